From an optimization exercise on the open Yosys and OpenROAD flow, aimed at small area; shortcuts taken in it are not production practice. RTL that was checked went through simulation tests only; none was proved equivalent to the original. Runs are listed by start time; runs that overlapped did not see each other's results, and the first one shown may already differ from the original design. The series may have gaps, and a smaller design here may also do less where the tests do not look. For runs 3 to 5, only the layout was checked, not whether the RTL still works. Power and IR drop assume default switching activity.

File: flow/design.v
module dccap_framer #(
    parameter integer MAX_RETRIES   = 3,
    parameter integer BACKOFF_TICKS = 5000,
    parameter integer SETTLE_TICKS  = 10000
) (
    input  wire        clk,
    input  wire        rst,
    input  wire        tick,
    input  wire        cmd_ill,      
    input  wire        cmd_fr,       
    input  wire [3:0]  cmd_op,
    input  wire [7:0]  cmd_a,
    input  wire [15:0] cmd_d,
    output reg         bus_req,
    output reg         bus_rd,
    output reg  [1:0]  bus_len,
    output reg  [23:0] bus_wdata,
    input  wire        bus_ack,
    input  wire        bus_ok,
    input  wire [15:0] bus_rdata,
    output wire [31:0] fr_status,
    output reg  [31:0] result
);
    localparam [7:0]  RESULT_BASE   = 8'h00;
    localparam [7:0]  ID_ADDR       = 8'h7F;
    localparam [15:0] EXPECTED_ID   = 16'h3055;
    localparam [7:0]  CONFIG_ADDR   = 8'h1A;
    localparam [15:0] CONFIG_VAL    = 16'h1E01;
    localparam [15:0] RESET_PATTERN = 16'h8000;
    localparam [7:0]  MUX_ADDR      = 8'h1B;
    localparam [15:0] MUX_VAL       = 16'hC20D;
    localparam [15:0] CLKDIV_VAL    = 16'h1001;
    localparam [15:0] DRIVE_VAL     = 16'h8800;
    localparam [15:0] SETTLE_VAL    = 16'h000A;
    localparam [15:0] RCOUNT_VAL    = 16'hFFFF;
    localparam [3:0] OP_WRREG  = 4'h1;
    localparam [3:0] OP_RDREG  = 4'h2;
    localparam [3:0] OP_RDRES  = 4'h3;
    localparam [3:0] OP_RDID   = 4'h4;
    localparam [3:0] OP_DEVRST = 4'h5;
    localparam [3:0] OP_INIT   = 4'h6;
    localparam [2:0] U_TX1    = 3'd0;    
    localparam [2:0] U_TX3    = 3'd1;    
    localparam [2:0] U_RX     = 3'd2;    
    localparam [2:0] U_IDCHK  = 3'd3;
    localparam [2:0] U_SETTLE = 3'd4;    
    localparam [2:0] U_FIN    = 3'd5;
    localparam [1:0] FIN_NONE = 2'd0;
    localparam [1:0] FIN_V16  = 2'd1;
    localparam [1:0] FIN_RAW  = 2'd2;
    localparam [1:0] W_NONE    = 2'd0;
    localparam [1:0] W_BACKOFF = 2'd1;
    localparam [1:0] W_SETTLE  = 2'd2;
    localparam [3:0] E_NONE          = 4'd0;
    localparam [3:0] E_BUS_ERROR     = 4'd1;
    localparam [3:0] E_INVALID_PARAM = 4'd2;
    localparam integer WCNT_W = $clog2(SETTLE_TICKS + 1);
    reg              busy;
    reg [3:0]        err;
    reg              ovr, ill, idmm;
    reg [4:0]        pc;
    reg [1:0]        attempt;
    reg [1:0]        wkind;
    reg [WCNT_W-1:0] wcnt;
    reg [WCNT_W-1:0] wneed;
    reg [15:0]       v0, v1;
    reg [3:0]        opc;
    reg [7:0]        fa;
    reg [15:0]       fd;
    assign fr_status = {21'd0, idmm, ill, ovr, err, 3'd0, busy};
    reg [23:0] init_wr;     
    always @(*) begin
        case (pc)
            5'd3:  init_wr = {8'h14, CLKDIV_VAL};
            5'd4:  init_wr = {8'h15, CLKDIV_VAL};
            5'd5:  init_wr = {8'h16, CLKDIV_VAL};
            5'd6:  init_wr = {8'h17, CLKDIV_VAL};
            5'd7:  init_wr = {8'h1E, DRIVE_VAL};
            5'd8:  init_wr = {8'h1F, DRIVE_VAL};
            5'd9:  init_wr = {8'h20, DRIVE_VAL};
            5'd10: init_wr = {8'h21, DRIVE_VAL};
            5'd11: init_wr = {8'h10, SETTLE_VAL};
            5'd12: init_wr = {8'h11, SETTLE_VAL};
            5'd13: init_wr = {8'h12, SETTLE_VAL};
            5'd14: init_wr = {8'h13, SETTLE_VAL};
            5'd15: init_wr = {8'h08, RCOUNT_VAL};
            5'd16: init_wr = {8'h09, RCOUNT_VAL};
            5'd17: init_wr = {8'h0A, RCOUNT_VAL};
            5'd18: init_wr = {8'h0B, RCOUNT_VAL};
            5'd19: init_wr = {MUX_ADDR, MUX_VAL};
            default: init_wr = {CONFIG_ADDR, CONFIG_VAL};
        endcase
    end
    reg [2:0]  u_kind;
    reg [23:0] u_bytes;     
    reg        u_rxsel;     
    reg [1:0]  u_fin;
    always @(*) begin
        u_kind  = U_FIN;
        u_bytes = 24'd0;
        u_rxsel = 1'b0;
        u_fin   = FIN_NONE;
        case (opc)
            OP_WRREG: begin
                if (pc == 5'd0) begin u_kind = U_TX3; u_bytes = {fa, fd}; end
                else            begin u_kind = U_FIN; u_fin = FIN_NONE; end
            end
            OP_RDREG, OP_RDID: begin
                case (pc)
                    5'd0: begin
                        u_kind  = U_TX1;
                        u_bytes = {(opc == OP_RDID) ? ID_ADDR : fa, 16'd0};
                    end
                    5'd1:    begin u_kind = U_RX; u_rxsel = 1'b0; end
                    default: begin u_kind = U_FIN; u_fin = FIN_V16; end
                endcase
            end
            OP_RDRES: begin
                case (pc)
                    5'd0: begin u_kind = U_TX1; u_bytes = {RESULT_BASE + {fa[6:0], 1'b0}, 16'd0}; end
                    5'd1: begin u_kind = U_RX;  u_rxsel = 1'b0; end
                    5'd2: begin u_kind = U_TX1; u_bytes = {RESULT_BASE + {fa[6:0], 1'b0} + 8'd1, 16'd0}; end
                    5'd3: begin u_kind = U_RX;  u_rxsel = 1'b1; end
                    default: begin u_kind = U_FIN; u_fin = FIN_RAW; end
                endcase
            end
            OP_DEVRST: begin
                if (pc == 5'd0) begin u_kind = U_TX3; u_bytes = {CONFIG_ADDR, RESET_PATTERN}; end
                else            begin u_kind = U_FIN; u_fin = FIN_NONE; end
            end
            OP_INIT: begin
                if (pc == 5'd0)       begin u_kind = U_TX1; u_bytes = {ID_ADDR, 16'd0}; end
                else if (pc == 5'd1)  begin u_kind = U_RX; u_rxsel = 1'b0; end
                else if (pc == 5'd2)  u_kind = U_IDCHK;
                else if (pc <= 5'd20) begin u_kind = U_TX3; u_bytes = init_wr; end
                else if (pc == 5'd21) u_kind = U_SETTLE;
                else                  begin u_kind = U_FIN; u_fin = FIN_NONE; end
            end
            default: begin u_kind = U_FIN; u_fin = FIN_NONE; end
        endcase
    end
    wire running = busy && (wkind == W_NONE);
    wire is_bus  = (u_kind == U_TX1) || (u_kind == U_TX3) || (u_kind == U_RX);
    always @(*) begin
        bus_req   = running && is_bus;
        bus_rd    = (u_kind == U_RX);
        bus_len   = (u_kind == U_TX3) ? 2'd3 : (u_kind == U_TX1) ? 2'd1 : 2'd2;
        bus_wdata = (u_kind == U_RX) ? 24'd0 : u_bytes;
    end
    always @(posedge clk) begin
        if (rst) begin
            busy    <= 1'b0;
            err     <= E_NONE;
            ovr     <= 1'b0;
            ill     <= 1'b0;
            idmm    <= 1'b0;
            result  <= 32'd0;
            pc      <= 5'd0;
            attempt <= 2'd1;
            wkind   <= W_NONE;
            wcnt    <= {WCNT_W{1'b0}};
            wneed   <= {WCNT_W{1'b0}};
            v0      <= 16'd0;
            v1      <= 16'd0;
            opc     <= 4'd0;
            fa      <= 8'd0;
            fd      <= 16'd0;
        end else begin
            if (busy) begin
                if (wkind != W_NONE) begin
                    if (wcnt >= wneed) begin
                        if (wkind == W_BACKOFF) attempt <= attempt + 2'd1;
                        else                    pc <= pc + 5'd1;
                        wkind <= W_NONE;
                        wcnt  <= {WCNT_W{1'b0}};
                        wneed <= {WCNT_W{1'b0}};
                    end else if (tick) begin
                        wcnt <= wcnt + 1'b1;
                    end
                end else begin
                    case (u_kind)
                        U_TX1, U_TX3, U_RX: begin
                            if (bus_ack) begin
                                if (bus_ok) begin
                                    if (u_kind == U_RX) begin
                                        if (u_rxsel) v1 <= bus_rdata;
                                        else         v0 <= bus_rdata;
                                    end
                                    pc      <= pc + 5'd1;
                                    attempt <= 2'd1;
                                end else if (attempt < MAX_RETRIES) begin
                                    wkind <= W_BACKOFF;
                                    wneed <= BACKOFF_TICKS;
                                    wcnt  <= {WCNT_W{1'b0}};
                                end else begin
                                    err     <= E_BUS_ERROR;
                                    busy    <= 1'b0;
                                    attempt <= 2'd1;
                                    wkind   <= W_NONE;
                                end
                            end
                        end
                        U_IDCHK: begin
                            result <= {16'd0, v0};
                            idmm   <= (v0 != EXPECTED_ID);
                            pc     <= pc + 5'd1;
                        end
                        U_SETTLE: begin
                            wkind <= W_SETTLE;
                            wneed <= SETTLE_TICKS;
                            wcnt  <= {WCNT_W{1'b0}};
                        end
                        default: begin  
                            case (u_fin)
                                FIN_V16: result <= {16'd0, v0};
                                FIN_RAW: result <= {4'd0, v0[11:0], v1};
                                default: ;
                            endcase
                            err  <= E_NONE;
                            busy <= 1'b0;
                        end
                    endcase
                end
            end
            if (cmd_ill) ill <= 1'b1;
            if (cmd_fr) begin
                if (busy) begin
                    ovr <= 1'b1;
                end else if (cmd_op == OP_RDRES && cmd_a >= 8'd4) begin
                    err <= E_INVALID_PARAM;
                end else begin
                    opc     <= cmd_op;
                    fa      <= cmd_a;
                    fd      <= cmd_d;
                    pc      <= 5'd0;
                    attempt <= 2'd1;
                    wkind   <= W_NONE;
                    wcnt    <= {WCNT_W{1'b0}};
                    wneed   <= {WCNT_W{1'b0}};
                    err     <= E_NONE;
                    if (cmd_op == OP_INIT) idmm <= 1'b0;
                    busy    <= 1'b1;
                end
            end
        end
    end
endmodule
module dccap_act #(
    parameter integer TICK_HZ          = 1000000,
    parameter [31:0]  TOGGLE_RELOAD_MAX = 32'd65535,
    parameter integer RELOAD_OFFSET    = 0,
    parameter integer PWM_PERIOD       = 999,
    parameter integer DT_TICKS         = 2000,
    parameter [23:0]  RESET_TOGGLE_HZ  = 24'd0
) (
    input  wire        clk,
    input  wire        rst,
    input  wire        tick,
    input  wire        set_duty,     
    input  wire [15:0] duty_arg,
    input  wire        set_hz,       
    input  wire [23:0] hz_arg,
    output reg         out_a,
    output reg         out_b,
    output wire        out_pwm,
    output wire [31:0] act_status,
    output wire [31:0] toggle_hz,
    output wire [31:0] toggle_reload,
    output wire [31:0] pwm_ccr,
    output wire [31:0] pwm_ccr_next
);
    localparam integer PWM_W = $clog2(PWM_PERIOD + 1);
    localparam integer DT_W  = $clog2(DT_TICKS + 1);
    localparam [1:0] HB_IDLE     = 2'd0;
    localparam [1:0] HB_CLAIM    = 2'd1;
    localparam [1:0] HB_DEADTIME = 2'd2;
    localparam [31:0] RESET_Q      = (RESET_TOGGLE_HZ == 24'd0) ? 32'd0 : TICK_HZ / (2 * RESET_TOGGLE_HZ);
    localparam [31:0] RESET_RELOAD = (RESET_TOGGLE_HZ == 24'd0) ? 32'd0 :
                                     (RESET_Q < 32'd1) ? 32'd1 :
                                     (RESET_Q > TOGGLE_RELOAD_MAX) ? TOGGLE_RELOAD_MAX : RESET_Q;
    wire signed [15:0] duty_req = duty_arg;
    wire [6:0]  duty_clamped = (duty_req < 16'sd0)   ? 7'd0 :
                               (duty_req > 16'sd100) ? 7'd100 : duty_req[6:0];
    wire [31:0] cmp_full     = ({25'd0, duty_clamped} * (PWM_PERIOD + 1)) / 100;
    wire [PWM_W-1:0] cmp     = (cmp_full > PWM_PERIOD) ? PWM_PERIOD[PWM_W-1:0] : cmp_full[PWM_W-1:0];
    wire [31:0] hz_quot    = TICK_HZ / {7'd0, hz_arg, 1'b0};
    wire [31:0] new_reload = (hz_quot < 32'd1) ? 32'd1 :
                             (hz_quot > TOGGLE_RELOAD_MAX) ? TOGGLE_RELOAD_MAX : hz_quot;
    reg [6:0]       duty;
    reg [PWM_W-1:0] ccr_active;
    reg [PWM_W-1:0] ccr_shadow;
    reg             ccr_upd;
    reg [PWM_W-1:0] pwm_cnt;
    reg [23:0]      tog_hz;
    reg [31:0]      tog_reload;
    reg [31:0]      tog_cnt;
    reg             tog_run;
    reg             pending;
    reg [1:0]       hb_phase;
    reg             hb_target;    
    reg [DT_W-1:0]  hb_dt;
    assign out_pwm = (pwm_cnt < ccr_active);
    wire tog_event = tog_run && ({1'b0, tog_cnt} + 33'd1 >= {1'b0, tog_reload} + RELOAD_OFFSET);
    always @(posedge clk) begin
        if (rst) begin
            duty       <= 7'd0;
            ccr_active <= {PWM_W{1'b0}};
            ccr_shadow <= {PWM_W{1'b0}};
            ccr_upd    <= 1'b0;
            pwm_cnt    <= {PWM_W{1'b0}};
            tog_hz     <= RESET_TOGGLE_HZ;
            tog_reload <= RESET_RELOAD;
            tog_cnt    <= 32'd0;
            tog_run    <= (RESET_TOGGLE_HZ != 24'd0);
            pending    <= 1'b0;
            out_a      <= 1'b0;
            out_b      <= 1'b0;
            hb_phase   <= HB_IDLE;
            hb_target  <= 1'b0;
            hb_dt      <= {DT_W{1'b0}};
        end else begin
            if (tick) begin
                if (tog_run) begin
                    if (tog_event) begin
                        tog_cnt <= 32'd0;
                        pending <= 1'b1;
                    end else begin
                        tog_cnt <= tog_cnt + 32'd1;
                    end
                end
                if (pwm_cnt == PWM_PERIOD) begin
                    pwm_cnt <= {PWM_W{1'b0}};
                    if (ccr_upd) begin
                        ccr_active <= ccr_shadow;
                        ccr_upd    <= 1'b0;
                    end
                end else begin
                    pwm_cnt <= pwm_cnt + 1'b1;
                end
                if (hb_phase == HB_DEADTIME && hb_dt < DT_TICKS)
                    hb_dt <= hb_dt + 1'b1;
            end
            case (hb_phase)
                HB_IDLE: begin
                    if (pending) hb_phase <= HB_CLAIM;
                end
                HB_CLAIM: begin
                    pending   <= 1'b0;
                    hb_target <= (out_a && !out_b);
                    out_a     <= 1'b0;
                    out_b     <= 1'b0;
                    hb_dt     <= {DT_W{1'b0}};
                    hb_phase  <= HB_DEADTIME;
                end
                HB_DEADTIME: begin
                    if (hb_dt >= DT_TICKS) begin
                        out_a    <= !hb_target;
                        out_b    <= hb_target;
                        hb_phase <= HB_IDLE;
                    end
                end
                default: hb_phase <= HB_IDLE;
            endcase
            if (set_duty) begin
                duty       <= duty_clamped;
                ccr_shadow <= cmp;
                ccr_upd    <= 1'b1;
            end
            if (set_hz && hz_arg != 24'd0) begin
                tog_reload <= new_reload;
                tog_cnt    <= 32'd0;
                tog_run    <= 1'b1;
                tog_hz     <= hz_arg;
            end
        end
    end
    wire [1:0] dir  = (out_a && !out_b) ? 2'd1 : (!out_a && out_b) ? 2'd2 : 2'd0;
    wire [1:0] view = pending ? 2'd1 : (hb_phase != HB_IDLE) ? 2'd2 : 2'd0;
    assign act_status    = {6'd0, view, 1'b0, duty, 7'd0, out_pwm, dir, hb_phase, tog_run, pending, out_b, out_a};
    assign toggle_hz     = {8'd0, tog_hz};
    assign toggle_reload = tog_reload;
    assign pwm_ccr       = {{(32-PWM_W){1'b0}}, ccr_active};
    assign pwm_ccr_next  = {ccr_upd, {(31-PWM_W){1'b0}}, ccr_shadow};
endmodule
module dccap_fa (
    input  wire        clk,
    input  wire        rst,          
    input  wire        tick,         
    input  wire        cmd_we,
    input  wire [31:0] cmd_wdata,
    input  wire [2:0]  rd_addr,
    output reg  [31:0] rd_data,
    output wire        busy,         
    output wire        bus_req,
    output wire        bus_rd,
    output wire [1:0]  bus_len,
    output wire [23:0] bus_wdata,
    input  wire        bus_ack,
    input  wire        bus_ok,
    input  wire [15:0] bus_rdata,
    output wire        out_a,
    output wire        out_b,
    output wire        out_pwm
);
    wire [3:0]  op = cmd_wdata[31:28];
    wire [3:0]  z  = cmd_wdata[27:24];
    wire [7:0]  a  = cmd_wdata[23:16];
    wire [15:0] d  = cmd_wdata[15:0];
    reg legal_fr, legal_act;
    always @(*) begin
        legal_fr  = 1'b0;
        legal_act = 1'b0;
        if (z == 4'd0) begin
            case (op)
                4'h1:             legal_fr  = 1'b1;
                4'h2, 4'h3:       legal_fr  = (d == 16'd0);
                4'h4, 4'h5, 4'h6: legal_fr  = (a == 8'd0) && (d == 16'd0);
                4'h8:             legal_act = (a == 8'd0);
                4'h9:             legal_act = 1'b1;
                default: ;
            endcase
        end
    end
    wire cmd_ill  = cmd_we && !legal_fr && !legal_act;
    wire cmd_fr   = cmd_we && legal_fr;
    wire set_duty = cmd_we && legal_act && (op == 4'h8);
    wire set_hz   = cmd_we && legal_act && (op == 4'h9);
    wire [31:0] fr_status, result;
    wire [31:0] act_status, toggle_hz, toggle_reload, pwm_ccr, pwm_ccr_next;
    dccap_framer u_framer (
        .clk       (clk),
        .rst       (rst),
        .tick      (tick),
        .cmd_ill   (cmd_ill),
        .cmd_fr    (cmd_fr),
        .cmd_op    (op),
        .cmd_a     (a),
        .cmd_d     (d),
        .bus_req   (bus_req),
        .bus_rd    (bus_rd),
        .bus_len   (bus_len),
        .bus_wdata (bus_wdata),
        .bus_ack   (bus_ack),
        .bus_ok    (bus_ok),
        .bus_rdata (bus_rdata),
        .fr_status (fr_status),
        .result    (result)
    );
    dccap_act u_act (
        .clk           (clk),
        .rst           (rst),
        .tick          (tick),
        .set_duty      (set_duty),
        .duty_arg      (d),
        .set_hz        (set_hz),
        .hz_arg        (cmd_wdata[23:0]),
        .out_a         (out_a),
        .out_b         (out_b),
        .out_pwm       (out_pwm),
        .act_status    (act_status),
        .toggle_hz     (toggle_hz),
        .toggle_reload (toggle_reload),
        .pwm_ccr       (pwm_ccr),
        .pwm_ccr_next  (pwm_ccr_next)
    );
    assign busy = fr_status[0];
    always @(*) begin
        case (rd_addr)
            3'd0:    rd_data = 32'd0;           
            3'd1:    rd_data = fr_status;
            3'd2:    rd_data = result;
            3'd3:    rd_data = act_status;
            3'd4:    rd_data = toggle_hz;
            3'd5:    rd_data = toggle_reload;
            3'd6:    rd_data = pwm_ccr;
            default: rd_data = pwm_ccr_next;
        endcase
    end
endmodule
File: flow/config.mk
export PLATFORM = sky130hd
export DESIGN_NAME = dccap_fa
export DESIGN_NICKNAME = dccap_fa
export VERILOG_FILES = /design/flow/design.v
export SDC_FILE = /design/flow/constraint.sdc
export NUM_CORES = 4
export LEC_CHECK = 0
export CAP_MARGIN = 20
export CORE_MARGIN = 2
export CORE_UTILIZATION = 40
export SLEW_MARGIN = 20
File: flow/run.sh
#!/bin/bash
# synth_recipe.tcl (not shown) runs the flow's synth.tcl, then flattens the netlist and writes it again
# the make line also repeats each setting of config.mk as NAME=value (left out here)
make -C /OpenROAD-flow-scripts/flow DESIGN_CONFIG=/design/flow/config.mk WORK_HOME=/design/flow/orfs CLKGATE_MAP_FILE= SYNTH_SCRIPT=/design/flow/synth_recipe.tcl finish
File: flow/constraint.sdc
create_clock -name core_clock -period 125.0 [get_ports {clk}]
set_input_delay 25.0000 -clock core_clock [delete_from_list [all_inputs] [get_ports {clk}]]
set_output_delay 25.0000 -clock core_clock [all_outputs]
set_load 0.01 [all_outputs]
==> results of run 1 <==
[routing by layer]
metal	up-vias	GRT usage [%]
met5	-	0
met4	14	8.88
met3	318	3.33
met2	1728	44.4
met1	22300	36.9
li1	23100	-
[layout make-up]
type	instances	area, um^2
well taps	1500	1880
clock buffers	54	1040
fillers	11500	63200
multi-input cells	5482	37400
inverters	268	1010
repair buffers	207	1840
clock inverters	10	100
flip-flops and latches	292	5850
[final timing paths]
kind / start / end / slack (ps) / depth (start not counted)
setup / recovery: cmd_wdata[21] / u_act.tog_reload[0]$_SDFFE_PP0P_ / 17120 / 320
hold reg to reg: u_framer.fd[9]$_SDFFE_PP0P_ / u_framer.fd[9]$_SDFFE_PP0P_ / 450 / 2
hold / removal: u_framer.fd[9]$_SDFFE_PP0P_ / u_framer.fd[9]$_SDFFE_PP0P_ / 450 / 2
setup reg to reg: u_act.tog_cnt[0]$_SDFFE_PP0P_ / u_act.tog_cnt[9]$_SDFFE_PP0P_ / 118590 / 22
[state kept, by name, summed over array words and instances (netlist names), 11 cells and up]
name,cells
u_act.hb_dt,11
u_act.tog_cnt,32
u_act.tog_hz,24
u_act.tog_reload,31
u_framer.fd,16
u_framer.init_wr,16
u_framer.result,28
u_framer.v0,16
u_framer.v1,16
u_framer.wcnt,14
u_framer.wneed,14
[metrics by stage]
| stage | utilization [%] | power, mW | instance area, um^2 | worst slack (ps) | hold slack [ps] |
|---|---|---|---|---|---|
| floorplan | - | 0.427 | 45200 | 28600 | 429 |
| global placement | 42.7 | 0.503 | 48000 | 19660 | 441 |
| detailed placement | 42.7 | 0.504 | 48000 | 18290 | 446 |
| CTS | 43.8 | 0.608 | 49200 | 18570 | 454 |
| global route | 43.8 | 0.658 | 49200 | 9870 | 467 |
| finish | 43.8 | 0.614 | 49200 | 17120 | 453 |
[cell usage in the layout, fill, tap and decap left out, types with 27 or more instances in the layout]
cell | synthesis | layout
mux2i_1 | 67 | 67
o31ai_1 | 35 | 35
o21ai_0 | 392 | 390
a211oi_1 | 72 | 70
and3_1 | 76 | 76
o21bai_1 | 57 | 57
nor3_1 | 125 | 121
nor2_1 | 643 | 640
a21o_1 | 217 | 217
mux2_2 | 132 | 132
nand3_1 | 140 | 138
o211ai_1 | 35 | 35
clkdlybuf4s50_1 | 0 | 116
nand2b_1 | 92 | 92
ha_1 | 544 | 544
or3_1 | 47 | 47
a21oi_1 | 629 | 627
nor3b_1 | 52 | 52
o21a_1 | 131 | 131
nor2b_1 | 96 | 96
nand3b_1 | 27 | 27
a21boi_0 | 48 | 48
nand4_1 | 61 | 61
a221oi_1 | 44 | 44
xnor2_1 | 233 | 233
inv_1 | 267 | 264
buf_4 | 5 | 88
nor4_1 | 34 | 34
xor2_1 | 142 | 142
nand2_1 | 662 | 662
a311oi_1 | 36 | 35
and2_1 | 67 | 67
a31oi_1 | 64 | 62
clkbuf_16 | 0 | 36
dfxtp_1 | 292 | 292
[synth_stat cells, drive strengths merged (37+ instances only)]
cell type	count	area share [%]
nor2	646	5.4
a21boi	50	0.83
a221oi	45	0.89
nand3	141	1.6
nor3	128	1.5
o21ai	414	4.6
xor2	142	2.8
xnor2	234	4.6
dfxtp	292	13
o31ai	37	0.66
inv	267	2.2
a21o	217	3.6
and3	76	1.1
nor3b	54	0.93
o21bai	58	0.97
clkbuf	209	1.7
nand4	61	0.84
nand2	663	5.5
nor4	38	0.60
ha	544	15
or3	48	0.68
mux2	145	3.6
a311oi	40	0.83
a31oi	65	0.91
and2	72	1.0
mux2i	68	1.5
nand2b	92	1.3
o21a	132	2.2
nor2b	96	1.3
a211oi	79	1.4
a21oi	636	7.1
buf	45	0.47
[logic make-up (layout without fill, tap and decap cells)]
| family | after synthesis | after routing | share of synthesized area (%) |
|---|---|---|---|
| DFF | 292 | 292 | 12.9 |
| other | 1 | 1 | 0.00830 |
| muxes | 214 | 214 | 5.21 |
| xor gates and xnor gates | 377 | 377 | 7.38 |
| adders and majority gates | 564 | 564 | 15.9 |
| buffers and inverters | 522 | 539 | 4.44 |
| and+or+nand+nor | 2234 | 2234 | 23.7 |
| AOI/OAI and AO/OA | 2092 | 2092 | 30.4 |
[critical path, delay by kind of cell]
family	cells	cell delay, ps
AO/OA/AOI/OAI	198	49240
AND/OR/NAND/NOR	78	19420
multiplexers	5	1940
buffers and inverters	11	3180
adder cells (fa/ha/maj)	28	9390
[power groups by stage]
stage / combinational, mW / sequential, mW / clock, mW
2_1_floorplan: 0.332 / 0.0953 / 0
3_3_place_gp: 0.407 / 0.0954 / 0
3_5_place_dp: 0.409 / 0.0954 / 0
4_1_cts: 0.410 / 0.0934 / 0.105
5_1_grt: 0.456 / 0.0934 / 0.109
6_report: 0.417 / 0.0934 / 0.104
==> metrics.md, run 1 <==
| Metric | Value |
|---|---|
| Via count | 47.4k |
| First drt pass iteration count | 6 |
| FMAX | 9.27 MHz |
| Number of flops mapped to enable cells by yosys | 0 |
| Slew Limit Headroom | 27.6% |
| Clock Skews | 26.4 ps |
| Max FO, Critical Path | 34 |
| Syn Area/Cell | 7.18 um^2 |
| Power density over cell area | 12.5 nW/um^2 |
| Antenna viol nets, final | 0 |
| Vias in the first global route | 44.2k |
| First-pass GRT wire length | 254 mm |
| Peak VDD IR | 0.0000403 V |
| Root Buffer | clkbuf_16 |
| Arr. time, crit path | 108310 ps |
| Final Setup Violations | 0 |
| Fin. Hold Viols | 0 |
| Post-CTS setup buffer count | 0 |
| CP startpoint kind | input port |
| RD Place Congestion | 0.982 |
| Largest net degree at the start of global routing | 72 |
| Clk sinks | 292 |
| Clock Latency Late Sink | 560 ps |
| Crit path time final | 107880 ps |
| Sequential Power Share | 15.2% |
| Crit Path Category | in2reg |
| DRT iter0 DRCs | 4014 |
| Crit path max-delay cell type | clkdlybuf4s50_1 |
| Worst-Margin Slew | 1090 ps |
| Post-DP HPWL | 126 mm |
| YS warnings | 3 |
| Max-slew violations | 0 |
| Pint | 0.318 mW |
| Combinational Power Share | 67.9% |
| Leakage | 21.2 nW |
| Post-CTS Hold Buffers | 0 |
| Netlist cell types | 131 |
| Maxcap violations | 0 |
| CP peak stage delay | 960 ps |
| Routed length per instance | 21.0 um |
| GRT Overall Usage | 27.1% |
| Wl on met1 | 72.8 mm |
| DRC | 0 |
| Final std cells w/o fill | 7813 |
| CP endpoint kind | register |
| Routed vias/inst | 6.07 |
| Top FF cell, synth | dfxtp_1 |
| Row count | 123 |
| Switching part of the total | 48.3% |
| Clock Pin Slew Worst Setup and Hold Paths | 60 ps |
| Period utilisation layout | 86.3% |
| Flops & latches, synth | 292 |
| Share of layout cells above drive strength 1 | 6.57% |
| IO Count | 121 |
| Clock power frac | 16.9% |
| Antenna violations before repair | 11 |
| Max Used Layer | met5 |
| WL final | 164 mm |
| CTS Buffer Depth | 3 |
| Critical Path RT | 125430 ps |
| Post-Syn Instances | 6296 |
| Setup_tns | 0 ps |
| Hold WC Path Type | reg2reg |
| RSZ-0062 raised after global routing | false |
| Syn-to-layout area delta | 8.79% |
| Die area | 116000 um^2 |
| # nets final | 6906 |
| IO buf count | 120 |
| Register area share after synthesis | 12.9% |
| Congestion Overflow GR | 0 |
| Status | timing/DRC/antenna clean |
| CTS tree | done |
| H-Tree Depth | 2 |
| Num CTS Buffers | 36 |
| Core Area | 112000 um^2 |
| Post-placement cell count | 7749 |
| Die height | 340 um |
| Initial Util | 40.2% |
| CTS resizes | 0 |
| FFs w/ async S/R, synth | 0% |
| Psw | 0.297 mW |
| Die Width | 340 um |
| Met2 wire length | 73.4 mm |
| Diode count | 0 |
| Met3 wire len | 11.9 mm |
| Critical Path Most Common Cell | o21ai_0 |
| Synthesized area | 45200 um^2 |
==> run 2, diff against run 1 <==
==> flow/design.v (replaced) <==
module dccap_framer (
    input  wire        clk,
    input  wire        rst,
    input  wire        tick,
    input  wire        cmd_ill,      
    input  wire        cmd_fr,       
    input  wire        op2, op3, op4, op5, op6,
    input  wire [7:0]  cmd_a,
    input  wire [15:0] cmd_d,
    output wire        bus_req,
    output wire        bus_rd,
    output wire [1:0]  bus_len,
    output reg  [23:0] bus_wdata,
    input  wire        bus_ack,
    input  wire        bus_ok,
    input  wire [15:0] bus_rdata,
    output wire [5:0]  fr_st,        
    output reg  [27:0] result
);
    localparam [4:0] S_FIN_R  = 5'd0;
    localparam [4:0] S_TX3W   = 5'd1;
    localparam [4:0] S_FIN_W  = 5'd2;
    localparam [4:0] S_TX1I   = 5'd5;
    localparam [4:0] S_RXI    = 5'd6;
    localparam [4:0] S_IDCHK  = 5'd7;
    localparam [4:0] S_SETTLE = 5'd26;
    localparam [4:0] S_FIN_I  = 5'd27;
    localparam [4:0] S_TX1A   = 5'd28;
    localparam [4:0] S_RXA    = 5'd29;
    localparam [4:0] S_TX1B   = 5'd30;
    localparam [4:0] S_RXB    = 5'd31;
    integer i;
    reg        busy;
    reg [1:0]  err;
    reg        ovr, ill, idmm;
    reg [4:0]  st;
    reg [1:0]  att;         
    reg        wt;          
    reg [13:0] wc;
    reg [27:0] w;
    assign fr_st = {idmm, ill, ovr, err, busy};
    wire is_tx1  = (st == S_TX1I) | (st == S_TX1A) | (st == S_TX1B);
    wire is_rx   = (st == S_RXI)  | (st == S_RXA)  | (st == S_RXB);
    wire is_tx3i = (st[4:3] == 2'b01) | (st[4:3] == 2'b10) | (st[4:1] == 4'b1100);
    wire is_tx3w = (st == S_TX3W);
    wire is_bus  = is_tx1 | is_rx | is_tx3i | is_tx3w;
    wire is_set  = (st == S_SETTLE);
    reg [23:0] rom;
    always @(*) begin
        case (st)
            5'd8:  rom = 24'h141001;
            5'd9:  rom = 24'h151001;
            5'd10: rom = 24'h161001;
            5'd11: rom = 24'h171001;
            5'd12: rom = 24'h1E8800;
            5'd13: rom = 24'h1F8800;
            5'd14: rom = 24'h208800;
            5'd15: rom = 24'h218800;
            5'd16: rom = 24'h10000A;
            5'd17: rom = 24'h11000A;
            5'd18: rom = 24'h12000A;
            5'd19: rom = 24'h13000A;
            5'd20: rom = 24'h08FFFF;
            5'd21: rom = 24'h09FFFF;
            5'd22: rom = 24'h0AFFFF;
            5'd23: rom = 24'h0BFFFF;
            5'd24: rom = 24'h1BC20D;
            default: rom = 24'h1A1E01;
        endcase
    end
    assign bus_req = busy & ~wt & is_bus;
    assign bus_rd  = is_rx;
    assign bus_len = {~is_tx1, ~is_rx};
    always @(*) begin
        if (is_tx3i)      bus_wdata = rom;
        else if (is_rx)   bus_wdata = 24'd0;
        else if (is_tx3w) bus_wdata = w[23:0];
        else              bus_wdata = {w[23:16], 16'd0};
    end
    reg [4:0] st_inc;
    reg       c;
    always @(*) begin
        c = 1'b1;
        for (i = 0; i < 5; i = i + 1) begin
            st_inc[i] = st[i] ^ c;
            c = c & st[i];
        end
    end
    reg [13:0] wc_inc;
    always @(*) begin
        c = 1'b1;
        for (i = 0; i < 14; i = i + 1) begin
            wc_inc[i] = wc[i] ^ c;
            c = c & wc[i];
        end
    end
    wire wc_end = is_set ? (wc[13] & wc[10] & wc[9] & wc[8] & wc[4])
                         : (wc[12] & wc[9] & wc[8] & wc[7] & wc[3]);
    always @(posedge clk) begin
        if (rst) begin
            busy   <= 1'b0;
            err    <= 2'd0;
            ovr    <= 1'b0;
            ill    <= 1'b0;
            idmm   <= 1'b0;
            result <= 28'd0;
            wt     <= 1'b0;
        end else begin
            if (busy) begin
                if (wt) begin
                    if (wc_end) begin
                        wt <= 1'b0;
                        if (is_set) st  <= st_inc;
                        else        att <= {att[0], ~att[0]};
                    end else if (tick) begin
                        wc <= wc_inc;
                    end
                end else if (is_bus) begin
                    if (bus_ack) begin
                        if (bus_ok) begin
                            if (st == S_RXA) begin
                                w[15:0] <= bus_rdata;
                                w[16]   <= 1'b1;
                            end else if (is_rx) begin
                                w <= {w[11:0], bus_rdata};
                            end
                            st  <= st_inc;
                            att <= 2'd0;
                        end else if (att != 2'd2) begin
                            wt <= 1'b1;
                            wc <= 14'd0;
                        end else begin
                            err  <= 2'd1;
                            busy <= 1'b0;
                        end
                    end
                end else if (st == S_IDCHK) begin
                    result <= w;
                    idmm   <= (w[15:0] != 16'h3055);
                    st     <= st_inc;
                end else if (is_set) begin
                    wt <= 1'b1;
                    wc <= 14'd0;
                end else begin
                    if (st == S_FIN_R) result <= w;
                    err  <= 2'd0;
                    busy <= 1'b0;
                end
            end
            if (cmd_ill) ill <= 1'b1;
            if (cmd_fr) begin
                if (busy) begin
                    ovr <= 1'b1;
                end else if (op3 & |cmd_a[7:2]) begin
                    err <= 2'd2;
                end else begin
                    st  <= op3 ? S_TX1A : (op2 | op4) ? S_TX1B : op6 ? S_TX1I : S_TX3W;
                    att <= 2'd0;
                    wt  <= 1'b0;
                    err <= 2'd0;
                    if (op6) idmm <= 1'b0;
                    busy <= 1'b1;
                    w[15:0]  <= cmd_d | {op5, 15'd0};
                    w[23:16] <= (op3 ? {cmd_a[6:0], 1'b0} : cmd_a)
                              | ((op4 | op6) ? 8'h7F : 8'h00)
                              | (op5 ? 8'h1A : 8'h00);
                end
            end
        end
    end
endmodule
module dccap_act (
    input  wire        clk,
    input  wire        rst,
    input  wire        tick,
    input  wire        set_duty,     
    input  wire [15:0] duty_arg,
    input  wire        set_hz,       
    input  wire [23:0] hz_arg,
    output wire        out_a,
    output wire        out_b,
    output wire        out_pwm,
    output wire [8:0]  act_lo,       
    output wire [1:0]  view,         
    output reg  [6:0]  duty,         
    output reg  [6:0]  duty_act,     
    output reg         ccr_upd,
    output reg  [23:0] tog_hz,
    output wire [15:0] tog_reload
);
    integer i, j;
    reg [3:0]  pwm_lo;       
    reg [6:0]  pwm_hi;       
    reg [15:0] tog_cnt;
    reg        pending;
    reg [1:0]  hb_phase;     
    reg        hb_a, hb_b;   
    reg [10:0] hb_dt;
    wire hb_dead = hb_phase[1];
    assign out_a = hb_a & ~hb_dead;
    assign out_b = hb_b & ~hb_dead;
    wire hz_load  = set_hz & |hz_arg;
    wire hz_small = ~|tog_hz[23:3];
    wire tog_run  = |tog_hz;
    reg [18:0] rem;
    reg [18:0] dif;
    reg [15:0] q;
    reg        br, a_, b_, ovf;
    always @(*) begin
        rem = 19'd500000;
        for (i = 15; i >= 0; i = i - 1) begin
            br  = 1'b0;
            dif = rem;
            for (j = 0; j < 19; j = j + 1) begin
                if (j + i <= 18) begin
                    a_ = rem[j+i];
                    b_ = tog_hz[j];
                    dif[j+i] = a_ ^ b_ ^ br;
                    br = (~a_ & b_) | (~(a_ ^ b_) & br);
                end
            end
            ovf = 1'b0;
            for (j = 0; j < 24; j = j + 1)
                if (j >= 19 - i) ovf = ovf | tog_hz[j];
            q[i] = ~br & ~ovf;
            if (q[i]) rem = dif;
        end
    end
    assign tog_reload = hz_small ? {16{tog_run}} : {q[15:1], q[0] | ~|q};
    reg [15:0] cnt_inc;
    reg        c;
    always @(*) begin
        c = 1'b1;
        for (i = 0; i < 16; i = i + 1) begin
            cnt_inc[i] = tog_cnt[i] ^ c;
            c = c & tog_cnt[i];
        end
    end
    wire tog_event = tog_run & (cnt_inc == tog_reload);
    wire lo9  = pwm_lo[3] & pwm_lo[0];
    wire hi99 = pwm_hi[6] & pwm_hi[5] & pwm_hi[1] & pwm_hi[0];
    wire wrap = lo9 & hi99;
    reg [3:0] lo_inc;
    reg [6:0] hi_inc;
    always @(*) begin
        c = 1'b1;
        for (i = 0; i < 4; i = i + 1) begin
            lo_inc[i] = pwm_lo[i] ^ c;
            c = c & pwm_lo[i];
        end
        c = 1'b1;
        for (i = 0; i < 7; i = i + 1) begin
            hi_inc[i] = pwm_hi[i] ^ c;
            c = c & pwm_hi[i];
        end
    end
    reg lt;
    always @(*) begin
        lt = 1'b0;
        for (i = 0; i < 7; i = i + 1)
            lt = (~pwm_hi[i] & duty_act[i]) | (~(pwm_hi[i] ^ duty_act[i]) & lt);
    end
    wire da100 = duty_act[6] & duty_act[5] & duty_act[2];
    assign out_pwm = lt & ~(da100 & wrap);
    wire        neg   = duty_arg[15];
    wire [6:0]  dl    = duty_arg[6:0];
    wire        gt100 = |duty_arg[14:7] | (dl[6] & dl[5] & (dl[4] | dl[3] | (dl[2] & (dl[1] | dl[0]))));
    wire [6:0]  duty_new = neg ? 7'd0 : gt100 ? 7'd100 : dl;
    reg [10:0] dt_inc;
    always @(*) begin
        c = 1'b1;
        for (i = 0; i < 11; i = i + 1) begin
            dt_inc[i] = hb_dt[i] ^ c;
            c = c & hb_dt[i];
        end
    end
    wire dt_done = hb_dt[10] & hb_dt[9] & hb_dt[8] & hb_dt[7] & hb_dt[6] & hb_dt[4];
    always @(posedge clk) begin
        if (tick) begin
            if (tog_event) tog_cnt <= 16'd0;
            else           tog_cnt <= cnt_inc;
        end
        if (hb_phase == 2'd1)         hb_dt <= 11'd0;
        else if (tick)                hb_dt <= dt_inc;
        if (hz_load) tog_cnt <= 16'd0;
        if (rst) begin
            duty     <= 7'd0;
            duty_act <= 7'd0;
            ccr_upd  <= 1'b0;
            pwm_lo   <= 4'd0;
            pwm_hi   <= 7'd0;
            tog_hz   <= 24'd0;
            pending  <= 1'b0;
            hb_phase <= 2'd0;
            hb_a     <= 1'b0;
            hb_b     <= 1'b0;
        end else begin
            if (tick) begin
                if (tog_event) pending <= 1'b1;
                if (lo9) begin
                    pwm_lo <= 4'd0;
                    if (hi99) begin
                        pwm_hi <= 7'd0;
                        if (ccr_upd) begin
                            duty_act <= duty;
                            ccr_upd  <= 1'b0;
                        end
                    end else begin
                        pwm_hi <= hi_inc;
                    end
                end else begin
                    pwm_lo <= lo_inc;
                end
            end
            case (hb_phase)
                2'd0: if (pending) hb_phase <= 2'd1;
                2'd1: begin
                    pending  <= 1'b0;
                    hb_phase <= 2'd2;
                end
                default: if (dt_done) begin
                    hb_a     <= ~hb_a;
                    hb_b     <= hb_a;
                    hb_phase <= 2'd0;
                end
            endcase
            if (set_duty) begin
                duty    <= duty_new;
                ccr_upd <= 1'b1;
            end
            if (hz_load) tog_hz <= hz_arg;
        end
    end
    assign view   = {~pending & (hb_phase != 2'd0), pending};
    assign act_lo = {out_pwm, out_b, out_a, hb_phase, tog_run, pending, out_b, out_a};
endmodule
module dccap_fa (
    input  wire        clk,
    input  wire        rst,          
    input  wire        tick,         
    input  wire        cmd_we,
    input  wire [31:0] cmd_wdata,
    input  wire [2:0]  rd_addr,
    output reg  [31:0] rd_data,
    output wire        busy,         
    output wire        bus_req,
    output wire        bus_rd,
    output wire [1:0]  bus_len,
    output wire [23:0] bus_wdata,
    input  wire        bus_ack,
    input  wire        bus_ok,
    input  wire [15:0] bus_rdata,
    output wire        out_a,
    output wire        out_b,
    output wire        out_pwm
);
    wire [3:0]  op = cmd_wdata[31:28];
    wire [3:0]  z  = cmd_wdata[27:24];
    wire [7:0]  a  = cmd_wdata[23:16];
    wire [15:0] d  = cmd_wdata[15:0];
    wire z0 = ~|z;
    wire a0 = ~|a;
    wire d0 = ~|d;
    wire op1 = (op == 4'h1);
    wire op2 = (op == 4'h2);
    wire op3 = (op == 4'h3);
    wire op4 = (op == 4'h4);
    wire op5 = (op == 4'h5);
    wire op6 = (op == 4'h6);
    wire op8 = (op == 4'h8);
    wire op9 = (op == 4'h9);
    wire legal_fr  = z0 & (op1 | ((op2 | op3) & d0) | ((op4 | op5 | op6) & a0 & d0));
    wire legal_act = z0 & ((op8 & a0) | op9);
    wire cmd_ill  = cmd_we & ~legal_fr & ~legal_act;
    wire cmd_fr   = cmd_we & legal_fr;
    wire set_duty = cmd_we & z0 & op8 & a0;
    wire set_hz   = cmd_we & z0 & op9;
    wire [5:0]  fr_st;        
    wire [27:0] result;
    wire [23:0] tog_hz;
    wire [15:0] tog_reload;
    wire [6:0]  duty, duty_act;
    wire        ccr_upd;
    wire [8:0]  act_lo;       
    wire [1:0]  view;
    dccap_framer u_framer (
        .clk       (clk),
        .rst       (rst),
        .tick      (tick),
        .cmd_ill   (cmd_ill),
        .cmd_fr    (cmd_fr),
        .op2       (op2),
        .op3       (op3),
        .op4       (op4),
        .op5       (op5),
        .op6       (op6),
        .cmd_a     (a),
        .cmd_d     (d),
        .bus_req   (bus_req),
        .bus_rd    (bus_rd),
        .bus_len   (bus_len),
        .bus_wdata (bus_wdata),
        .bus_ack   (bus_ack),
        .bus_ok    (bus_ok),
        .bus_rdata (bus_rdata),
        .fr_st     (fr_st),
        .result    (result)
    );
    dccap_act u_act (
        .clk        (clk),
        .rst        (rst),
        .tick       (tick),
        .set_duty   (set_duty),
        .duty_arg   (d),
        .set_hz     (set_hz),
        .hz_arg     (cmd_wdata[23:0]),
        .out_a      (out_a),
        .out_b      (out_b),
        .out_pwm    (out_pwm),
        .act_lo     (act_lo),
        .view       (view),
        .duty       (duty),
        .duty_act   (duty_act),
        .ccr_upd    (ccr_upd),
        .tog_hz     (tog_hz),
        .tog_reload (tog_reload)
    );
    assign busy = fr_st[0];
    wire [6:0] cx = rd_addr[0] ? duty : duty_act;
    reg  [8:0] c5;            
    reg        cc;
    integer i;
    always @(*) begin
        c5[1:0] = cx[1:0];
        cc = 1'b0;
        for (i = 2; i < 9; i = i + 1) begin
            c5[i] = (i < 7 ? cx[i] : 1'b0) ^ cx[i-2] ^ cc;
            cc    = ((i < 7 ? cx[i] : 1'b0) & cx[i-2]) | (((i < 7 ? cx[i] : 1'b0) ^ cx[i-2]) & cc);
        end
    end
    wire       cx100 = cx[6] & cx[5] & cx[2];
    wire [9:0] ccr   = {c5[8:3], cx100 ? 4'b0111 : {c5[2:0], 1'b0}};
    always @(*) begin
        case (rd_addr)
            3'd0:    rd_data = 32'd0;           
            3'd1:    rd_data = {21'd0, fr_st[5:3], 2'b00, fr_st[2:1], 3'd0, fr_st[0]};
            3'd2:    rd_data = {4'd0, result};
            3'd3:    rd_data = {6'd0, view, 1'b0, duty, 7'd0, act_lo};
            3'd4:    rd_data = {8'd0, tog_hz};
            3'd5:    rd_data = {16'd0, tog_reload};
            3'd6:    rd_data = {22'd0, ccr};
            default: rd_data = {ccr_upd, 21'd0, ccr};
        endcase
    end
endmodule
--- a/flow/config.mk
+++ b/flow/config.mk
@@ -6,4 +6,5 @@
 export NUM_CORES = 4
 export LEC_CHECK = 0
+export ABC_AREA = 1
 export CAP_MARGIN = 20
 export CORE_MARGIN = 2
==> metrics.md, run 2 <==
| Metric | Value |
|---|---|
| Routed vias/inst | 5.29 |
| Worst setup endpoint | rd_data[0] |
| Netlist cell types | 67 |
| Clock Skews | 16.0 ps |
| Antenna viol nets, final | 0 |
| Worst r2r dst | u_act.tog_cnt[5]$_SDFFE_PP0P_ |
| Max FO, Critical Path | 27 |
| H-Tree Depth | 4 |
| Fin. Hold Viols | 0 |
| Clk sinks | 182 |
| FMAX | 10.5 MHz |
| Core Area | 39800 um^2 |
| Root Buffer | clkbuf_16 |
| Top FF cell, synth | dfxtp_1 |
| Worst-Margin Slew | 1010 ps |
| Flops & latches, synth | 182 |
| Via count | 14.6k |
| Synthesized area | 16200 um^2 |
| Vias in the first global route | 14.4k |
| Register area share after synthesis | 25.5% |
| FFs w/ async S/R, synth | 0% |
| Top post-synthesis cells by count | nand2_1 (461), inv_1 (328), nor2_1 (179) |
| Clock Pin Slew Worst Setup and Hold Paths | 70 ps |
| Commonest non-fill, non-tap cells in the layout | nand2_1 (461), inv_1 (327), nor2_1 (176) |
| Area share of the largest cell type after synthesis | 18.3% |
| Hold path cells | 2 |
| CTS resizes | 0 |
| Reg area | 4130 um^2 |
| Syn-to-layout area delta | 14.1% |
| Critical Path Most Common Cell | fa_1 |
| IO buf count | 117 |
| Diode count | 0 |
| GRT Overall Usage | 24.6% |
| Die height | 205 um |
| Initial Util | 40.7% |
| Share of layout cells above drive strength 1 | 7.67% |
| Die Width | 205 um |
| Slew Limit Headroom | 31.7% |
| Congestion Overflow GR | 0 |
| CP endpoint kind | output pin |
| Hold WC Path Type | reg2reg |
| Number of flops mapped to enable cells by yosys | 49 |
| Worst r2r src | u_act.tog_hz[11]$_SDFFE_PP0P_ |
| Cell taking the most area after synthesis | fa_1 |
| Die area | 42100 um^2 |
| RD Place Congestion | 0.959 |
| Count leader, synth | nand2_1 |
| WL final | 50.2 mm |
| DRC | 0 |
| YS warnings | 3 |
| CTS tree | done |
| Arr. time, crit path | 69850 ps |
| Clock Latency Late Sink | 440 ps |
| Peak VDD IR | 0.00000890 V |
| Max-slew violations | 0 |
| Multi-input gate area | 10400 um^2 |
| Antenna violations before repair | 0 |
| Setup_tns | 0 ps |
| Num CTS Buffers | 17 |
| IO Count | 121 |
| Top cells by area, synth | fa_1 (18%), dfxtp_1 (16%), nand2_1 (11%) |
| Crit path max-delay cell type | dfxtp_1 |
| RSZ-0062 raised after global routing | false |
| Routed length per instance | 18.2 um |
| Period utilisation layout | 75.9% |
| Top flop regs | u_framer.result (28), u_framer.w (28), u_act.tog_hz (24) |
| R2R cell count | 266 |
| CP startpoint kind | register |
| DRT iter0 DRCs | 1122 |
| CTS Buffer Depth | 2 |
| Critical Path RT | 100000 ps |
| # nets final | 2502 |
| First drt pass iteration count | 5 |
| Syn Area/Cell | 7.59 um^2 |
| Power density over cell area | 8.57 nW/um^2 |
| Post-Syn Instances | 2134 |
| First-pass GRT wire length | 80.3 mm |
| Worst hold margin | 448 ps |
| Post-CTS setup buffer count | 0 |
| Crit Path Category | reg2out |
| Leakage | 8.28 nW |
| Post-DP HPWL | 39.7 mm |
| CP peak stage delay | 750 ps |
| Most common cell after layout, fill and taps aside | nand2_1 |
| Status | timing/DRC/antenna clean |
| Post-CTS Hold Buffers | 0 |
| Crit path launch | u_act.tog_hz[11]$_SDFFE_PP0P_ |
| Row count | 73 |
| Final Setup Violations | 0 |
| Register-to-register setup slack | 55550 ps |
| Filler cells | 4048 |
| Crit path time final | 94850 ps |
| Largest net degree at the start of global routing | 78 |
| Maxcap violations | 0 |
run 2: metal layers:
metal | track usage (%) | wire (um) | vias to the layer above
li1 | - | - | 7088
met1 | 33.3 | 22700 | 6938
met2 | 39.6 | 22800 | 443
met3 | 3.26 | 2480 | 100
met4 | 10.6 | 2220 | 0
met5 | 0 | 0 | -
run 2: layout make-up:
| class | instances | share of cell area (%) |
|---|---|---|
| multi-input combinational | 1522 | 56.3 |
| inverter | 353 | 7.17 |
| clock buffer | 17 | 2.30 |
| sequential | 182 | 22.4 |
| timing repair buffer | 141 | 7.31 |
| tap | 525 | 3.55 |
| clock inverter | 15 | 0.975 |
run 2: kinds of logic after synthesis:
| group | share of synthesized area [%] |
|---|---|
| mux | 0.432 |
| simple gates | 21.3 |
| other cells | 0.0231 |
| compound gates | 17.1 |
| buf+inv | 10.4 |
| xor+xnor | 0.811 |
| fa+ha+maj | 24.5 |
| flops | 25.5 |
run 2: worst min-delay path by stage:
stage                                           from                          endpoint  slack [ps]
global placement     u_framer.result[0]$_SDFFE_PP0P_   u_framer.result[0]$_SDFFE_PP0P_         430
finish               u_framer.result[0]$_SDFFE_PP0P_   u_framer.result[0]$_SDFFE_PP0P_         450
global route        u_framer.result[22]$_SDFFE_PP0P_  u_framer.result[22]$_SDFFE_PP0P_         480
CTS                  u_framer.result[0]$_SDFFE_PP0P_   u_framer.result[0]$_SDFFE_PP0P_         450
floorplan           u_framer.result[17]$_SDFFE_PP0P_  u_framer.result[17]$_SDFFE_PP0P_         420
detailed placement   u_framer.result[0]$_SDFFE_PP0P_   u_framer.result[0]$_SDFFE_PP0P_         440
run 2: through the flow:
| step | power [mW] | std cells | utilization (%) | instance area (um^2) | setup slack [ps] |
|---|---|---|---|---|---|
| after detailed placement | 0.103 | 2723 | 44.9 | 17900 | 30660 |
| after floorplan | 0.0911 | 2136 | - | 16200 | 37020 |
| after global placement | 0.102 | 2723 | 44.9 | 17900 | 31900 |
| after global routing | 0.167 | 2755 | 46.4 | 18500 | 26050 |
| final | 0.158 | 2755 | 46.4 | 18500 | 30150 |
| after CTS | 0.159 | 2755 | 46.4 | 18500 | 30130 |
run 2: critical path, delay by kind of cell, from the launching register on:
family | cells | cell delay [ps]
flops | 1 | 750
buf+inv | 39 | 6850
simple gates | 78 | 9390
fa+ha+maj | 143 | 51760
compound gates | 4 | 570
run 2: power breakdown:
group / switching (mW) / internal, mW
sequential: 0.00210 / 0.0634
combinational: 0.0219 / 0.0144
clock: 0.0261 / 0.0304
==> run 3, diff against run 2 <==
--- a/flow/design.v
+++ b/flow/design.v
@@ -46,27 +46,15 @@
     wire is_bus  = is_tx1 | is_rx | is_tx3i | is_tx3w;
     wire is_set  = (st == S_SETTLE);
-    reg [23:0] rom;
-    always @(*) begin
-        case (st)
-            5'd8:  rom = 24'h141001;
-            5'd9:  rom = 24'h151001;
-            5'd10: rom = 24'h161001;
-            5'd11: rom = 24'h171001;
-            5'd12: rom = 24'h1E8800;
-            5'd13: rom = 24'h1F8800;
-            5'd14: rom = 24'h208800;
-            5'd15: rom = 24'h218800;
-            5'd16: rom = 24'h10000A;
-            5'd17: rom = 24'h11000A;
-            5'd18: rom = 24'h12000A;
-            5'd19: rom = 24'h13000A;
-            5'd20: rom = 24'h08FFFF;
-            5'd21: rom = 24'h09FFFF;
-            5'd22: rom = 24'h0AFFFF;
-            5'd23: rom = 24'h0BFFFF;
-            5'd24: rom = 24'h1BC20D;
-            default: rom = 24'h1A1E01;
-        endcase
-    end
+    wire g2 = (st[4:2] == 3'b010);    
+    wire g3 = (st[4:2] == 3'b011);    
+    wire g4 = (st[4:2] == 3'b100);    
+    wire g5 = (st[4:2] == 3'b101);    
+    wire g6 = (st[4:2] == 3'b110);    
+    wire [7:0] a1e = st[1] ? {7'b0010000, st[0]} : {7'b0001111, st[0]};
+    wire [23:0] rom = {24{g2}} & {6'b000101, st[1:0], 16'h1001}
+                    | {24{g3}} & {a1e, 16'h8800}
+                    | {24{g4}} & {6'b000100, st[1:0], 16'h000A}
+                    | {24{g5}} & {6'b000010, st[1:0], 16'hFFFF}
+                    | {24{g6}} & (st[0] ? 24'h1A1E01 : 24'h1BC20D);
     assign bus_req = busy & ~wt & is_bus;
     assign bus_rd  = is_rx;
==> flow/flow/run.sh (new file) <==
#!/bin/bash
# Layout flow: the standard flow, with its full output in a log file.
cp standard.sh standard_copy.sh.txt
bash standard.sh > standard.log 2>&1
==> flow/standard.sh (new file) <==
#!/bin/bash
# synth_recipe.tcl (not shown) runs the flow's synth.tcl, then flattens the netlist and writes it again
# the make line also repeats each setting of config.mk as NAME=value (left out here)
make -C /OpenROAD-flow-scripts/flow DESIGN_CONFIG=/design/flow/config.mk WORK_HOME=/design/flow/orfs CLKGATE_MAP_FILE= SYNTH_SCRIPT=/design/flow/synth_recipe.tcl "${@:-finish}"
removed: flow/run.sh
==> metrics.md, run 3 <==
| Metric | Value |
|---|---|
| Synthesized area | 15700 um^2 |
| IO buf count | 117 |
| Setup ws final | 31890 ps |
| Hold EP | u_framer.result[27]$_SDFFE_PP0P_ |
| Netlist cell types | 61 |
| Clk sinks | 166 |
| H-Tree Depth | 4 |
| Initial Util | 40.6% |
| Die Width | 202 um |
| Vias in the first global route | 14.5k |
| Antenna viol nets, final | 0 |
| Max FO, Critical Path | 26 |
| Power density over cell area | 8.32 nW/um^2 |
| Number of flops mapped to enable cells by yosys | 49 |
| Top cells by area, synth | fa_1 (19%), dfxtp_1 (15%), nand2_1 (12%) |
| XOR/XNOR Fraction of Synth Area | 0.668% |
| Critical Path Most Common Cell | fa_1 |
| Slew Limit Headroom | 31.6% |
| Count leader, synth | nand2_1 |
| # nets final | 2532 |
| Share of layout cells above drive strength 1 | 5.44% |
| FFs w/ async S/R, synth | 0% |
| CP endpoint kind | output pin |
| Setup_tns | 0 ps |
| DRT iter0 DRCs | 1278 |
| CP peak stage delay | 550 ps |
| Hold WC Path Type | reg2reg |
| WL final | 50.4 mm |
| Via count | 14.8k |
| Top flop regs | u_framer.result (28), u_framer.w (28), u_act.tog_hz (24) |
| Crit Path Category | reg2out |
| Diode count | 0 |
| Overall power | 0.150 mW |
| Top FF cell, synth | dfxtp_1 |
| YS warnings | 3 |
| Antenna violations before repair | 0 |
| Commonest non-fill, non-tap cells in the layout | nand2_1 (490), inv_1 (337), nor2_1 (250) |
| Top post-synthesis cells by count | nand2_1 (490), inv_1 (337), nor2_1 (250) |
| Arr. time, crit path | 68110 ps |
| CTS Buffer Depth | 2 |
| Hold path cells | 2 |
| Die height | 202 um |
| Flops & latches, synth | 166 |
| Congestion Overflow GR | 0 |
| HP Start | u_framer.result[27]$_SDFFE_PP0P_ |
| Cell taking the most area after synthesis | fa_1 |
| Maxcap violations | 0 |
| Crit path max-delay cell type | clkdlybuf4s50_1 |
| IO Count | 121 |
| Adder-Cell Fraction of Synth Area | 25.1% |
| Status | timing/DRC/antenna clean |
| Worst hold margin | 461 ps |
| Crit path time final | 93110 ps |
| Critical Path RT | 100000 ps |
| Filler cells | 3988 |
| Clock Pin Slew Worst Setup and Hold Paths | 80 ps |
| Register-to-register setup slack | 57320 ps |
| Clock Latency Late Sink | 460 ps |
| DRC | 0 |
| Routed length per instance | 18.1 um |
| Most common cell after layout, fill and taps aside | nand2_1 |
| Routed vias/inst | 5.34 |
| Worst r2r dst | u_act.tog_cnt[13]$_SDFFE_PP0P_ |
| Final Setup Violations | 0 |
| CTS resizes | 0 |
| Peak VDD IR | 0.00000906 V |
| Num CTS Buffers | 17 |
| Simple-Gate Fraction of Synth Area | 23.9% |
| RSZ-0062 raised after global routing | false |
| R2R cell count | 265 |
| Post-Syn Instances | 2157 |
| Row count | 72 |
| Syn Area/Cell | 7.29 um^2 |
| Largest net degree at the start of global routing | 81 |
| Root Buffer | clkbuf_16 |
| Worst-Margin Slew | 1020 ps |
| Post-CTS Hold Buffers | 0 |
| Main combinational cell family by area after synthesis | adder cells |
| Area share of the largest cell type after synthesis | 18.8% |
| Core Area | 38700 um^2 |
| Register area share after synthesis | 24.3% |
| Post-CTS setup buffer count | 0 |
| CTS tree | done |
| First drt pass iteration count | 5 |
| Die area | 40900 um^2 |
| Max-slew violations | 0 |
| Compound-cell area share of the yosys netlist | 15.4% |
| Post-DP HPWL | 39.8 mm |
| Leakage | 8.33 nW |
| Mux cell area share after synthesis | 0.127% |
| CP startpoint kind | register |
| Fin. Hold Viols | 0 |
| Worst r2r src | u_act.tog_hz[17]$_SDFFE_PP0P_ |
| Syn-to-layout area delta | 14.7% |
| Clock Skews | 23.5 ps |
| GRT Overall Usage | 25.2% |
| FMAX | 10.7 MHz |
| RD Place Congestion | 0.952 |
| First-pass GRT wire length | 80.4 mm |
| Period utilisation layout | 74.5% |
| Pre-CTS WS | 32310 ps |
[run 3: cell count changes after synthesis, moves of 12 or more]
cell      previous run  this run
nor2_1             179       250
nand2_1            461       490
a21oi_1            141       122
dfxtp_1            133       117
inv_2               19         4
o211ai_1             9        21
o21ai_2             18         6
[run 3: critical path, delay by kind of cell (launching register included)]
kind	cells	cell delay (ps)
buffers and inverters	39	5820
DFF	1	420
adders and majority gates	146	52220
and+or+nand+nor	79	8860
AOI/OAI and AO/OA	1	190
[run 3: layout make-up]
cell class / count / area, um^2 / share of cell area, %
multi-input combinational: 1564 / 10300 / 56.9
sequential: 166 / 3810 / 21.1
timing repair buffer: 145 / 1380 / 7.66
inverter: 354 / 1330 / 7.37
tap: 518 / 648 / 3.59
clock buffer: 17 / 425 / 2.36
clock inverter: 15 / 173 / 0.957
[run 3: logic make-up (layout without fill, tap and decap cells)]
family          after synthesis  count (layout)
mux                           2               2
xor+xnor                     12              12
buf+inv                     429             531
simple gates                899             899
fa+ha+maj                   227             227
compound gates              421             421
flops                       166             166
other cells                   1               3
[run 3: per-stage QoR]
stage | cell area [um^2] | util [%] | std cells
global route | 18000 | 46.6 | 2779
CTS | 18000 | 46.6 | 2779
floorplan | 15700 | - | 2159
detailed placement | 17400 | 45.0 | 2747
finish | 18000 | 46.6 | 2779
global placement | 17400 | 45.0 | 2747
[run 3: power breakdown]
group / internal, mW / switching (mW)
registers: 0.0579 / 0.00209
clock network: 0.0270 / 0.0270
logic: 0.0144 / 0.0218
total: 0.0993 / 0.0508
[run 3: worst max-delay path by stage]
| stage | endpoint | slack [ps] | depth (start not counted) | from |
|---|---|---|---|---|
| finish | rd_data[0] | 31890 | 265 | u_act.tog_hz[17]$_SDFFE_PP0P_ |
| global route | rd_data[0] | 28300 | 265 | u_act.tog_hz[17]$_SDFFE_PP0P_ |
| detailed placement | rd_data[0] | 32310 | 265 | u_act.tog_hz[17]$_SDFFE_PP0P_ |
| floorplan | rd_data[0] | 39220 | 257 | u_act.tog_hz[4]$_SDFFE_PP0P_ |
| CTS | rd_data[0] | 31800 | 265 | u_act.tog_hz[17]$_SDFFE_PP0P_ |
| global placement | rd_data[0] | 33620 | 265 | u_act.tog_hz[17]$_SDFFE_PP0P_ |
[run 3: layer usage]
metal | global-route usage, % | wire [um]
met2 | 41.8 | 23500
met1 | 33.5 | 22200
met5 | 0 | 0
met3 | 3.63 | 2930
met4 | 9.28 | 1730
==> run 4, diff against run 3 <==
==> flow/flow/run.sh (replaced) <==
#!/bin/bash
# Layout flow: the standard synthesis, then an area-oriented re-mapping
# of its combinational logic (the registers stay as the standard synthesis
# made them, and the re-mapped netlist is proven equivalent to it before it
# is used), then the standard ORFS steps with 1x port buffers.
# Each tool writes its full output to a log file here.
set -uo pipefail
LIB=$FLOW_HOME/platforms/sky130hd/lib/sky130_fd_sc_hd__tt_025C_1v80.lib
R=orfs/results/sky130hd/dccap_fa/base
DONT="-dont_use *lpflow* -dont_use *probe* -dont_use *clkdly* -dont_use *dlygate*"

bash standard.sh synth > synth.log 2>&1 || exit 1
cp $R/1_2_yosys.v syn_std.v

python3 flow/libgen.py $LIB cells_all.v > libgen.log 2>&1
python3 flow/libgen.py $LIB cells_keep.v sky130_fd_sc_hd__fa_ sky130_fd_sc_hd__ha_ >> libgen.log 2>&1

printf 'strash\ndch -f\namap\ntopo\n' > remap.abc
cat > remap.ys <<EOF
read_verilog cells_keep.v
read_verilog syn_std.v
hierarchy -top dccap_fa
flatten
techmap
opt -purge
abc -script remap.abc -liberty $LIB $DONT
opt_clean -purge
hilomap -hicell sky130_fd_sc_hd__conb_1 HI -locell sky130_fd_sc_hd__conb_1 LO
insbuf -buf sky130_fd_sc_hd__buf_1 A X
splitnets
opt_clean -purge
stat -liberty $LIB
write_verilog -noattr -nohex -nodec syn_remap.v
EOF
cat > equiv.ys <<EOF
read_verilog cells_all.v
read_verilog syn_std.v
rename dccap_fa gold
read_verilog syn_remap.v
rename dccap_fa gate
hierarchy -check
flatten
techmap
opt -purge
equiv_make gold gate equiv
hierarchy -top equiv
equiv_simple -seq 0
equiv_status -assert
EOF
USE=0
if yosys -s remap.ys > remap.log 2>&1 && timeout 1200 yosys -s equiv.ys > equiv.log 2>&1; then
  USE=1
fi
echo "use remapped netlist: $USE" > remap_status.log
if [ $USE = 1 ]; then
  cp syn_remap.v $R/1_2_yosys.v
  rm -f $R/1_synth.odb $R/1_synth.sdc
fi

sed 's/"\${@:-finish}"/BUFFER_PORTS_ARGS="-buffer_cell sky130_fd_sc_hd__buf_1" "${@:-finish}"/' standard.sh > standard_buf1.sh
bash standard_buf1.sh > layout.log 2>&1
==> flow/flow/libgen.py (new file) <==
#!/usr/bin/env python3
# Writes Verilog models of a liberty file's cells: combinational cells as
# assigns of their functions, every other cell as a blackbox.
import re, sys
lib = open(sys.argv[1]).read()
out = open(sys.argv[2], 'w')
# cells kept as blackboxes even when combinational (argv[3:] name prefixes)
keep = sys.argv[3:]

def blocks(text, kw):
    # yields (name, body) of top-level 'kw (name) { ... }' groups
    for m in re.finditer(r'\b' + kw + r'\s*\(\s*"?([^")]*)"?\s*\)\s*\{', text):
        i = m.end(); depth = 1
        while depth:
            c = text[i]
            if c == '{': depth += 1
            elif c == '}': depth -= 1
            i += 1
        yield m.group(1), text[m.end():i - 1], m.start()

cells = []
for name, body, _ in blocks(lib, 'cell'):
    cells.append((name, body))
for name, body in cells:
    seq = re.search(r'\b(ff|latch|statetable|ff_bank)\s*\(', body) is not None
    pins = []
    for pn, pb, _ in blocks(body, 'pin'):
        d = re.search(r'direction\s*:\s*"?(\w+)', pb)
        f = re.search(r'\bfunction\s*:\s*"([^"]*)"', pb)
        if any(q[0] == pn for q in pins):
            continue
        pins.append((pn, d.group(1) if d else 'input', f.group(1) if f else None))
    if not pins:
        continue
    outs = [p for p in pins if p[1] == 'output']
    comb = (not seq) and outs and all(p[2] for p in outs)
    if comb and any(('VPWR' in p[2] or 'VGND' in p[2]) for p in outs):
        comb = False
    if any(name.startswith(k) for k in keep):
        comb = False
    ports = ', '.join(p[0] for p in pins)
    if not comb:
        out.write('(* blackbox *)\n')
    out.write('module %s(%s);\n' % (name, ports))
    for pn, d, f in pins:
        out.write('  %s %s;\n' % ('output' if d == 'output' else ('inout' if d == 'inout' else 'input'), pn))
    if comb:
        for pn, d, f in outs:
            e = f.replace('!', '~').replace('+', '|')
            # juxtaposition AND is not used in this library
            out.write('  assign %s = %s;\n' % (pn, e))
    out.write('endmodule\n')
==> metrics.md, run 4 <==
| Metric | Value |
|---|---|
| Status | timing/DRC/antenna clean |
| Syn-to-layout area delta | 13.2% |
| CP startpoint kind | register |
| Die area | 36300 um^2 |
| Syn Area/Cell | 9.46 um^2 |
| Clock Pin Slew Worst Setup and Hold Paths | 70 ps |
| Top flop regs | u_framer.result (28), u_framer.w (28), u_act.tog_hz (24) |
| Period utilisation layout | 78.1% |
| Antenna violations before repair | 1 |
| Placed inst area | 15100 um^2 |
| Congestion Overflow GR | 0 |
| Leakage | 5.78 nW |
| Die Width | 190 um |
| RSZ-0062 raised after global routing | false |
| First-pass GRT wire length | 70.2 mm |
| CTS Buffer Depth | 2 |
| CP endpoint kind | output pin |
| Die height | 190 um |
| Power density over cell area | 9.32 nW/um^2 |
| First drt pass iteration count | 6 |
| GRT Overall Usage | 24.9% |
| Crit Path Category | reg2out |
| Max-slew violations | 0 |
| Peak VDD IR | 0.00000740 V |
| GRT busiest layer | met2 |
| Final Setup Violations | 0 |
| Maxcap violations | 0 |
| DRT iter0 DRCs | 1007 |
| Core Area | 34400 um^2 |
| Root Buffer | clkbuf_16 |
| Vias in the first global route | 12.3k |
| Hold WC Path Type | reg2reg |
| Share of layout cells above drive strength 1 | 3.71% |
| Filler cells | 3380 |
| # nets final | 1913 |
| Clk sinks | 166 |
| Multi-input gate area | 9390 um^2 |
| Initial Util | 40.5% |
| Synthesized area | 13900 um^2 |
| IO buf count | 117 |
| Routed vias/inst | 5.96 |
| YS warnings | 3 |
| Critical Path Most Common Cell | fa_1 |
| Worst-Margin Slew | 1040 ps |
| Arr. time, crit path | 72630 ps |
| Routed length per instance | 20.9 um |
| Post-CTS Hold Buffers | 0 |
| Crit path time final | 97630 ps |
| Max FO, Critical Path | 21 |
| CTS resizes | 0 |
| Post-CTS setup buffer count | 0 |
| Post-DP HPWL | 34.8 mm |
| M1 GR Usage | 34.4% |
| Commonest non-fill, non-tap cells in the layout | clkinv_1 (195), nor2_1 (161), fa_1 (148) |
| Via count | 12.5k |
| Largest net degree at the start of global routing | 77 |
| Most common cell after layout, fill and taps aside | clkinv_1 |
| Slew Limit Headroom | 30.2% |
| Row count | 68 |
| Reg area | 3810 um^2 |
| Antenna viol nets, final | 0 |
| CTS tree | done |
| RD Place Congestion | 0.951 |
| Post-Syn Instances | 1471 |
| Critical Path RT | 100000 ps |
| Clock Skews | 11.3 ps |
| Clock Latency Late Sink | 440 ps |
| Num CTS Buffers | 17 |
| IO Count | 121 |
| FMAX | 10.2 MHz |
| Crit path max-delay cell type | nor3_1 |
| Met2 Use GR | 39.3% |
| Setup_tns | 0 ps |
| WL final | 43.9 mm |
| Grt met3 use | 2.94% |
| DRC | 0 |
| CP peak stage delay | 740 ps |
| Post-Layout Inst Area | 15700 um^2 |
| H-Tree Depth | 4 |
| Fin. Hold Viols | 0 |
run 4: cell type report:
class	instances	share of cell area, %
Clock buffer	23	3.25
Clock inverter	9	0.620
Tap cell	455	3.62
Timing Repair Buffer	142	3.99
Inverter	195	4.65
Sequential cell	166	24.2
Antenna cell	1	0.0159
Multi-Input combinational cell	1107	59.6
run 4: critical path, delay by kind of cell, from the launching register on:
kind	cells	cell delay, ps
AND/OR/NAND/NOR	55	10780
flip-flops	1	330
adder cells (fa/ha/maj)	140	50690
AO/OA/AOI/OAI	17	4070
buffers and inverters	35	6270
run 4: layer usage:
metal  vias to the layer above  share of wire (%)
met5                         -                  0
met4                         0                4.1
met3                        79                6.4
met2                       471                 46
met1                      6124                 44
li1                       5825                  -
run 4: metrics by stage:
| stage | hold WS [ps] | utilization (%) | std cells | worst slack, ps | total power, mW |
|---|---|---|---|---|---|
| global route | 492 | 45.8 | 2097 | 23500 | 0.154 |
| detailed placement | 456 | 44.0 | 2065 | 27870 | 0.0926 |
| CTS | 467 | 45.8 | 2097 | 27360 | 0.147 |
| floorplan | 425 | - | 1471 | 32410 | 0.0833 |
| finish | 464 | 45.8 | 2098 | 27370 | 0.147 |
| global placement | 443 | 44.0 | 2065 | 29020 | 0.0918 |
run 4: power breakdown:
group          internal, mW  leakage [nW]  switching (mW)  total, mW
sequential           0.0585          1.44         0.00244     0.0609
combinational        0.0127          4.03          0.0179     0.0307
clock                0.0316         0.304          0.0235     0.0551
run 4: final timing paths:
check / from / endpoint / slack [ps] / depth (start not counted)
worst min register to register: u_act.hb_a$_SDFFE_PP0P_ / u_act.hb_a$_SDFFE_PP0P_ / 460 / 1
worst max-delay path: u_act.tog_hz[23]$_SDFFE_PP0P_ / rd_data[0] / 27370 / 247
worst min-delay path: u_act.hb_a$_SDFFE_PP0P_ / u_act.hb_a$_SDFFE_PP0P_ / 460 / 1
worst max register to register: u_act.tog_hz[23]$_SDFFE_PP0P_ / u_act.tog_cnt[2]$_SDFFE_PP0P_ / 51920 / 250
==> run 5, diff against run 4 <==
--- a/flow/design.v
+++ b/flow/design.v
@@ -75,14 +75,9 @@
         end
     end
-    reg [13:0] wc_inc;
-    always @(*) begin
-        c = 1'b1;
-        for (i = 0; i < 14; i = i + 1) begin
-            wc_inc[i] = wc[i] ^ c;
-            c = c & wc[i];
-        end
-    end
-    wire wc_end = is_set ? (wc[13] & wc[10] & wc[9] & wc[8] & wc[4])
-                         : (wc[12] & wc[9] & wc[8] & wc[7] & wc[3]);
+    localparam [13:0] WC_BACKOFF = 14'h3D3F;
+    localparam [13:0] WC_SETTLE  = 14'h3364;
+    wire [13:0] wc_start = is_set ? WC_SETTLE : WC_BACKOFF;
+    wire [13:0] wc_step  = {wc[12:0], wc[13] ^ wc[12] ^ wc[11] ^ wc[1]};
+    wire        wc_end   = &wc;
     always @(posedge clk) begin
         if (rst) begin
@@ -102,5 +97,5 @@
                         else        att <= {att[0], ~att[0]};
                     end else if (tick) begin
-                        wc <= wc_inc;
+                        wc <= wc_step;
                     end
                 end else if (is_bus) begin
@@ -117,5 +112,5 @@
                         end else if (att != 2'd2) begin
                             wt <= 1'b1;
-                            wc <= 14'd0;
+                            wc <= wc_start;
                         end else begin
                             err  <= 2'd1;
@@ -129,5 +124,5 @@
                 end else if (is_set) begin
                     wt <= 1'b1;
-                    wc <= 14'd0;
+                    wc <= wc_start;
                 end else begin
                     if (st == S_FIN_R) result <= w;
@@ -191,19 +186,19 @@
     wire hz_small = ~|tog_hz[23:3];
     wire tog_run  = |tog_hz;
-    reg [18:0] rem;
-    reg [18:0] dif;
+    reg [18:0] nr;
+    reg [18:0] sm;
     reg [15:0] q;
-    reg        br, a_, b_, ovf;
+    reg        cy, a_, b_, ovf;
     always @(*) begin
-        rem = 19'd500000;
+        nr = ~19'd500000;
         for (i = 15; i >= 0; i = i - 1) begin
-            br  = 1'b0;
-            dif = rem;
+            cy = 1'b0;
+            sm = nr;
             for (j = 0; j < 19; j = j + 1) begin
                 if (j + i <= 18) begin
-                    a_ = rem[j+i];
+                    a_ = nr[j+i];
                     b_ = tog_hz[j];
-                    dif[j+i] = a_ ^ b_ ^ br;
-                    br = (~a_ & b_) | (~(a_ ^ b_) & br);
+                    sm[j+i] = a_ ^ b_ ^ cy;
+                    cy = (a_ & b_) | (a_ & cy) | (b_ & cy);
                 end
             end
@@ -211,6 +206,6 @@
             for (j = 0; j < 24; j = j + 1)
                 if (j >= 19 - i) ovf = ovf | tog_hz[j];
-            q[i] = ~br & ~ovf;
-            if (q[i]) rem = dif;
+            q[i] = ~cy & ~ovf;
+            if (q[i]) nr = sm;
         end
     end
@@ -255,13 +250,7 @@
     wire        gt100 = |duty_arg[14:7] | (dl[6] & dl[5] & (dl[4] | dl[3] | (dl[2] & (dl[1] | dl[0]))));
     wire [6:0]  duty_new = neg ? 7'd0 : gt100 ? 7'd100 : dl;
-    reg [10:0] dt_inc;
-    always @(*) begin
-        c = 1'b1;
-        for (i = 0; i < 11; i = i + 1) begin
-            dt_inc[i] = hb_dt[i] ^ c;
-            c = c & hb_dt[i];
-        end
-    end
-    wire dt_done = hb_dt[10] & hb_dt[9] & hb_dt[8] & hb_dt[7] & hb_dt[6] & hb_dt[4];
+    localparam [10:0] DT_START = 11'h7FB;
+    wire [10:0] dt_step = {hb_dt[9:0], hb_dt[10] ^ hb_dt[8]};
+    wire        dt_done = &hb_dt;
     always @(posedge clk) begin
         if (tick) begin
@@ -269,6 +258,6 @@
             else           tog_cnt <= cnt_inc;
         end
-        if (hb_phase == 2'd1)         hb_dt <= 11'd0;
-        else if (tick)                hb_dt <= dt_inc;
+        if (hb_phase == 2'd1)         hb_dt <= DT_START;
+        else if (tick)                hb_dt <= dt_step;
         if (hz_load) tog_cnt <= 16'd0;
         if (rst) begin
--- a/flow/flow/run.sh
+++ b/flow/flow/run.sh
@@ -14,9 +14,8 @@
 
 python3 flow/libgen.py $LIB cells_all.v > libgen.log 2>&1
-python3 flow/libgen.py $LIB cells_keep.v sky130_fd_sc_hd__fa_ sky130_fd_sc_hd__ha_ >> libgen.log 2>&1
 
-printf 'strash\ndch -f\namap\ntopo\n' > remap.abc
+printf 'strash\n&get -n\n&deepsyn -T 120\n&put\ndch -f\namap\nstrash\ndch -f\namap\ntopo\n' > remap.abc
 cat > remap.ys <<EOF
-read_verilog cells_keep.v
+read_verilog cells_all.v
 read_verilog syn_std.v
 hierarchy -top dccap_fa
--- a/flow/config.mk
+++ b/flow/config.mk
@@ -10,3 +10,4 @@
 export CORE_MARGIN = 2
 export CORE_UTILIZATION = 40
+export CTS_BUF_LIST = sky130_fd_sc_hd__clkbuf_8
 export SLEW_MARGIN = 20
==> metrics.md, run 5 <==
| Metric | Value |
|---|---|
| Top FF cell, synth | dfxtp_1 |
| YS warnings | 3 |
| Syn Area/Cell | 7.23 um^2 |
| Final Setup Violations | 0 |
| Leakage | 8.10 nW |
| Main combinational cell family by area after synthesis | simple AND/OR/NAND/NOR gates |
| FFs w/ async S/R, synth | 0% |
| Overall power | 0.138 mW |
| Clk sinks | 166 |
| DRT iter0 DRCs | 1399 |
| Crit path time final | 93010 ps |
| Post-CTS Hold Buffers | 0 |
| First-pass GRT wire length | 84.6 mm |
| IO buf count | 117 |
| Power density over cell area | 7.84 nW/um^2 |
| First drt pass iteration count | 5 |
| Vias in the first global route | 15.0k |
| DRC | 0 |
| Congestion Overflow GR | 0 |
| Critical Path Most Common Cell | fa_1 |
| Initial Util | 40.6% |
| Register-to-register setup slack | 57440 ps |
| Max FO, Critical Path | 27 |
| Register area share after synthesis | 23.6% |
| Largest net degree at the start of global routing | 88 |
| CTS tree | done |
| Most common cell after layout, fill and taps aside | nand2_1 |
| Worst-Margin Slew | 1020 ps |
| Reg area | 3810 um^2 |
| Arr. time, crit path | 68010 ps |
| IO Count | 121 |
| Hold WC Path Type | reg2reg |
| Area share of the largest cell type after synthesis | 17.0% |
| Cell taking the most area after synthesis | fa_1 |
| Status | timing/DRC/antenna clean |
| Clock Skews | 16.8 ps |
| XOR/XNOR Fraction of Synth Area | 0.704% |
| Multi-input gate area | 10700 um^2 |
| Max-slew violations | 0 |
| Num CTS Buffers | 17 |
| Filler cells | 4206 |
| Die Width | 205 um |
| Top post-synthesis cells by count | nand2_1 (524), inv_1 (317), nor2_1 (163) |
| Compound-cell area share of the yosys netlist | 14.5% |
| Netlist cell types | 62 |
| Root Buffer | clkbuf_8 |
| Top cells by area, synth | fa_1 (17%), dfxtp_1 (14%), nand2_1 (12%) |
| Critical Path RT | 100000 ps |
| Mux cell area share after synthesis | 1.04% |
| Count leader, synth | nand2_1 |
| Post-CTS setup buffer count | 0 |
| Core Area | 39800 um^2 |
| Adder-Cell Fraction of Synth Area | 20.4% |
| Crit path max-delay cell type | dfxtp_1 |
| Commonest non-fill, non-tap cells in the layout | nand2_1 (524), inv_1 (314), nor2_1 (162) |
| GRT Overall Usage | 26.2% |
| CP peak stage delay | 710 ps |
| H-Tree Depth | 4 |
| Peak VDD IR | 0.00000575 V |
| CTS Buffer Depth | 2 |
| Setup_tns | 0 ps |
| Top flop regs | u_framer.result (28), u_framer.w (28), u_act.tog_hz (24) |
| Row count | 73 |
| Post-Syn Instances | 2237 |
| RD Place Congestion | 0.957 |
| CP endpoint kind | output pin |
| # nets final | 2562 |
| FMAX | 10.8 MHz |
| Synthesized area | 16200 um^2 |
| Clock Latency Late Sink | 480 ps |
| WL final | 54.4 mm |
| CP startpoint kind | register |
| Crit Path Category | reg2out |
| RSZ-0062 raised after global routing | false |
| Syn-to-layout area delta | 8.45% |
| Flops & latches, synth | 166 |
| Antenna violations before repair | 2 |
| Number of flops mapped to enable cells by yosys | 49 |
| Fin. Hold Viols | 0 |
| Clock Pin Slew Worst Setup and Hold Paths | 110 ps |
| Routed length per instance | 19.0 um |
| Slew Limit Headroom | 32.2% |
| Via count | 15.6k |
| Simple-Gate Fraction of Synth Area | 29.5% |
| Die area | 42100 um^2 |
| Maxcap violations | 0 |
| CTS resizes | 0 |
| Die height | 205 um |
| Period utilisation layout | 74.4% |
| Share of layout cells above drive strength 1 | 10.7% |
| Antenna viol nets, final | 0 |
| Routed vias/inst | 5.46 |
| Post-DP HPWL | 42.6 mm |
[run 5: worst max-delay path: cells and delay by family (launching register included)]
family                   cells  cell delay [ps]
flip-flops                   1              710
AO/OA/AOI/OAI                7             1040
AND/OR/NAND/NOR             83            10940
adder cells (fa/ha/maj)    136            49410
buffers and inverters       38             5260
[run 5: cell type report]
cell class	count	area share [%]
multi-input combinational	1655	61.2
inverter	341	7.31
timing repair buffer	142	3.58
antenna	3	0.0428
clock buffer	17	1.33
sequential	166	21.7
clock inverter	15	0.999
tap	525	3.75
[run 5: metal layers]
metal | global-route usage (%) | up-vias | share of wire (%) | routed length (um)
met5 | 0 | - | 0 | 0
met4 | 7.84 | 0 | 2.5 | 1370
met3 | 5.01 | 96 | 7.3 | 3950
met2 | 42.5 | 586 | 46 | 25200
met1 | 35.4 | 7499 | 44 | 23800
li1 | - | 7455 | - | -
[run 5: cell families after synthesis]
logic type | after synthesis
and+or+nand+nor | 1047
buffers and inverters | 418
AOI/OAI and AO/OA | 395
adders and majority gates | 182
DFF | 166
muxes | 15
xor gates and xnor gates | 13
other | 1
[run 5: where the power goes]
part	switching (mW)	total (mW)	internal, mW
combinational	0.0226	0.0351	0.0125
sequential	0.00253	0.0609	0.0584
clock	0.0245	0.0416	0.0170
total	0.0497	0.138	0.0879
[run 5: final timing paths]
check	to	from	cells after the start
max reg2reg	u_act.tog_cnt[13]$_SDFFE_PP0P_	u_act.tog_hz[13]$_SDFFE_PP0P_	263
min	u_act.tog_cnt[3]$_SDFFE_PP0P_	u_act.tog_cnt[3]$_SDFFE_PP0P_	2
min reg2reg	u_act.tog_cnt[3]$_SDFFE_PP0P_	u_act.tog_cnt[3]$_SDFFE_PP0P_	2
max	rd_data[0]	u_act.tog_hz[13]$_SDFFE_PP0P_	264
[run 5: per-stage QoR]
| step | setup WS [ps] | utilization (%) | cells | cell area [um^2] | hold slack, ps |
|---|---|---|---|---|---|
| 2_1_floorplan | 40260 | - | 2239 | 16200 | 436 |
| 3_3_place_gp | 33730 | 43.0 | 2829 | 17100 | 456 |
| 3_5_place_dp | 32750 | 43.0 | 2829 | 17100 | 459 |
| 4_1_cts | 32170 | 44.0 | 2861 | 17500 | 477 |
| 5_1_grt | 28330 | 44.0 | 2862 | 17500 | 489 |
| 6_report | 31990 | 44.0 | 2864 | 17500 | 476 |
==> run 6, diff against run 5 <==
--- a/flow/design.v
+++ b/flow/design.v
@@ -16,5 +16,6 @@
     input  wire [15:0] bus_rdata,
     output wire [5:0]  fr_st,        
-    output reg  [27:0] result
+    output reg  [27:0] result,       
+    output reg         result_v
 );
     localparam [4:0] S_FIN_R  = 5'd0;
@@ -80,4 +81,7 @@
     wire [13:0] wc_step  = {wc[12:0], wc[13] ^ wc[12] ^ wc[11] ^ wc[1]};
     wire        wc_end   = &wc;
+    always @(posedge clk)
+        if (busy & ~wt & ((st == S_IDCHK) | (st == S_FIN_R)))
+            result <= w;
     always @(posedge clk) begin
         if (rst) begin
@@ -87,5 +91,5 @@
             ill    <= 1'b0;
             idmm   <= 1'b0;
-            result <= 28'd0;
+            result_v <= 1'b0;
             wt     <= 1'b0;
         end else begin
@@ -119,5 +123,5 @@
                     end
                 end else if (st == S_IDCHK) begin
-                    result <= w;
+                    result_v <= 1'b1;
                     idmm   <= (w[15:0] != 16'h3055);
                     st     <= st_inc;
@@ -126,5 +130,5 @@
                     wc <= wc_start;
                 end else begin
-                    if (st == S_FIN_R) result <= w;
+                    if (st == S_FIN_R) result_v <= 1'b1;
                     err  <= 2'd0;
                     busy <= 1'b0;
@@ -169,5 +173,6 @@
     output reg  [6:0]  duty_act,     
     output reg         ccr_upd,
-    output reg  [23:0] tog_hz,
+    output reg  [23:0] tog_hz,       
+    output reg         tog_run,
     output wire [15:0] tog_reload
 );
@@ -185,5 +190,4 @@
     wire hz_load  = set_hz & |hz_arg;
     wire hz_small = ~|tog_hz[23:3];
-    wire tog_run  = |tog_hz;
     reg [18:0] nr;
     reg [18:0] sm;
@@ -210,5 +214,5 @@
         end
     end
-    assign tog_reload = hz_small ? {16{tog_run}} : {q[15:1], q[0] | ~|q};
+    assign tog_reload = hz_small ? 16'hFFFF : {q[15:1], q[0] | ~|q};
     reg [15:0] cnt_inc;
     reg        c;
@@ -261,4 +265,5 @@
         else if (tick)                hb_dt <= dt_step;
         if (hz_load) tog_cnt <= 16'd0;
+        if (hz_load) tog_hz  <= hz_arg;
         if (rst) begin
             duty     <= 7'd0;
@@ -267,5 +272,5 @@
             pwm_lo   <= 4'd0;
             pwm_hi   <= 7'd0;
-            tog_hz   <= 24'd0;
+            tog_run  <= 1'b0;
             pending  <= 1'b0;
             hb_phase <= 2'd0;
@@ -306,5 +311,5 @@
                 ccr_upd <= 1'b1;
             end
-            if (hz_load) tog_hz <= hz_arg;
+            if (hz_load) tog_run <= 1'b1;
         end
     end
@@ -355,4 +360,5 @@
     wire [5:0]  fr_st;        
     wire [27:0] result;
+    wire        result_v, tog_run;
     wire [23:0] tog_hz;
     wire [15:0] tog_reload;
@@ -382,5 +388,6 @@
         .bus_rdata (bus_rdata),
         .fr_st     (fr_st),
-        .result    (result)
+        .result    (result),
+        .result_v  (result_v)
     );
     dccap_act u_act (
@@ -401,4 +408,5 @@
         .ccr_upd    (ccr_upd),
         .tog_hz     (tog_hz),
+        .tog_run    (tog_run),
         .tog_reload (tog_reload)
     );
@@ -422,8 +430,8 @@
             3'd0:    rd_data = 32'd0;           
             3'd1:    rd_data = {21'd0, fr_st[5:3], 2'b00, fr_st[2:1], 3'd0, fr_st[0]};
-            3'd2:    rd_data = {4'd0, result};
+            3'd2:    rd_data = {4'd0, result & {28{result_v}}};
             3'd3:    rd_data = {6'd0, view, 1'b0, duty, 7'd0, act_lo};
-            3'd4:    rd_data = {8'd0, tog_hz};
-            3'd5:    rd_data = {16'd0, tog_reload};
+            3'd4:    rd_data = {8'd0, tog_hz & {24{tog_run}}};
+            3'd5:    rd_data = {16'd0, tog_reload & {16{tog_run}}};
             3'd6:    rd_data = {22'd0, ccr};
             default: rd_data = {ccr_upd, 21'd0, ccr};
--- a/flow/flow/run.sh
+++ b/flow/flow/run.sh
@@ -32,21 +32,33 @@
 write_verilog -noattr -nohex -nodec syn_remap.v
 EOF
+# equivalence: both netlists with every flip-flop cut out (its output an
+# input port, its inputs output ports, named by the shared instance name),
+# internal names hidden, so only the ports are matched
 cat > equiv.ys <<EOF
 read_verilog cells_all.v
-read_verilog syn_std.v
+read_verilog syn_std_cut.v
 rename dccap_fa gold
-read_verilog syn_remap.v
+read_verilog syn_remap_cut.v
 rename dccap_fa gate
 hierarchy -check
 flatten
+select -module gold
+rename -hide w:* i:* %d o:* %d
+select -clear
+select -module gate
+rename -hide w:* i:* %d o:* %d
+select -clear
 techmap
 opt -purge
 equiv_make gold gate equiv
 hierarchy -top equiv
-equiv_simple -seq 0
+equiv_simple
 equiv_status -assert
 EOF
 USE=0
-if yosys -s remap.ys > remap.log 2>&1 && timeout 1200 yosys -s equiv.ys > equiv.log 2>&1; then
+if yosys -s remap.ys > remap.log 2>&1 \
+   && python3 flow/cutff.py syn_std.v syn_std_cut.v > cutff.log 2>&1 \
+   && python3 flow/cutff.py syn_remap.v syn_remap_cut.v >> cutff.log 2>&1 \
+   && timeout 1500 yosys -s equiv.ys > equiv.log 2>&1; then
   USE=1
 fi
==> flow/flow/cutff.py (new file) <==
#!/usr/bin/env python3
# Cuts every flip-flop out of a flat gate netlist: the cell goes, its
# output net is driven by a new input port ffq_<n> and each input pin
# but the clock becomes a new output port ffd_<pin>_<n>; n is the
# instance name, which both netlists share. Leaves a combinational netlist.
import re, sys
src = open(sys.argv[1]).read()
ffre = re.compile(r'\n(\s*)(sky130_fd_sc_hd__(?:e?dfxtp|dfxbp|edfxbp|dfrtp|dfstp|sdf\w*|dfbbp)_\d+)\s+(\S+)\s*\((.*?)\);', re.S)
ports_in, ports_out, assigns = [], [], []
def sane(n):
    return re.sub(r'[^A-Za-z0-9_]', '_', n.lstrip('\\'))
def repl(m):
    inst = sane(m.group(3))
    pins = dict((p, n.strip()) for p, n in re.findall(r'\.(\w+)\(([^)]*)\)', m.group(4)))
    for p, n in pins.items():
        if p in ('Q', 'Q_N'):
            q = 'ffq_%s_%s' % (p, inst); ports_in.append(q); assigns.append('  assign %s = %s ;' % (n, q))
        elif p not in ('CLK',):
            d = 'ffd_%s_%s' % (p, inst); ports_out.append(d); assigns.append('  assign %s = %s ;' % (d, n))
    return '\n'
body = ffre.sub(repl, src)
m = re.search(r'module\s+(\w+)\s*\((.*?)\);', body, re.S)
newports = m.group(2) + ''.join(', ' + p for p in ports_in + ports_out)
body = body[:m.start(2)] + newports + body[m.end(2):]
i = body.index(';', m.start()) + 1
decl = ''.join('\n  input %s;' % p for p in ports_in) + ''.join('\n  output %s;' % p for p in ports_out)
body = body[:i] + decl + body[i:]
j = body.rindex('endmodule')
body = body[:j] + '\n'.join(assigns) + '\n' + body[j:]
open(sys.argv[2], 'w').write(body)
==> metrics.md, run 6 <==
| Metric | Value |
|---|---|
| Post-CTS setup buffer count | 0 |
| Slew Limit Headroom | 30.9% |
| Antenna violations before repair | 1 |
| Num CTS Buffers | 17 |
| Worst hold margin | 427 ps |
| Critical Path Most Common Cell | nor2_1 |
| Congestion Overflow GR | 0 |
| CP peak stage delay | 840 ps |
| Post-Syn Instances | 1847 |
| Antenna viol nets, final | 0 |
| Routed vias/inst | 5.79 |
| H-Tree Depth | 4 |
| RD Place Congestion | 0.946 |
| Initial Util | 40.9% |
| Synthesized area | 12600 um^2 |
| Root Buffer | clkbuf_8 |
| Setup ws final | 37170 ps |
| Arr. time, crit path | 62830 ps |
| FMAX | 11.4 MHz |
| Post-Layout Inst Area | 14100 um^2 |
| Row count | 64 |
| Via count | 13.9k |
| Die height | 181 um |
| Placed inst area | 13700 um^2 |
| Worst r2r src | u_act.tog_hz[19]$_DFFE_PP_ |
| Crit path max-delay cell type | o21ai_0 |
| Final Setup Violations | 0 |
| Syn-to-layout area delta | 11.6% |
| Routed length per instance | 18.5 um |
| Filler cells | 3212 |
| Register-to-register setup slack | 61950 ps |
| Clock Skews | 22.4 ps |
| Hold WC Path Type | reg2reg |
| Post-DP HPWL | 34.1 mm |
| Die area | 32900 um^2 |
| DRT iter0 DRCs | 1338 |
| CTS resizes | 0 |
| Clk sinks | 168 |
| CTS tree | done |
| CP endpoint kind | output pin |
| Clock Latency Late Sink | 490 ps |
| # nets final | 2055 |
| Hold path cells | 0 |
| Commonest non-fill, non-tap cells in the layout | nor2_1 (442), nand2_1 (214), clkinv_1 (196) |
| Worst r2r dst | u_act.tog_cnt[14]$_SDFFE_PP0P_ |
| Fin. Hold Viols | 0 |
| Crit Path Category | reg2out |
| Power density over cell area | 8.07 nW/um^2 |
| First drt pass iteration count | 5 |
| IO buf count | 117 |
| Share of layout cells above drive strength 1 | 2.54% |
| Critical Path RT | 100000 ps |
| YS warnings | 3 |
| Core Area | 30800 um^2 |
| IO Count | 121 |
| Post-CTS Hold Buffers | 0 |
| Most common cell after layout, fill and taps aside | nor2_1 |
| Diode count | 0 |
| GRT Overall Usage | 26.5% |
| Status | timing/DRC/antenna clean |
| Top flop regs | u_framer.result (28), u_framer.w (28), u_act.tog_hz (24) |
| Clock Pin Slew Worst Setup and Hold Paths | 100 ps |
| Largest net degree at the start of global routing | 37 |
| Reg area | 4370 um^2 |
| Vias in the first global route | 12.5k |
| Die Width | 181 um |
| Hold EP | u_framer.result[26]$_DFFE_PP_ |
| Setup_tns | 0 ps |
| Peak VDD IR | 0.00000678 V |
| HP Start | u_framer.w[26]$_DFFE_PP_ |
| Pre-CTS WS | 39250 ps |
| DRC | 0 |
| CP startpoint kind | register |
| RSZ-0062 raised after global routing | false |
| WL final | 44.4 mm |
| Max-slew violations | 0 |
| CTS Buffer Depth | 2 |
| Crit path time final | 87830 ps |
| Period utilisation layout | 70.3% |
| Maxcap violations | 0 |
| Multi-input gate area | 7490 um^2 |
| First-pass GRT wire length | 68.1 mm |
| R2R cell count | 336 |
| Leakage | 4.65 nW |
| Max FO, Critical Path | 17 |
| Syn Area/Cell | 6.82 um^2 |
| Worst-Margin Slew | 1030 ps |
==> run 6: cell type report <==
type / instances / share of cell area [%]
Clock inverter: 15 / 1.03
Clock buffer: 17 / 1.66
Multi-Input combinational cell: 1480 / 53.2
Tap cell: 396 / 3.52
Timing Repair Buffer: 135 / 4.23
Inverter: 196 / 5.23
Sequential cell: 168 / 31.1
==> run 6: how the worst max path moves through the flow <==
stage | startpoint | to | slack (ps) | depth (start not counted)
floorplan | u_act.tog_hz[19]$_DFFE_PP_ | rd_data[0] | 50480 | 331
detailed placement | u_act.tog_hz[19]$_DFFE_PP_ | rd_data[0] | 39250 | 332
finish | u_act.tog_hz[19]$_DFFE_PP_ | rd_data[0] | 37170 | 332
global placement | u_act.tog_hz[19]$_DFFE_PP_ | rd_data[0] | 40310 | 332
global route | u_act.tog_hz[19]$_DFFE_PP_ | rd_data[0] | 28930 | 333
CTS | u_act.tog_hz[19]$_DFFE_PP_ | rd_data[0] | 38270 | 332
==> run 6: per-stage QoR <==
stage / total power, mW / instances / util (%)
after global routing: 0.118 / 2407 / 45.6
after detailed placement: 0.0758 / 2374 / 44.3
after CTS: 0.114 / 2406 / 45.5
after floorplan: 0.0706 / 1847 / -
final: 0.113 / 2407 / 45.6
after global placement: 0.0757 / 2374 / 44.3
==> run 6: worst max-delay path, delay by kind of cell, from the launching register on <==
kind / cells / cell delay (ps)
AOI/OAI and AO/OA: 146 / 30960
xor gates and xnor gates: 1 / 190
buffers and inverters: 19 / 6100
DFF: 1 / 400
and+or+nand+nor: 166 / 24620
==> run 6: power by group <==
group | total, mW | internal, mW | switching, mW | leakage (nW)
Combinational | 0.0119 | 0.00397 | 0.00792 | 3.01
Sequential | 0.0629 | 0.0608 | 0.00204 | 1.45
Clock | 0.0387 | 0.0162 | 0.0224 | 0.190
==> run 6: routing by layer <==
metal	up-vias	GRT usage, %	wire length [um]
li1	6950	-	-
met1	6350	36.5	19800
met2	566	42.0	19600
met3	72	4.39	3710
met4	2	9.37	1280
met5	-	0	14
==> run 7, diff against run 6 <==
--- a/flow/config.mk
+++ b/flow/config.mk
@@ -10,4 +10,4 @@
 export CORE_MARGIN = 2
 export CORE_UTILIZATION = 40
-export CTS_BUF_LIST = sky130_fd_sc_hd__clkbuf_8
+export CTS_BUF_LIST = sky130_fd_sc_hd__clkbuf_4 sky130_fd_sc_hd__clkbuf_8
 export SLEW_MARGIN = 20
==> metrics.md, run 7 <==
| Metric | Value |
|---|---|
| # nets final | 2055 |
| Fin. Hold Viols | 0 |
| Antenna viol nets, final | 0 |
| Core Area | 30800 um^2 |
| Hold EP | u_framer.result[26]$_DFFE_PP_ |
| Vias in the first global route | 12.5k |
| Crit path time final | 87740 ps |
| Die area | 32900 um^2 |
| Share of layout cells above drive strength 1 | 2.59% |
| CTS tree | done |
| Most common cell after layout, fill and taps aside | nor2_1 |
| Syn-to-layout area delta | 11.6% |
| Antenna violations before repair | 1 |
| Setup_tns | 0 ps |
| Routed length per instance | 18.4 um |
| CTS resizes | 0 |
| Final Setup Violations | 0 |
| Root Buffer | clkbuf_8 |
| Via count | 13.9k |
| Clk sinks | 168 |
| Synthesized area | 12600 um^2 |
| Initial Util | 40.9% |
| Period utilisation layout | 70.2% |
| DRT iter0 DRCs | 1300 |
| IO Count | 121 |
| Hold WC Path Type | reg2reg |
| Worst r2r dst | u_act.tog_cnt[14]$_SDFFE_PP0P_ |
| First-pass GRT wire length | 68.2 mm |
| Critical Path RT | 100000 ps |
| Critical Path Most Common Cell | nor2_1 |
| Power density over cell area | 8.07 nW/um^2 |
| YS warnings | 3 |
| CP startpoint kind | register |
| Peak VDD IR | 0.00000677 V |
| Diode count | 0 |
| GRT Overall Usage | 26.5% |
| Slew Limit Headroom | 31.9% |
| Post-Syn Instances | 1847 |
| RSZ-0062 raised after global routing | false |
| Worst hold margin | 426 ps |
| Maxcap violations | 0 |
| WL final | 44.3 mm |
| Post-CTS Hold Buffers | 0 |
| Status | timing/DRC/antenna clean |
| Crit Path Category | reg2out |
| Clock Pin Slew Worst Setup and Hold Paths | 110 ps |
| Routed vias/inst | 5.78 |
| Congestion Overflow GR | 0 |
| H-Tree Depth | 4 |
| Crit path max-delay cell type | o21ai_0 |
| Syn Area/Cell | 6.82 um^2 |
| R2R cell count | 336 |
| IO buf count | 117 |
| CP peak stage delay | 820 ps |
| Die height | 181 um |
| Commonest non-fill, non-tap cells in the layout | nor2_1 (442), nand2_1 (214), clkinv_1 (196) |
| RD Place Congestion | 0.946 |
| Largest net degree at the start of global routing | 37 |
| First drt pass iteration count | 8 |
| Top flop regs | u_framer.result (28), u_framer.w (28), u_act.tog_hz (24) |
| Max FO, Critical Path | 17 |
| Clock Skews | 24.0 ps |
| Hold path cells | 0 |
| Clock Latency Late Sink | 490 ps |
| HP Start | u_framer.w[26]$_DFFE_PP_ |
| Post-DP HPWL | 34.1 mm |
| CP endpoint kind | output pin |
| CTS Buffer Depth | 2 |
| Leakage | 4.65 nW |
| Post-CTS setup buffer count | 0 |
| Arr. time, crit path | 62740 ps |
| FMAX | 11.4 MHz |
| Max-slew violations | 0 |
| Row count | 64 |
| Worst-Margin Slew | 1010 ps |
| Num CTS Buffers | 17 |
| Worst r2r src | u_act.tog_hz[19]$_DFFE_PP_ |
| Register-to-register setup slack | 62070 ps |
| DRC | 0 |
| Die Width | 181 um |
run 7: final cells by class:
class                   instances  area [um^2]
fillers                      3212        16800
flip-flops and latches        168         4370
clock inverters                14          141
clock buffers                  18          241
well taps                     396          495
inverters                     196          736
multi-input cells            1480         7490
repair buffers                135          594
run 7: critical path, delay by kind of cell, from the launching register on:
kind / cells / cell delay (ps)
simple gates: 166 / 24570
flops: 1 / 400
xor+xnor: 1 / 200
compound gates: 146 / 30920
buf+inv: 19 / 6080
run 7: layer usage:
layer,track usage [%],wire length [um],up-vias
met1,36.5,19900,6357
met2,42.0,19600,546
met3,4.39,3480,74
li1,-,-,6942
met4,9.37,1320,2
met5,0,14,-
run 7: worst max path at each step:
| stage | startpoint | endpoint | slack, ps | depth (start not counted) |
|---|---|---|---|---|
| after floorplan | u_act.tog_hz[19]$_DFFE_PP_ | rd_data[0] | 50480 | 331 |
| after global placement | u_act.tog_hz[19]$_DFFE_PP_ | rd_data[0] | 40310 | 332 |
| after detailed placement | u_act.tog_hz[19]$_DFFE_PP_ | rd_data[0] | 39250 | 332 |
| after CTS | u_act.tog_hz[19]$_DFFE_PP_ | rd_data[0] | 38270 | 332 |
| after global routing | u_act.tog_hz[19]$_DFFE_PP_ | rd_data[0] | 28930 | 333 |
| final | u_act.tog_hz[19]$_DFFE_PP_ | rd_data[0] | 37260 | 332 |
run 7: metrics by stage:
stage	power (mW)	instance area (um^2)	std cells	worst slack, ps	utilization [%]
2_1_floorplan	0.0706	12600	1847	50480	-
3_3_place_gp	0.0757	13700	2374	40310	44.3
3_5_place_dp	0.0758	13700	2374	39250	44.3
4_1_cts	0.114	14000	2406	38270	45.5
5_1_grt	0.118	14100	2407	28930	45.6
6_report	0.114	14100	2407	37260	45.6
run 7: power breakdown:
part / leakage [nW] / switching (mW) / internal, mW
logic: 3.01 / 0.00789 / 0.00397
registers: 1.45 / 0.00204 / 0.0608
clock network: 0.189 / 0.0223 / 0.0165
==> run 8, diff against run 7 <==
--- a/flow/flow/run.sh
+++ b/flow/flow/run.sh
@@ -15,5 +15,5 @@
 python3 flow/libgen.py $LIB cells_all.v > libgen.log 2>&1
 
-printf 'strash\n&get -n\n&deepsyn -T 120\n&put\ndch -f\namap\nstrash\ndch -f\namap\ntopo\n' > remap.abc
+printf 'strash\n&get -n\n&deepsyn -T 300\n&put\ndch -f\namap\nstrash\ndch -f\namap\ntopo\n' > remap.abc
 cat > remap.ys <<EOF
 read_verilog cells_all.v
@@ -69,4 +69,9 @@
 fi
 
-sed 's/"\${@:-finish}"/BUFFER_PORTS_ARGS="-buffer_cell sky130_fd_sc_hd__buf_1" "${@:-finish}"/' standard.sh > standard_buf1.sh
+# the rest of the standard flow, with 1x port buffers, and CTS without
+# dummy clock loads, on the clock buffers of config.mk's CTS_BUF_LIST
+BUFS=$(sed -n 's/^export CTS_BUF_LIST *= *//p' config.mk)
+[ -z "$BUFS" ] && BUFS=sky130_fd_sc_hd__clkbuf_8
+echo "CTS buffers: $BUFS" > cts_bufs.log
+sed "s/\"\\\${@:-finish}\"/BUFFER_PORTS_ARGS='-buffer_cell sky130_fd_sc_hd__buf_1' CTS_ARGS='-sink_clustering_enable -repair_clock_nets -dont_use_dummy_load -buf_list \"$BUFS\"' \"\\\${@:-finish}\"/" standard.sh > standard_buf1.sh
 bash standard_buf1.sh > layout.log 2>&1
--- a/flow/config.mk
+++ b/flow/config.mk
@@ -10,4 +10,4 @@
 export CORE_MARGIN = 2
 export CORE_UTILIZATION = 40
-export CTS_BUF_LIST = sky130_fd_sc_hd__clkbuf_4 sky130_fd_sc_hd__clkbuf_8
+export CTS_BUF_LIST = sky130_fd_sc_hd__clkbuf_8
 export SLEW_MARGIN = 20
==> metrics.md, run 8 <==
| Metric | Value |
|---|---|
| Crit Path Category | reg2out |
| Die height | 181 um |
| Setup ws final | 37190 ps |
| Antenna violations before repair | 1 |
| CTS tree | done |
| RSZ-0062 raised after global routing | false |
| Die area | 32900 um^2 |
| Antenna viol nets, final | 0 |
| Clk sinks | 168 |
| Initial Util | 40.9% |
| Via count | 13.9k |
| IO Count | 121 |
| Root Buffer | clkbuf_8 |
| CP peak stage delay | 820 ps |
| H-Tree Depth | 4 |
| Diode count | 0 |
| CP startpoint kind | register |
| Most common cell after layout, fill and taps aside | nor2_1 |
| Placed inst area | 13700 um^2 |
| Period utilisation layout | 70.2% |
| Crit path time final | 87810 ps |
| Leakage | 4.58 nW |
| Routed vias/inst | 5.79 |
| Max-slew violations | 0 |
| Fin. Hold Viols | 0 |
| Setup_tns | 0 ps |
| Clock Skews | 33.2 ps |
| GRT Overall Usage | 26.4% |
| Status | timing/DRC/antenna clean |
| Die Width | 181 um |
| CTS Buffer Depth | 2 |
| Crit path max-delay cell type | o21ai_0 |
| Top flop regs | u_framer.result (28), u_framer.w (28), u_act.tog_hz (24) |
| Routed length per instance | 18.5 um |
| WL final | 44.2 mm |
| CTS resizes | 0 |
| Power density over cell area | 7.50 nW/um^2 |
| Worst path bufs/invs | 19 |
| Row count | 64 |
| Family with the most delay on the worst path | compound AO/OA/AOI/OAI gates |
| Final Setup Violations | 0 |
| Hold WC Path Type | reg2reg |
| Filler cells | 3225 |
| DRT iter0 DRCs | 1303 |
| Max FO, Critical Path | 17 |
| Syn-to-layout area delta | 10.5% |
| Maxcap violations | 0 |
| Slew Limit Headroom | 32.5% |
| First-pass GRT wire length | 67.9 mm |
| DRC | 0 |
| Clock Latency Late Sink | 480 ps |
| Post-DP HPWL | 34.1 mm |
| Synthesized area | 12600 um^2 |
| Post-Layout Inst Area | 13900 um^2 |
| Arr. time, crit path | 62810 ps |
| End-of-flow core utilization | 45.2% |
| Post-Syn Instances | 1847 |
| # nets final | 2055 |
| Commonest non-fill, non-tap cells in the layout | nor2_1 (442), nand2_1 (214), clkinv_1 (196) |
| Critical Path RT | 100000 ps |
| Largest net degree at the start of global routing | 37 |
| Post-CTS Hold Buffers | 0 |
| Overall power | 0.104 mW |
| Share of layout cells above drive strength 1 | 1.85% |
| RD Place Congestion | 0.946 |
| Congestion Overflow GR | 0 |
| Syn Area/Cell | 6.82 um^2 |
| Clock Pin Slew Worst Setup and Hold Paths | 100 ps |
| Vias in the first global route | 12.5k |
| Reg area | 4370 um^2 |
| Post-CTS setup buffer count | 0 |
| Num CTS Buffers | 17 |
| IO buf count | 117 |
| CP endpoint kind | output pin |
| Pre-CTS WS | 39250 ps |
| FMAX | 11.4 MHz |
| Critical Path Most Common Cell | nor2_1 |
| YS warnings | 3 |
| Worst-Margin Slew | 1000 ps |
| Multi-input gate area | 7490 um^2 |
| Peak VDD IR | 0.00000675 V |
| Core Area | 30800 um^2 |
| First drt pass iteration count | 6 |
-- run 8: area by class of cell --
class,instances,share of cell area (%)
Tap cell,396,3.56
Clock buffer,17,1.68
Sequential cell,168,31.4
Inverter,196,5.28
Timing Repair Buffer,135,4.27
Multi-Input combinational cell,1480,53.8
-- run 8: per-stage QoR --
stage                     hold WS [ps]  instances
final                              421       2392
after global routing               432       2392
after CTS                          421       2391
after detailed placement           405       2374
after global placement             402       2374
after floorplan                    400       1847
-- run 8: final timing paths --
| kind | startpoint | end | slack [ps] | cells past startpoint |
|---|---|---|---|---|
| setup / recovery | u_act.tog_hz[19]$_DFFE_PP_ | rd_data[0] | 37190 | 332 |
| hold / removal | u_framer.w[26]$_DFFE_PP_ | u_framer.result[26]$_DFFE_PP_ | 420 | 0 |
| setup reg to reg | u_act.tog_hz[19]$_DFFE_PP_ | u_act.tog_cnt[14]$_SDFFE_PP0P_ | 61940 | 336 |
| hold reg to reg | u_framer.w[26]$_DFFE_PP_ | u_framer.result[26]$_DFFE_PP_ | 420 | 0 |
-- run 8: layer usage --
layer	up-vias	GRT usage, %	wire (um)
li1	6937	-	-
met1	6323	36.3	20100
met2	524	41.8	19500
met3	69	4.61	3270
met4	2	9.04	1280
met5	-	0	14
-- run 8: power by group --
group	internal, mW	switching (mW)	leakage, nW	total (mW)
Combinational	0.00397	0.00786	3.01	0.0118
Clock	0.0120	0.0177	0.122	0.0297
Sequential	0.0609	0.00200	1.45	0.0629
==> run 9, diff against run 8 <==
--- a/flow/config.mk
+++ b/flow/config.mk
@@ -7,7 +7,7 @@
 export LEC_CHECK = 0
 export ABC_AREA = 1
-export CAP_MARGIN = 20
+export CAP_MARGIN = 5
 export CORE_MARGIN = 2
 export CORE_UTILIZATION = 40
 export CTS_BUF_LIST = sky130_fd_sc_hd__clkbuf_8
-export SLEW_MARGIN = 20
+export SLEW_MARGIN = 5
==> metrics.md, run 9 <==
| Metric | Value |
|---|---|
| Critical Path Most Common Cell | nor2_1 |
| Die Width | 181 um |
| IO buf count | 117 |
| Antenna violations before repair | 1 |
| DRC | 0 |
| Most common cell after layout, fill and taps aside | nor2_1 |
| Crit path max-delay cell type | o21ai_0 |
| Synthesized area | 12600 um^2 |
| Fin. Hold Viols | 0 |
| Final Setup Violations | 0 |
| Top flop regs | u_framer.result (28), u_framer.w (28), u_act.tog_hz (24) |
| Post-Syn Instances | 1847 |
| Post-placement cell count | 2374 |
| Crit path time final | 87900 ps |
| RSZ-0062 raised after global routing | false |
| Maxcap violations | 0 |
| DRT iter0 DRCs | 1270 |
| Setup_tns | 0 ps |
| Num CTS Buffers | 17 |
| Status | timing/DRC/antenna clean |
| Leakage | 4.57 nW |
| Row count | 64 |
| Post-CTS setup buffer count | 0 |
| Arr. time, crit path | 62900 ps |
| Syn Area/Cell | 6.82 um^2 |
| Post-CTS Hold Buffers | 0 |
| Critical Path RT | 100000 ps |
| First drt pass iteration count | 8 |
| Vias in the first global route | 12.5k |
| H-Tree Depth | 4 |
| Slew Limit Headroom | 28.0% |
| Peak VDD IR | 0.00000673 V |
| End-of-flow core utilization | 45.1% |
| Post-DP HPWL | 34.1 mm |
| Overall power | 0.104 mW |
| Via count | 14.0k |
| Power density over cell area | 7.52 nW/um^2 |
| WL final | 44.2 mm |
| Clock Pin Slew Worst Setup and Hold Paths | 100 ps |
| GRT Overall Usage | 26.4% |
| CTS resizes | 0 |
| CTS tree | done |
| Clk sinks | 168 |
| Final std cells w/o fill | 2391 |
| Diode count | 0 |
| Max-slew violations | 0 |
| Clock Latency Late Sink | 470 ps |
| # nets final | 2054 |
| Core Area | 30800 um^2 |
| CP endpoint kind | output pin |
| Max FO, Critical Path | 17 |
| Register-to-register setup slack | 61880 ps |
| Hold WC Path Type | reg2reg |
| Commonest non-fill, non-tap cells in the layout | nor2_1 (442), nand2_1 (214), clkinv_1 (196) |
| CTS Buffer Depth | 2 |
| First-pass GRT wire length | 67.9 mm |
| Share of layout cells above drive strength 1 | 1.80% |
| Crit Path Category | reg2out |
| RD Place Congestion | 0.946 |
| Period utilisation layout | 70.3% |
| Placed inst area | 13700 um^2 |
| Die height | 181 um |
| Syn-to-layout area delta | 10.2% |
| Antenna viol nets, final | 0 |
| Congestion Overflow GR | 0 |
| CP peak stage delay | 830 ps |
| YS warnings | 3 |
| Routed length per instance | 18.5 um |
| Initial Util | 40.9% |
| Post-Layout Inst Area | 13900 um^2 |
| Root Buffer | clkbuf_8 |
| FMAX | 11.4 MHz |
| Clock Skews | 33.3 ps |
| IO Count | 121 |
| Die area | 32900 um^2 |
| CP startpoint kind | register |
| Routed vias/inst | 5.84 |
| Largest net degree at the start of global routing | 37 |
| Worst-Margin Slew | 1070 ps |
run 9: cell count changes in the layout (fill, tap and decap cells not counted):
cell,delta
buf_16,-1
run 9: worst max-delay path, delay by kind of cell (launching register included):
kind / cells / cell delay (ps)
flip-flops: 1 / 400
AND/OR/NAND/NOR: 166 / 24600
XOR/XNOR: 1 / 200
AO/OA/AOI/OAI: 146 / 31040
buffers and inverters: 19 / 6100
run 9: metrics by stage:
stage          hold slack (ps)  setup slack [ps]
3_3_place_gp               402             40310
5_1_grt                    432             28930
6_report                   421             37100
2_1_floorplan              400             50480
4_1_cts                    421             38280
3_5_place_dp               405             39250
run 9: per-layer routing:
| metal | routed length, um | share of wire, % | vias up | GRT usage [%] |
|---|---|---|---|---|
| met2 | 19500 | 44 | 520 | 41.8 |
| li1 | - | - | 6933 | - |
| met3 | 3290 | 7.4 | 75 | 4.61 |
| met4 | 1350 | 3.0 | 2 | 9.04 |
| met5 | 14 | 0.032 | - | 0 |
| met1 | 20100 | 45 | 6429 | 36.3 |
run 9: path summary, 6_finish.rpt:
path | cells after the start | end | startpoint
worst max-delay path | 332 | rd_data[0] | u_act.tog_hz[19]$_DFFE_PP_
worst min-delay path | 0 | u_framer.result[26]$_DFFE_PP_ | u_framer.w[26]$_DFFE_PP_
worst max register to register | 336 | u_act.tog_cnt[14]$_SDFFE_PP0P_ | u_act.tog_hz[19]$_DFFE_PP_
worst min register to register | 0 | u_framer.result[26]$_DFFE_PP_ | u_framer.w[26]$_DFFE_PP_
run 9: final cells by class:
type / count / area [um^2]
fill: 3228 / 16900
clock buffer: 17 / 234
sequential: 168 / 4370
inverter: 196 / 736
multi-input combinational: 1480 / 7490
timing repair buffer: 134 / 567
tap: 396 / 495
run 9: report_power, final:
part           total [mW]  switching, mW  internal (mW)
logic              0.0119        0.00789        0.00396
registers          0.0629        0.00199         0.0609
clock network      0.0297         0.0177         0.0120
==> run 10, diff against run 9 <==
--- a/flow/flow/run.sh
+++ b/flow/flow/run.sh
@@ -15,6 +15,8 @@
 python3 flow/libgen.py $LIB cells_all.v > libgen.log 2>&1
 
-printf 'strash\n&get -n\n&deepsyn -T 300\n&put\ndch -f\namap\nstrash\ndch -f\namap\ntopo\n' > remap.abc
-cat > remap.ys <<EOF
+# area re-mapping: &deepsyn from four seeds in parallel, the smallest kept
+for S in 1 2 3 4; do
+  printf 'strash\n&get -n\n&deepsyn -T 240 -S %s\n&put\ndch -f\namap\nstrash\ndch -f\namap\ntopo\n' $S > remap_$S.abc
+  cat > remap_$S.ys <<EOF
 read_verilog cells_all.v
 read_verilog syn_std.v
@@ -23,5 +25,5 @@
 techmap
 opt -purge
-abc -script remap.abc -liberty $LIB $DONT
+abc -script remap_$S.abc -liberty $LIB $DONT
 opt_clean -purge
 hilomap -hicell sky130_fd_sc_hd__conb_1 HI -locell sky130_fd_sc_hd__conb_1 LO
@@ -30,6 +32,20 @@
 opt_clean -purge
 stat -liberty $LIB
-write_verilog -noattr -nohex -nodec syn_remap.v
+write_verilog -noattr -nohex -nodec syn_remap_$S.v
 EOF
+  yosys -s remap_$S.ys > remap_$S.log 2>&1 &
+done
+wait
+BEST=""; BESTA=""
+for S in 1 2 3 4; do
+  A=$(sed -n "s/.*Chip area for module '.dccap_fa': *//p" remap_$S.log | tail -1)
+  echo "seed $S: $A" >> remap_areas.log
+  if [ -n "$A" ] && [ -f syn_remap_$S.v ]; then
+    if [ -z "$BESTA" ] || python3 -c "import sys; sys.exit(0 if $A < $BESTA else 1)"; then BEST=$S; BESTA=$A; fi
+  fi
+done
+echo "best seed: $BEST ($BESTA)" >> remap_areas.log
+[ -n "$BEST" ] && cp syn_remap_$BEST.v syn_remap.v
+
 # equivalence: both netlists with every flip-flop cut out (its output an
 # input port, its inputs output ports, named by the shared instance name),
@@ -57,5 +73,5 @@
 EOF
 USE=0
-if yosys -s remap.ys > remap.log 2>&1 \
+if [ -f syn_remap.v ] \
    && python3 flow/cutff.py syn_std.v syn_std_cut.v > cutff.log 2>&1 \
    && python3 flow/cutff.py syn_remap.v syn_remap_cut.v >> cutff.log 2>&1 \
==> metrics.md, run 10 <==
| Metric | Value |
|---|---|
| Clk sinks | 168 |
| Worst hold margin | 398 ps |
| CP peak stage delay | 1040 ps |
| Crit path time final | 84000 ps |
| Die height | 180 um |
| GRT Overall Usage | 27.1% |
| Root Buffer | clkbuf_8 |
| DRC | 0 |
| Row count | 64 |
| YS warnings | 3 |
| Syn Area/Cell | 6.91 um^2 |
| Critical Path RT | 100000 ps |
| IO buf count | 117 |
| Final Setup Violations | 0 |
| CP endpoint kind | output pin |
| Hold WC Path Type | reg2reg |
| Post-Syn Instances | 1802 |
| Post-DP HPWL | 34.7 mm |
| Routed vias/inst | 5.93 |
| Arr. time, crit path | 59000 ps |
| Synthesized area | 12500 um^2 |
| Max FO, Critical Path | 15 |
| CTS tree | done |
| Setup_tns | 0 ps |
| Placed inst area | 13600 um^2 |
| Num CTS Buffers | 17 |
| Commonest non-fill, non-tap cells in the layout | nor2_1 (418), nand2_1 (200), clkinv_1 (194) |
| RSZ-0062 raised after global routing | false |
| Clock Latency Late Sink | 480 ps |
| Clock Skews | 52.7 ps |
| Routed length per instance | 19.2 um |
| First-pass GRT wire length | 70.3 mm |
| Post-CTS setup buffer count | 0 |
| Clock Pin Slew Worst Setup and Hold Paths | 120 ps |
| Congestion Overflow GR | 0 |
| First drt pass iteration count | 6 |
| Most common cell after layout, fill and taps aside | nor2_1 |
| Slew Limit Headroom | 7.08% |
| Initial Util | 40.7% |
| RD Place Congestion | 0.927 |
| Maxcap violations | 0 |
| Top flop regs | u_framer.result (28), u_framer.w (28), u_act.tog_hz (24) |
| # nets final | 2019 |
| IO Count | 121 |
| CTS resizes | 0 |
| Power density over cell area | 7.61 nW/um^2 |
| Post-Layout Inst Area | 13800 um^2 |
| Max-slew violations | 0 |
| H-Tree Depth | 4 |
| CP startpoint kind | register |
| Vias in the first global route | 12.6k |
| Crit path max-delay cell type | a31oi_1 |
| Leakage | 4.50 nW |
| DRT iter0 DRCs | 1461 |
| Fin. Hold Viols | 0 |
| Crit Path Category | reg2out |
| WL final | 45.3 mm |
| Period utilisation layout | 67.2% |
| Peak VDD IR | 0.00000765 V |
| CTS Buffer Depth | 2 |
| Die area | 32600 um^2 |
| Critical Path Most Common Cell | nor2_1 |
| Worst-Margin Slew | 1380 ps |
| Post-CTS Hold Buffers | 0 |
| Antenna viol nets, final | 0 |
| Antenna violations before repair | 0 |
| Diode count | 0 |
| Core Area | 30600 um^2 |
| Largest net degree at the start of global routing | 36 |
| Share of layout cells above drive strength 1 | 2.40% |
| Syn-to-layout area delta | 11.0% |
| FMAX | 11.9 MHz |
| Die Width | 180 um |
| Via count | 14.0k |
| Status | timing/DRC/antenna clean |
-- run 10: worst max-delay path, delay by kind of cell (launching register included) --
family	cells	cell delay (ps)
AO/OA/AOI/OAI	127	27620
flip-flops	1	400
XOR/XNOR	1	310
buffers and inverters	19	6100
AND/OR/NAND/NOR	150	24010
-- run 10: path summary, 6_finish.rpt --
path / from / end / slack, ps / cells past startpoint
max: u_act.tog_hz[21]$_DFFE_PP_ / rd_data[0] / 41000 / 297
min: u_framer.w[27]$_DFFE_PP_ / u_framer.result[27]$_DFFE_PP_ / 400 / 0
max reg2reg: u_act.tog_hz[21]$_DFFE_PP_ / u_act.tog_cnt[15]$_SDFFE_PP0P_ / 65490 / 301
min reg2reg: u_framer.w[27]$_DFFE_PP_ / u_framer.result[27]$_DFFE_PP_ / 400 / 0
-- run 10: power breakdown --
group,total [mW],switching (mW),internal [mW],leakage [nW]
sequential,0.0631,0.00203,0.0611,1.46
combinational,0.0127,0.00836,0.00434,2.92
clock,0.0294,0.0174,0.0120,0.122
total,0.105,0.0278,0.0775,4.50
-- run 10: final cells by class --
cell class,instances,area (um^2)
well taps,396,495
repair buffers,144,642
fillers,3173,16800
clock buffers,17,234
inverters,194,728
multi-input cells,1437,7360
flip-flops and latches,168,4370
-- run 10: routing by layer --
layer	part of all wire (%)	global-route usage (%)	up-vias	wire, um
met5	0	0	-	0
met4	3.2	9.29	0	1470
met3	8.4	3.96	98	3800
met2	44	42.4	640	20000
met1	44	38.3	6371	20100
li1	-	-	6863	-
-- run 10: stage by stage --
| step | worst slack (ps) | std cells | power [mW] | util, % |
|---|---|---|---|---|
| final | 41000 | 2356 | 0.105 | 45.2 |
| after global routing | 34250 | 2356 | 0.110 | 45.2 |
| after CTS | 42230 | 2356 | 0.106 | 45.2 |
| after detailed placement | 43070 | 2339 | 0.0768 | 44.4 |
| after global placement | 44190 | 2339 | 0.0765 | 44.4 |
| after floorplan | 54370 | 1802 | 0.0719 | - |
==> run 11, diff against run 10 <==
--- a/flow/flow/run.sh
+++ b/flow/flow/run.sh
@@ -89,5 +89,10 @@
 BUFS=$(sed -n 's/^export CTS_BUF_LIST *= *//p' config.mk)
 [ -z "$BUFS" ] && BUFS=sky130_fd_sc_hd__clkbuf_8
-echo "CTS buffers: $BUFS" > cts_bufs.log
-sed "s/\"\\\${@:-finish}\"/BUFFER_PORTS_ARGS='-buffer_cell sky130_fd_sc_hd__buf_1' CTS_ARGS='-sink_clustering_enable -repair_clock_nets -dont_use_dummy_load -buf_list \"$BUFS\"' \"\\\${@:-finish}\"/" standard.sh > standard_buf1.sh
+CSZ=$(sed -n 's/^export CTS_CLUSTER_SIZE *= *//p' config.mk)
+CDI=$(sed -n 's/^export CTS_CLUSTER_DIAMETER *= *//p' config.mk)
+CEXTRA=""
+[ -n "$CSZ" ] && CEXTRA="$CEXTRA -sink_clustering_size $CSZ"
+[ -n "$CDI" ] && CEXTRA="$CEXTRA -sink_clustering_max_diameter $CDI"
+echo "CTS buffers: $BUFS; clustering:$CEXTRA" > cts_bufs.log
+sed "s/\"\\\${@:-finish}\"/BUFFER_PORTS_ARGS='-buffer_cell sky130_fd_sc_hd__buf_1' CTS_ARGS='-sink_clustering_enable -repair_clock_nets -dont_use_dummy_load$CEXTRA -buf_list \"$BUFS\"' \"\\\${@:-finish}\"/" standard.sh > standard_buf1.sh
 bash standard_buf1.sh > layout.log 2>&1
--- a/flow/config.mk
+++ b/flow/config.mk
@@ -11,3 +11,5 @@
 export CORE_UTILIZATION = 40
 export CTS_BUF_LIST = sky130_fd_sc_hd__clkbuf_8
+export CTS_CLUSTER_DIAMETER = 100
+export CTS_CLUSTER_SIZE = 24
 export SLEW_MARGIN = 5
==> metrics.md, run 11 <==
| Metric | Value |
|---|---|
| Combinational Power Share | 12.1% |
| Final Setup Violations | 0 |
| Worst-Margin Slew | 1380 ps |
| Post-CTS Hold Buffers | 0 |
| Syn-to-layout area delta | 11.0% |
| Crit path time final | 84000 ps |
| GRT Overall Usage | 27.1% |
| Fin. Hold Viols | 0 |
| FMAX | 11.9 MHz |
| Clock Latency Late Sink | 480 ps |
| H-Tree Depth | 4 |
| Syn Area/Cell | 6.91 um^2 |
| # nets final | 2019 |
| Arr. time, crit path | 59000 ps |
| Critical Path Most Common Cell | nor2_1 |
| Psw | 0.0278 mW |
| Peak VDD IR | 0.00000765 V |
| Switching part of the total | 26.4% |
| CP endpoint kind | output pin |
| Post-CTS setup buffer count | 0 |
| Filler cells | 3173 |
| Status | timing/DRC/antenna clean |
| Period utilisation layout | 67.2% |
| First-pass GRT wire length | 70.3 mm |
| Clock Pin Slew Worst Setup and Hold Paths | 120 ps |
| Share of layout cells above drive strength 1 | 2.40% |
| YS warnings | 3 |
| Vias in the first global route | 12.6k |
| Clock power frac | 27.9% |
| Die area | 32600 um^2 |
| Max-slew violations | 0 |
| CP startpoint kind | register |
| Post-DP HPWL | 34.7 mm |
| Antenna viol nets, final | 0 |
| Row count | 64 |
| Setup ws final | 41000 ps |
| Pre-CTS WS | 43070 ps |
| Core Area | 30600 um^2 |
| Routed vias/inst | 5.93 |
| Clk sinks | 168 |
| Maxcap violations | 0 |
| Clock Skews | 52.7 ps |
| Largest net degree at the start of global routing | 36 |
| Initial Util | 40.7% |
| CP peak stage delay | 1040 ps |
| Setup_tns | 0 ps |
| Slew Limit Headroom | 7.08% |
| Diode count | 0 |
| Synthesized area | 12500 um^2 |
| First drt pass iteration count | 6 |
| Die Width | 180 um |
| Most common cell after layout, fill and taps aside | nor2_1 |
| Antenna violations before repair | 0 |
| Die height | 180 um |
| DRC | 0 |
| Leakage | 4.50 nW |
| Top flop regs | u_framer.result (28), u_framer.w (28), u_act.tog_hz (24) |
| Commonest non-fill, non-tap cells in the layout | nor2_1 (418), nand2_1 (200), clkinv_1 (194) |
| Crit Path Category | reg2out |
| RD Place Congestion | 0.927 |
| Critical Path RT | 100000 ps |
| Crit path max-delay cell type | a31oi_1 |
| Power density over cell area | 7.61 nW/um^2 |
| CTS tree | done |
| Hold WC Path Type | reg2reg |
| Num CTS Buffers | 17 |
| Via count | 14.0k |
| Pint | 0.0775 mW |
| Congestion Overflow GR | 0 |
| Post-Syn Instances | 1802 |
| WL final | 45.3 mm |
| CTS resizes | 0 |
| End-of-flow core utilization | 45.2% |
| Sequential Power Share | 60.0% |
| Max FO, Critical Path | 15 |
| Routed length per instance | 19.2 um |
| Root Buffer | clkbuf_8 |
| CTS Buffer Depth | 2 |
| IO buf count | 117 |
| DRT iter0 DRCs | 1461 |
| RSZ-0062 raised after global routing | false |
| Register-to-register setup slack | 65490 ps |
| IO Count | 121 |
run 11: final timing paths:
check	startpoint	end	depth (start not counted)
max	u_act.tog_hz[21]$_DFFE_PP_	rd_data[0]	297
max reg2reg	u_act.tog_hz[21]$_DFFE_PP_	u_act.tog_cnt[15]$_SDFFE_PP0P_	301
min reg2reg	u_framer.w[27]$_DFFE_PP_	u_framer.result[27]$_DFFE_PP_	0
min	u_framer.w[27]$_DFFE_PP_	u_framer.result[27]$_DFFE_PP_	0
run 11: final cells by class:
cell class | instances | area (um^2) | share of cell area [%]
multi-input combinational | 1437 | 7360 | 53.2
timing repair buffer | 144 | 642 | 4.64
tap | 396 | 495 | 3.58
clock buffer | 17 | 234 | 1.69
inverter | 194 | 728 | 5.27
sequential | 168 | 4370 | 31.6
run 11: power by group through the flow:
stage | sequential (mW) | clock (mW) | combinational [mW]
after global routing | 0.0635 | 0.0321 | 0.0141
after detailed placement | 0.0643 | 0 | 0.0125
after floorplan | 0.0638 | 0 | 0.00813
after CTS | 0.0631 | 0.0301 | 0.0125
after global placement | 0.0642 | 0 | 0.0123
final | 0.0631 | 0.0294 | 0.0127
run 11: critical path, delay by kind of cell, from the launching register on:
family	cells	cell delay [ps]
AO/OA/AOI/OAI	127	27620
XOR/XNOR	1	310
buffers and inverters	19	6100
flip-flops	1	400
AND/OR/NAND/NOR	150	24010
run 11: stage by stage:
| stage | power (mW) | std cells | hold slack [ps] | cell area (um^2) |
|---|---|---|---|---|
| after floorplan | 0.0719 | 1802 | 400 | 12500 |
| after global placement | 0.0765 | 2339 | 402 | 13600 |
| after detailed placement | 0.0768 | 2339 | 405 | 13600 |
| after CTS | 0.106 | 2356 | 404 | 13800 |
| after global routing | 0.110 | 2356 | 416 | 13800 |
| final | 0.105 | 2356 | 398 | 13800 |
run 11: metal layers:
| metal | share of wire [%] | track usage [%] | up-vias |
|---|---|---|---|
| met5 | 0 | 0 | - |
| met4 | 3.2 | 9.29 | 0 |
| met3 | 8.4 | 3.96 | 98 |
| met2 | 44 | 42.4 | 640 |
| met1 | 44 | 38.3 | 6371 |
| li1 | - | - | 6863 |
==> run 12, diff against run 11 <==
--- a/flow/config.mk
+++ b/flow/config.mk
@@ -9,7 +9,5 @@
 export CAP_MARGIN = 5
 export CORE_MARGIN = 2
-export CORE_UTILIZATION = 40
+export CORE_UTILIZATION = 65
 export CTS_BUF_LIST = sky130_fd_sc_hd__clkbuf_8
-export CTS_CLUSTER_DIAMETER = 100
-export CTS_CLUSTER_SIZE = 24
 export SLEW_MARGIN = 5
==> metrics.md, run 12 <==
| Metric | Value |
|---|---|
| DRT iter0 DRCs | 1768 |
| Critical Path Most Common Cell | nor2_1 |
| Critical path depth in cells | 297 |
| H-Tree Depth | 4 |
| Largest net degree at the start of global routing | 38 |
| DRC | 0 |
| Worst r2r src | u_act.tog_hz[3]$_DFFE_PP_ |
| Worst path bufs/invs | 26 |
| Vias in the first global route | 12.9k |
| IO buf count | 117 |
| Status | timing/DRC/antenna clean |
| Slew Limit Headroom | 20.6% |
| First drt pass iteration count | 7 |
| GRT Overall Usage | 40.7% |
| Num CTS Buffers | 17 |
| Post-DP HPWL | 31.9 mm |
| Share of layout cells above drive strength 1 | 2.15% |
| Setup_tns | 0 ps |
| Final Setup Violations | 0 |
| Arr. time, crit path | 57950 ps |
| Crit Path Category | reg2out |
| Die area | 20300 um^2 |
| Fin. Hold Viols | 0 |
| Syn Area/Cell | 6.91 um^2 |
| Worst-Margin Slew | 1190 ps |
| Leakage | 4.47 nW |
| Hold path cells | 0 |
| Maxcap violations | 0 |
| CP startpoint kind | register |
| HP Start | u_framer.w[27]$_DFFE_PP_ |
| Family with the most delay on the worst path | compound AO/OA/AOI/OAI gates |
| Row count | 50 |
| Top flop regs | u_framer.result (28), u_framer.w (28), u_act.tog_hz (24) |
| Initial Util | 66.4% |
| Die height | 142 um |
| Antenna violations before repair | 0 |
| Routed vias/inst | 6.59 |
| Clock Skews | 51.5 ps |
| Peak VDD IR | 0.00000644 V |
| # nets final | 2014 |
| Max FO, Critical Path | 27 |
| Antenna viol nets, final | 0 |
| CP peak stage delay | 940 ps |
| Period utilisation layout | 66.4% |
| Synthesized area | 12500 um^2 |
| Power density over cell area | 7.75 nW/um^2 |
| Setup ws final | 42050 ps |
| WL final | 42.0 mm |
| R2R cell count | 301 |
| First-pass GRT wire length | 64.5 mm |
| RSZ-0062 raised after global routing | false |
| CTS Buffer Depth | 2 |
| Crit path launch | u_act.tog_hz[3]$_DFFE_PP_ |
| Commonest non-fill, non-tap cells in the layout | nor2_1 (418), nand2_1 (200), clkinv_1 (194) |
| Clock Latency Late Sink | 470 ps |
| Crit path max-delay cell type | clkinv_1 |
| Crit path time final | 82950 ps |
| Max-slew violations | 0 |
| Critical Path RT | 100000 ps |
| Syn-to-layout area delta | 9.10% |
| CP endpoint kind | output pin |
| CTS resizes | 0 |
| Filler cells | 1607 |
| Root Buffer | clkbuf_8 |
| Hold WC Path Type | reg2reg |
| Post-CTS setup buffer count | 0 |
| CTS tree | done |
| RD Place Congestion | 0.988 |
| YS warnings | 3 |
| Pre-CTS WS | 44630 ps |
| Die Width | 142 um |
| Clk sinks | 168 |
| Post-CTS Hold Buffers | 0 |
| Clock Pin Slew Worst Setup and Hold Paths | 90 ps |
| Most common cell after layout, fill and taps aside | nor2_1 |
| IO Count | 121 |
| Core Area | 18800 um^2 |
| Congestion Overflow GR | 0 |
| Post-Syn Instances | 1802 |
| Routed length per instance | 19.2 um |
| FMAX | 12.1 MHz |
| Via count | 14.4k |
| Diode count | 0 |
run 12: cell type report:
| cell class | instances | area (um^2) | area share, % |
|---|---|---|---|
| Multi-Input combinational cell | 1437 | 7360 | 54.1 |
| Inverter | 194 | 728 | 5.36 |
| Clock buffer | 17 | 234 | 1.72 |
| Timing Repair Buffer | 139 | 604 | 4.45 |
| Sequential cell | 168 | 4370 | 32.2 |
| Tap cell | 234 | 293 | 2.15 |
run 12: final timing paths:
kind	to	slack, ps
setup / recovery	rd_data[0]	42050
hold / removal	u_framer.result[27]$_DFFE_PP_	410
setup reg to reg	u_act.tog_cnt[15]$_SDFFE_PP0P_	66520
hold reg to reg	u_framer.result[27]$_DFFE_PP_	410
run 12: report_power, final:
group / switching (mW) / internal [mW] / total [mW]
Clock: 0.0175 / 0.0120 / 0.0295
Combinational: 0.00819 / 0.00432 / 0.0125
Sequential: 0.00216 / 0.0611 / 0.0633
Total: 0.0278 / 0.0775 / 0.105
run 12: stage by stage:
step | power (mW) | hold slack, ps | util [%] | area (um^2) | std cells
finish | 0.105 | 408 | 72.4 | 13600 | 2189
floorplan | 0.0719 | 400 | - | 12500 | 1802
CTS | 0.105 | 403 | 72.4 | 13600 | 2189
detailed placement | 0.0766 | 405 | 71.2 | 13400 | 2172
global route | 0.108 | 402 | 72.4 | 13600 | 2189
global placement | 0.0762 | 403 | 71.2 | 13400 | 2172
run 12: worst register-to-register path: cells and delay by family (launching register included):
kind | cells | cell delay (ps)
AOI/OAI and AO/OA | 132 | 27450
and+or+nand+nor | 142 | 22310
buffers and inverters | 25 | 7320
DFF | 1 | 920
xor gates and xnor gates | 2 | 440
run 12: layer usage:
metal	GRT usage [%]	part of all wire (%)	wire length, um	up-vias
met5	0	0	0	-
met4	27.5	7.3	3090	0
met3	7.74	12	4860	217
met2	64.6	44	18600	951
met1	50.5	37	15500	6418
li1	-	-	-	6849

static timing again, ports no longer ideal:
The flow's constraints put no driver on any port. The routed layouts listed below were extracted and timed again, unchanged, in two steps. Step 1 sets driving cells, clkbuf_16 on the clock port and buf_2 on the other inputs (assumed; they add their load-dependent delay and slew). Step 2 moves the port delays by t, midway between the first and last clock arrival at a register: inputs arrive t later, outputs are due t later. That takes back most of the time a late clock gives input paths. Three values: ideal, step 1, step 2; two values: the first two.
run | t (ns) | setup WS [ns] | worst register clock-pin slew, ns | worst data-port slew with drivers (ns)
run 1 | 0.601 | 17.119 / 17.116 / 16.515 | 0.07 / 0.07 | 0.17
run 2 | 0.487 | 30.149 / 30.097 / 30.584 | 0.08 / 0.08 | 0.05
run 3 | 0.499 | 31.889 / 31.836 / 32.336 | 0.08 / 0.08 | 0.04
run 4 | 0.480 | 27.374 / 27.323 / 27.803 | 0.07 / 0.07 | 0.09
run 5 | 0.518 | 31.992 / 31.947 / 32.465 | 0.11 / 0.11 | 0.06
run 6 | 0.520 | 37.168 / 37.124 / 37.644 | 0.11 / 0.11 | 0.07
run 7 | 0.522 | 37.258 / 37.211 / 37.733 | 0.11 / 0.11 | 0.07
run 8 | 0.506 | 37.195 / 37.148 / 37.654 | 0.10 / 0.10 | 0.07
run 9 | 0.503 | 37.104 / 37.059 / 37.562 | 0.10 / 0.10 | 0.07
run 10 | 0.496 | 41.002 / 40.961 / 41.457 | 0.12 / 0.12 | 0.05
run 11 | 0.496 | 41.002 / 40.961 / 41.457 | 0.12 / 0.12 | 0.05
run 12 | 0.487 | 42.051 / 42.007 / 42.494 | 0.11 / 0.11 | 0.04
After both steps setup and hold are still met in every run listed. The setup slack of run 1, which loses most, moves by -0.003 ns with the drivers and by -0.604 ns with both steps.
